Context: an optimization exercise on an open-source flow, tuned for small area. The choices shown serve that exercise and are no tape-out recipe. In this exercise RTL edits were held to simulation tests only and were not proved equivalent to the original. The runs stand in the order in which they began. Some may have run side by side, so a run need not build on the results above it, and the first need not be the original design. The series may have gaps, and a smaller design here may also do less where the tests do not look. Power figures rest on the tool's default switching activity, not on a simulated workload.

$ cat flow/design.v
module dsce_fp_add (
    input  wire [31:0] a,
    input  wire [31:0] b,
    output reg  [31:0] y
);
    wire       sa = a[31];
    wire       sb = b[31];
    wire [7:0] ea = a[30:23];
    wire [7:0] eb = b[30:23];
    wire [22:0] fa = a[22:0];
    wire [22:0] fb = b[22:0];
    wire a_nan = (ea == 8'hFF) && (fa != 23'd0);
    wire b_nan = (eb == 8'hFF) && (fb != 23'd0);
    wire a_inf = (ea == 8'hFF) && (fa == 23'd0);
    wire b_inf = (eb == 8'hFF) && (fb == 23'd0);
    wire a_big = {ea, fa} >= {eb, fb};
    wire        s_big = a_big ? sa : sb;
    wire [7:0]  e_big_raw = a_big ? ea : eb;
    wire [7:0]  e_sml_raw = a_big ? eb : ea;
    wire [22:0] f_big = a_big ? fa : fb;
    wire [22:0] f_sml = a_big ? fb : fa;
    wire [7:0]  e_big = (e_big_raw == 8'd0) ? 8'd1 : e_big_raw;
    wire [7:0]  e_sml = (e_sml_raw == 8'd0) ? 8'd1 : e_sml_raw;
    wire [23:0] m_big = {e_big_raw != 8'd0, f_big};
    wire [23:0] m_sml = {e_sml_raw != 8'd0, f_sml};
    wire        sub = sa ^ sb;
    wire [7:0]  diff = e_big - e_sml;
    reg  [26:0] sml_al;
    reg  [26:0] lost_mask;
    always @(*) begin
        lost_mask = 27'd0;
        if (diff >= 8'd27) begin
            sml_al = {26'd0, |m_sml};
        end else begin
            lost_mask = (27'd1 << diff) - 27'd1;
            sml_al = ({m_sml, 3'b000} >> diff);
            sml_al[0] = sml_al[0] | (|({m_sml, 3'b000} & lost_mask));
        end
    end
    wire [27:0] big_x = {1'b0, m_big, 3'b000};
    wire [27:0] sum = sub ? (big_x - {1'b0, sml_al}) : (big_x + {1'b0, sml_al});
    reg [4:0] lz;
    integer i;
    always @(*) begin
        lz = 5'd27;
        for (i = 0; i <= 26; i = i + 1)
            if (sum[i]) lz = 5'd26 - i[4:0];
    end
    reg  [26:0] m_n;
    reg  [8:0]  e_n;
    reg  [4:0]  sh;
    reg  [24:0] m_r;
    reg         rnd_up;
    reg  [8:0]  e_r;
    always @(*) begin
        sh = 5'd0;
        if (sum[27]) begin
            m_n = {sum[27:2], sum[1] | sum[0]};
            e_n = {1'b0, e_big} + 9'd1;
        end else begin
            if ({4'd0, lz} <= ({1'b0, e_big} - 9'd1))
                sh = lz;
            else
                sh = e_big[4:0] - 5'd1;
            m_n = sum[26:0] << sh;
            e_n = m_n[26] ? ({1'b0, e_big} - {4'd0, sh}) : 9'd0;
        end
        rnd_up = m_n[2] & (m_n[1] | m_n[0] | m_n[3]);
        m_r = {1'b0, m_n[26:3]} + {24'd0, rnd_up};
        e_r = e_n;
        if (m_r[24]) begin
            m_r = m_r >> 1;
            e_r = e_n + 9'd1;
        end else if (e_n == 9'd0 && m_r[23]) begin
            e_r = 9'd1;
        end
    end
    always @(*) begin
        if (a_nan || b_nan || (a_inf && b_inf && sub))
            y = 32'h7FC00000;
        else if (a_inf)
            y = a;
        else if (b_inf)
            y = b;
        else if (sum == 28'd0)
            y = {sub ? 1'b0 : sa, 31'd0};
        else if (e_r >= 9'd255)
            y = {s_big, 8'hFF, 23'd0};
        else
            y = {s_big, e_r[7:0], m_r[22:0]};
    end
endmodule
module dsce_fp_mul (
    input  wire [31:0] a,
    input  wire [31:0] b,
    output reg  [31:0] y
);
    wire [7:0]  ea = a[30:23];
    wire [7:0]  eb = b[30:23];
    wire [23:0] ma = {1'b1, a[22:0]};
    wire [23:0] mb = {1'b1, b[22:0]};
    wire        s  = a[31] ^ b[31];
    wire [47:0] p = ma * mb;
    reg  [23:0] m;
    reg         g;
    reg         st;
    reg  [9:0]  e;
    reg  [24:0] m_r;
    always @(*) begin
        if (p[47]) begin
            m  = p[47:24];
            g  = p[23];
            st = |p[22:0];
            e  = {2'b00, ea} + {2'b00, eb} - 10'd126;
        end else begin
            m  = p[46:23];
            g  = p[22];
            st = |p[21:0];
            e  = {2'b00, ea} + {2'b00, eb} - 10'd127;
        end
        m_r = {1'b0, m} + {24'd0, g & (st | m[0])};
        if (m_r[24]) begin
            m_r = m_r >> 1;
            e = e + 10'd1;
        end
        if (ea == 8'd0 || eb == 8'd0)
            y = {s, 31'd0};
        else
            y = {s, e[7:0], m_r[22:0]};
    end
endmodule
module dsce_q8_front (
    input  wire [31:0] v,
    output wire [31:0] q
);
    localparam [31:0] ONE     = 32'h3F800000;
    localparam [31:0] NEG_ONE = 32'hBF800000;
    wire is_nan = (v[30:23] == 8'hFF) && (v[22:0] != 23'd0);
    wire above_one = v[30:0] > ONE[30:0];
    wire [31:0] c = is_nan    ? v :
                    above_one ? (v[31] ? NEG_ONE : ONE) : v;
    wire [31:0] a;
    dsce_fp_add u_add (.a(c), .b(ONE), .y(a));
    assign q = (a[30:23] == 8'd0 || a[30:23] == 8'hFF) ? a : {a[31], a[30:23] - 8'd1, a[22:0]};
endmodule
module dsce_q8_back (
    input  wire [31:0] q,
    output reg  [7:0]  code
);
    localparam [31:0] F255 = 32'h437F0000;
    wire is_nan = (q[30:23] == 8'hFF) && (q[22:0] != 23'd0);
    wire [31:0] s;
    dsce_fp_mul u_mul (.a(q), .b(F255), .y(s));
    wire [7:0]  e = s[30:23] - 8'd127;
    wire [23:0] m = {1'b1, s[22:0]};
    always @(*) begin
        if (is_nan || s[30:23] < 8'd127)
            code = 8'd0;
        else
            code = m >> (5'd23 - e[4:0]);
    end
endmodule
module dsce_pixel (
    input  wire        clk,
    input  wire        rst,
    input  wire        in_valid,
    input  wire [31:0] v0,
    input  wire [31:0] v1,
    input  wire [31:0] v2,
    input  wire [31:0] v3,
    input  wire [3:0]  en,
    input  wire [3:0]  enc,
    input  wire [4:0]  bright,
    input  wire        big,
    output reg         out_valid,
    output reg  [31:0] out_word
);
    reg        s1_valid;
    reg [31:0] s1_v [0:3];
    reg [3:0]  s1_en, s1_enc;
    reg [4:0]  s1_bright;
    reg        s1_big;
    always @(posedge clk) begin
        if (rst) s1_valid <= 1'b0;
        else     s1_valid <= in_valid;
        s1_v[0]   <= v0;
        s1_v[1]   <= v1;
        s1_v[2]   <= v2;
        s1_v[3]   <= v3;
        s1_en     <= en;
        s1_enc    <= enc;
        s1_bright <= bright;
        s1_big    <= big;
    end
    wire [31:0] q [0:3];
    genvar j;
    generate
        for (j = 0; j < 4; j = j + 1) begin : g_front
            dsce_q8_front u_front (.v(s1_v[j]), .q(q[j]));
        end
    endgenerate
    reg        s2_valid;
    reg [31:0] s2_q [0:3];
    reg [3:0]  s2_en, s2_enc;
    reg [4:0]  s2_bright;
    reg        s2_big;
    always @(posedge clk) begin
        if (rst) s2_valid <= 1'b0;
        else     s2_valid <= s1_valid;
        s2_q[0]   <= q[0];
        s2_q[1]   <= q[1];
        s2_q[2]   <= q[2];
        s2_q[3]   <= q[3];
        s2_en     <= s1_en;
        s2_enc    <= s1_enc;
        s2_bright <= s1_bright;
        s2_big    <= s1_big;
    end
    wire [7:0] code [0:3];
    generate
        for (j = 0; j < 4; j = j + 1) begin : g_back
            dsce_q8_back u_back (.q(s2_q[j]), .code(code[j]));
        end
    endgenerate
    wire [31:0] led_base = {3'b111, s2_bright, 24'd0};
    reg [31:0] enc_word [0:3];
    reg [31:0] w;
    integer c;
    always @(*) begin
        enc_word[0] = s2_enc[0] ? (led_base | {24'd0, code[0]})       : {24'd0, code[0]};
        enc_word[1] = s2_enc[1] ? (led_base | {16'd0, code[1], 8'd0}) : {16'd0, code[1], 8'd0};
        enc_word[2] = s2_enc[2] ? (led_base | {8'd0, code[2], 16'd0}) : {8'd0, code[2], 16'd0};
        enc_word[3] = s2_enc[3] ? led_base                            : {code[3], 24'd0};
        w = 32'd0;
        for (c = 0; c < 4; c = c + 1)
            if (s2_en[c]) w = w | enc_word[c];
        w = w | 32'hE0000000;
    end
    always @(posedge clk) begin
        if (rst) out_valid <= 1'b0;
        else     out_valid <= s2_valid;
        out_word <= s2_big ? {w[7:0], w[15:8], w[23:16], w[31:24]} : w;
    end
endmodule
$ cat flow/run.sh
#!/bin/bash
# synth_recipe.tcl (not shown) runs the flow's synth.tcl, then flattens the netlist and writes it again
# the make line also repeats each setting of config.mk as NAME=value (left out here)
make -C /OpenROAD-flow-scripts/flow DESIGN_CONFIG=/design/flow/config.mk WORK_HOME=/design/flow/orfs CLKGATE_MAP_FILE= SYNTH_SCRIPT=/design/flow/synth_recipe.tcl finish
$ cat flow/config.mk
export PLATFORM = sky130hd
export DESIGN_NAME = dsce_pixel
export DESIGN_NICKNAME = dsce_pixel
export VERILOG_FILES = /design/flow/design.v
export SDC_FILE = /design/flow/constraint.sdc
export NUM_CORES = 4
export LEC_CHECK = 0
export CAP_MARGIN = 20
export CORE_MARGIN = 2
export CORE_UTILIZATION = 40
export SLEW_MARGIN = 20
$ cat flow/constraint.sdc
create_clock -name core_clock -period 12.0 [get_ports {clk}]
set_input_delay 2.4000 -clock core_clock [delete_from_list [all_inputs] [get_ports {clk}]]
set_output_delay 2.4000 -clock core_clock [all_outputs]
set_load 0.01 [all_outputs]
==> results of run 1 <==
## cells by family after synthesis
logic type	Yosys count	synth area share
XOR/XNOR	524	0.0631
AO/OA/AOI/OAI	2857	0.266
other	2	0.000102
flip-flops	315	0.0856
adder cells (fa/ha/maj)	995	0.214
multiplexers	381	0.0618
buffers and inverters	1317	0.0684
AND/OR/NAND/NOR	3635	0.241
## stage by stage
step	instances	hold WS, ns	worst slack (ns)
2_1_floorplan	10100	0.310	0.0926
3_3_place_gp	12696	0.312	-0.303
3_5_place_dp	12696	0.312	-0.356
4_1_cts	12778	0.326	0.00172
5_1_grt	12793	0.332	-0.103
6_report	12795	0.324	0.632
## sequential cells by signal, indices dropped and copies added (netlist names)
register / count
s2_en: 4
s1_big: 1
s1_valid: 1
out_valid: 1
s2_q: 124
s2_bright: 5
s1_en: 4
s2_valid: 1
s1_v: 128
s1_enc: 4
s1_bright: 5
s2_big: 1
out_word: 32
s2_enc: 4
## cell type report
type,instances,area [um^2],area share
diodes,2,5.00,0.0000606
clock buffers,50,1190,0.0145
clock inverters,32,499,0.00605
inverters,867,3260,0.0395
multi-input cells,8468,63300,0.766
flip-flops and latches,315,6310,0.0764
well taps,2464,3080,0.0373
repair buffers,597,4960,0.0601
## Yosys cell counts (112+ instances only)
cell type and count:
o211ai_1 158, inv_1 847, nor3_1 284, dfxtp_1 315
xnor2_1 329, a211oi_1 165, nor2_1 918, or3_1 119
and3_1 115, and2_1 179, ha_1 554, clkbuf_1 341
nand2b_1 121, fa_1 440, o21ai_0 535, a21oi_1 618
a21o_1 167, mux2i_1 249, nand3_1 335, xor2_1 190
nor4_1 112, a31oi_1 116, nand2_1 954, nand4_1 124
## worst register-to-register path, delay by kind of cell (launching register included)
family          cells  cell delay (ns)
flops               1             0.41
xor+xnor            1             0.18
fa+ha+maj           3             1.00
simple gates       19             4.71
compound gates     14             3.47
buf+inv             4             0.68
mux                 3             0.83
## worst paths after layout
| kind | startpoint | end | slack (ns) | cells past startpoint |
|---|---|---|---|---|
| max | s1_v[3][30]$_DFF_P_ | s2_q[3][30]$_DFF_P_ | 0.63 | 44 |
| min reg2reg | s1_en[1]$_DFF_P_ | s2_en[1]$_DFF_P_ | 0.32 | 0 |
| max reg2reg | s1_v[3][30]$_DFF_P_ | s2_q[3][30]$_DFF_P_ | 0.63 | 44 |
| min | s1_en[1]$_DFF_P_ | s2_en[1]$_DFF_P_ | 0.32 | 0 |
## repair_timing
item	CTS	global route
endpoints found under the setup margin	6	60
pin swaps	0	11
setup buffers	0	15
gates resized for setup	8	102
cloned	0	0
## metal layers
layer,wire [um],vias to the layer above,share of wire,global-route usage
li1,-,36859,-,-
met1,117000,37109,0.45,0.374
met2,117000,3163,0.45,0.432
met3,18100,592,0.069,0.0310
met4,9950,2,0.038,0.0951
met5,13,-,0.000050,0
==> results.json, run 1 <==
{
  "status": "complete, no violations",
  "worstMarginPinSlew_ns": 1.11,
  "cts_root_buf": "clkbuf_16",
  "tns_ns": 0,
  "critPathRequiredTime_ns": 12.59,
  "synthDistinctLibCells": 129,
  "synth_area_um2": 73700,
  "synth-seq-cells": 315,
  "ys_async_sr_fraction": 0,
  "hold_buffers": 0,
  "max_freq_mhz": 88.0,
  "setup_viol": 0,
  "area_delta_synth_final_pct": 12.1,
  "cp_slowest_cell": "mux4_2",
  "crit_path_start_kind": "register",
  "die_height_um": 433,
  "fin_skew_ns": 0.0235,
  "clkSinkCount": 315,
  "final_util": 0.451,
  "gp_congestion": 1.03,
  "die_width_um": 433,
  "clk_latency_ns": 0.68,
  "arrival_ns": 11.96,
  "path_delay_family": "simple AND/OR/NAND/NOR gates",
  "final_max_slew_viol_count": 0,
  "ctsHtreeMaxLevel": 2,
  "cts_buffers": 45,
  "seq_area_frac_synth": 0.0856,
  "post_dp_cell_area_um2": 80300,
  "grtUsageTotal": 0.270,
  "crit_buf_inv": 4,
  "fin_crit_sh": 0.947,
  "grt_overflow": 0,
  "synth.avg_cell_area_um2": 7.35,
  "grt_first_pass_wirelength_mm": 415,
  "yosysWarnings": 10,
  "drt_iter0_markers": 7564,
  "initial_core_util": 0.402,
  "num_vias": 77725,
  "remaining_drc_errors": 0,
  "layout_commonest_cell": "nand2_1",
  "cts_max_path_buffers": 3,
  "drv_cap": 0,
  "path_class": "reg2reg",
  "fillerInstances": 18706,
  "cts_tree": "done",
  "synth_edf_count": 0,
  "dieArea_um2": 188000,
  "layout.nets": 11433,
  "vias_per_cell": 6.07,
  "antenna_found_initial": 7,
  "numPortBuffers": 177,
  "crit_fanout": 37,
  "hp-class": "reg2reg",
  "hold_viol_final": 0,
  "end_kind": "register",
  "core_area_um2": 183000,
  "grt_pass1_vias": 74077,
  "ys.flop_type": "dfxtp_1",
  "clk_pin_slew_ns": 0.05,
  "synth_largest_area_cell": "fa_1",
  "post-dp-hpwl_mm": 215,
  "syn_inst": 10026,
  "ant_nets": 0,
  "synth.top_cell.area_share": 0.120,
  "drt-total-wl_mm": 262,
  "dr.pass1.iters": 9,
  "drive_gt1_frac": 0.0920,
  "drt-wirelength-per-cell_um": 20.5,
  "layout_common_cells": "nand2_1 (950), nor2_1 (914), inv_1 (847), a21oi_1 (613), ha_1 (549)",
  "grt_max_degree": 64,
  "layout_min_cycle_time_ns": 11.37,
  "synth_area_leaders": "fa_1 (12%), ha_1 (9.4%), dfxtp_1 (8.6%), nand2_1 (4.9%), nor2_1 (4.7%)",
  "rows": 157,
  "slew_headroom": 0.241,
  "fin_area_um2": 82600,
  "max_stage_delay_ns": 0.48,
  "ios": 178
}
Power of run 1 is not shown: default switching activity piles up to over one toggle a cycle in this logic, so the estimate is an artifact.
==> run 2, diff against run 1 <==
==> flow/design.v (replaced) <==
module dsce_q8 (
    input  wire [31:0] v,
    output wire [7:0]  code
);
    wire        s   = v[31];
    wire        pos = ~v[31];
    wire [7:0]  e   = v[30:23];
    wire [23:0] m   = {1'b1, v[22:0]};
    wire nan   = (&e) & (|v[22:0]);
    wire ge1 = e[7] | (&e[6:0]);                        
    wire inrng = (e == 8'd119) | ((e[7:3] == 5'b01111) & ~(&e[2:0]));
    wire [2:0] k = 3'd6 - e[2:0];
    wire [3:0] g = {1'b0, k} + {3'b000, pos};              
    wire [8:0] mg, mg1, oh_g, oh_g1;
    genvar i;
    generate
        for (i = 0; i < 9; i = i + 1) begin : g_mask
            assign mg[i]  = (i < g);
            assign mg1[i] = (i + 1 < g);
            assign oh_g[i]  = (i == g);
            assign oh_g1[i] = (i + 1 == g);
        end
    endgenerate
    wire rbit = |(m[8:0] & oh_g1);         
    wire lbit = |(m[8:0] & oh_g);          
    wire stk  = |(m[8:0] & mg1);           
    wire rb   = rbit & (lbit | stk);
    wire [24:0] c;
    wire [24:0] x;
    assign c[0] = rb;
    generate
        for (i = 0; i < 24; i = i + 1) begin : g_inc
            if (i < 9) begin : g_lo
                wire mo = m[i] | mg[i];
                assign c[i+1] = c[i] & mo;
                assign x[i] = ((mo ^ c[i]) & ~mg[i]) | (pos & (k == i));
            end else begin : g_hi
                assign c[i+1] = c[i] & m[i];
                assign x[i] = m[i] ^ c[i];
            end
        end
    endgenerate
    assign x[24] = c[24];
    wire [33:0] yc;
    wire [32:24] y;
    assign yc[8] = ~(|x[7:0]);
    generate
        for (i = 8; i < 24; i = i + 1) begin : g_cy
            wire a = x[i-8];
            wire b = ~x[i];
            assign yc[i+1] = (a & b) | (yc[i] & (a | b));
        end
        assign y[24]  = x[16] ^ ~x[24] ^ yc[24];
        assign yc[25] = (x[16] & ~x[24]) | (yc[24] & (x[16] | ~x[24]));
        for (i = 25; i < 33; i = i + 1) begin : g_sy
            assign y[i]    = ~(x[i-8] ^ yc[i]);
            assign yc[i+1] = x[i-8] | yc[i];
        end
    endgenerate
    wire [8:0] w = y[32:24] >> k;
    wire [7:0] up = w[8:1] ^ {8{pos}};
    wire [7:0] sum = up + {7'd0, w[0] ^ pos};
    wire [7:0] cd = sum ^ 8'h7F;
    assign code = nan   ? 8'd0 :
                  ge1 ? {8{pos}} :
                  inrng ? cd : 8'h7F;
endmodule
module dsce_pixel (
    input  wire        clk,
    input  wire        rst,
    input  wire        in_valid,
    input  wire [31:0] v0,
    input  wire [31:0] v1,
    input  wire [31:0] v2,
    input  wire [31:0] v3,
    input  wire [3:0]  en,
    input  wire [3:0]  enc,
    input  wire [4:0]  bright,
    input  wire        big,
    output reg         out_valid,
    output wire [31:0] out_word
);
    wire [7:0] q0, q1, q2, q3;
    dsce_q8 u_q0 (.v(v0), .code(q0));
    dsce_q8 u_q1 (.v(v1), .code(q1));
    dsce_q8 u_q2 (.v(v2), .code(q2));
    dsce_q8 u_q3 (.v(v3), .code(q3));
    wire [28:0] w;
    assign w[7:0]   = en[0] ? q0 : 8'd0;
    assign w[15:8]  = en[1] ? q1 : 8'd0;
    assign w[23:16] = en[2] ? q2 : 8'd0;
    assign w[28:24] = ((en[3] & ~enc[3]) ? q3[4:0] : 5'd0) |
                      ((|(en & enc)) ? bright : 5'd0);
    reg [28:0] r_w;
    reg        r_big;
    always @(posedge clk) begin
        if (rst) out_valid <= 1'b0;
        else     out_valid <= in_valid;
        r_w   <= w;
        r_big <= big;
    end
    wire [31:0] fw = {3'b111, r_w};
    assign out_word = r_big ? {fw[7:0], fw[15:8], fw[23:16], fw[31:24]} : fw;
endmodule
==> run 2 against run 1 <==
Effect of this change: via count is 86% lower; largest cell class unchanged; highest routed layer is now met4; critical endpoint is now r_w[22]$_SDFF_PP0_; core utilization grew 23 points; the layout now fails its checks (negative setup slack); global-route usage decreased by 1.0 points.
==> results.json, run 2 <==
{
  "violations": "negative setup slack",
  "drt-wirelength-per-cell_um": 17.2,
  "core_area_um2": 22500,
  "syn_inst": 1211,
  "end_kind": "register",
  "holdWs_ns": 2.57,
  "seq_area_frac_synth": 0.0679,
  "ys_async_sr_fraction": 0,
  "rsz0062_at_grt": "true",
  "synth_comb_area_leader": "compound AO/OA/AOI/OAI gates",
  "setup_viol": 2,
  "synth_largest_area_cell": "ha_1",
  "synth-adder-area-share": 0.239,
  "synth.avg_cell_area_um2": 7.55,
  "peakVddDrop_mv": 0.0555,
  "die_width_um": 155,
  "layout_common_cells": "buf_4 (262), clkdlybuf4s50_1 (161), ha_4 (111), nand2_1 (97), a21oi_1 (81)",
  "hp-class": "in2reg",
  "antenna_found_initial": 0,
  "layout.nets": 1927,
  "cts_buffers": 5,
  "cp_slowest_cell": "mux4_2",
  "cp_common_cell": "ha_4",
  "worstMarginPinSlew_ns": 1.00,
  "numPortBuffers": 177,
  "largest_reg_flops": 29,
  "initial_core_util": 0.406,
  "fin_ws_ns": -0.00555,
  "synthDistinctLibCells": 88,
  "grt_pass1_vias": 10614,
  "rows": 55,
  "num_vias": 10787,
  "cts_tree": "done",
  "synthMuxAreaShare": 0.114,
  "layout_commonest_cell": "buf_4",
  "cts_root_buf": "clkbuf_16",
  "drive_gt1_frac": 0.394,
  "grt_first_pass_wirelength_mm": 51.8,
  "synth-seq-cells": 31,
  "grt_max_degree": 31,
  "crit_path_start_kind": "input port",
  "post-dp-hpwl_mm": 26.8,
  "synth_area_leaders": "ha_1 (22%), dfxtp_1 (6.8%), a21oi_1 (5.1%), nand2_1 (4.2%), mux2_2 (4.2%)",
  "drv_cap": 0,
  "ys.flop_type": "dfxtp_1",
  "netlist_top_cells_count": "ha_1 (160), nand2_1 (103), a21oi_1 (93), nor2_1 (82), inv_1 (80)",
  "synth.top_cell.area_share": 0.219,
  "crit_fanout": 8,
  "final_max_slew_viol_count": 0,
  "ctsHtreeMaxLevel": 2,
  "die_height_um": 155,
  "clk_pin_slew_ns": 0.05,
  "vias_per_cell": 5.67,
  "synth_area_um2": 9140,
  "p_leak_nw": 6.17,
  "top_regs": "r_w: 29 flops, out_valid: 1 flops, r_big: 1 flops",
  "drt-total-wl_mm": 32.7,
  "hold_viol_final": 0,
  "grtUsageTotal": 0.260,
  "max_freq_mhz": 83.3,
  "synth_edf_count": 0,
  "dr.pass1.iters": 5,
  "remaining_drc_errors": 0,
  "powerDensity_nw_per_um2": 69.1,
  "synth_most_common_cell": "ha_1",
  "synth_compound_area_frac": 0.248,
  "cts_max_path_buffers": 2,
  "yosysWarnings": 1,
  "synth-xor-area-share": 0.0441,
  "slew_headroom": 0.330,
  "arrival_ns": 12.16,
  "dp.cells": 1864,
  "antenna_cells": 0,
  "max_stage_delay_ns": 0.49,
  "grt_overflow": 0,
  "regMostFlops": "r_w",
  "status": "finished with violations",
  "critPathRequiredTime_ns": 12.16,
  "ios": 178,
  "ant_nets": 0,
  "layout_min_cycle_time_ns": 12.01,
  "dieArea_um2": 24100,
  "fin_crit_sh": 1.00,
  "clkSinkCount": 31,
  "gp_congestion": 0.947,
  "final_cell_count_no_fill": 1903,
  "path_class": "in2reg",
  "area_delta_synth_final_pct": 67.7,
  "synth-simple-area-share": 0.227,
  "drt_iter0_markers": 531
}
## run 2: critical path: cells and delay by family
kind	cells	cell delay, ns
buf+inv	6	0.38
simple gates	3	0.25
compound gates	11	1.72
xor+xnor	2	0.33
fa+ha+maj	33	5.92
mux	4	1.15
## run 2: repair_timing
action                     4_1_cts  5_1_grt
setup buffers                   21       14
pin swaps                       70       85
resized for setup              111      111
hold buffers                     0        0
cloned                           0        0
setup endpoints to repair       29       26
## run 2: cells by family (layout without fill, tap and decap cells)
group / count (synthesis) / in the layout
buffers and inverters: 135 / 542
flip-flops: 31 / 31
AO/OA/AOI/OAI: 340 / 340
multiplexers: 80 / 80
adder cells (fa/ha/maj): 174 / 174
XOR/XNOR: 46 / 46
AND/OR/NAND/NOR: 405 / 405
## run 2: layout make-up
cell class	count	area, um^2
clock inverters	1	5.00
fillers	1821	7180
repair buffers	452	3890
multi-input cells	1045	9950
flip-flops and latches	31	621
clock buffers	6	139
inverters	83	353
well taps	285	357
## run 2: power by group
group          switching, mW  total [mW]  internal, mW
Combinational          0.387       0.814         0.428
Sequential           0.00514       0.116         0.111
Clock                 0.0467       0.128        0.0809
## run 2: final timing paths
check / startpoint / end / slack, ns / depth (start not counted)
hold / removal: big / r_big$_DFF_P_ / 2.57 / 1
setup / recovery: v2[24] / r_w[22]$_SDFF_PP0_ / -0.006 / 59
## run 2: per-layer routing
| metal | track usage | wire (um) |
|---|---|---|
| met5 | 0 | 0 |
| met4 | 0.0825 | 1040 |
| met3 | 0.0279 | 1540 |
| met2 | 0.443 | 15500 |
| met1 | 0.344 | 14600 |
## run 2: per-stage QoR
step / total power [mW] / TNS [ns] / worst slack (ns) / util / instance area [um^2]
floorplan: 0.582 / -0.142 / -0.0966 / - / 10700
global placement: 0.850 / -18.24 / -1.02 / 0.634 / 14300
detailed placement: 0.857 / -20.60 / -1.06 / 0.634 / 14300
CTS: 1.01 / -0.0441 / -0.0441 / 0.656 / 14800
global route: 1.14 / -3.52 / -0.404 / 0.681 / 15300
finish: 1.06 / -0.00812 / -0.00555 / 0.681 / 15300
==> run 3, diff against run 2 <==
==> flow/design.v (replaced) <==
module dsce_q8 (
    input  wire [31:0] v,
    output wire [7:0]  code
);
    wire        pos = ~v[31];
    wire [7:0]  e   = v[30:23];
    wire [23:0] m   = {1'b1, v[22:0]};
    wire nan   = (&e) & (|v[22:0]);
    wire ge1   = e[7] | (&e[6:0]);                         
    wire inrng = (e == 8'd119) | ((e[7:3] == 5'b01111) & ~(&e[2:0]));
    wire [2:0] k = 3'd6 - e[2:0];                          
    wire [3:0] g = {1'b0, k} + {3'b000, pos};              
    wire [9:0] m_up = {m[8:0], 1'b0};                      
    wire [9:0] sticky;                                     
    assign sticky[0] = 1'b0;
    assign sticky[1] = 1'b0;
    genvar i;
    generate
        for (i = 2; i < 10; i = i + 1) begin : g_st
            assign sticky[i] = sticky[i-1] | m[i-2];
        end
    endgenerate
    wire rbit = m_up[g];
    wire lbit = m[g];
    wire rb   = rbit & (lbit | sticky[g]);
    wire [15:0] m_lo = m[15:0] >> g;
    wire zf = ~(|m_lo[7:0]);
    wire [25:8] c;
    assign c[8] = rb | zf;
    generate
        for (i = 8; i < 24; i = i + 1) begin : g_cy
            wire act = (i - 8 >= g);
            wire gn  = act & m[i-8] & ~m[i];
            wire pr  = ~act | m[i-8] | ~m[i];
            assign c[i+1] = gn | (pr & c[i]);
        end
    endgenerate
    wire kz = (k != 3'd0);
    assign c[25] = (m[16] & kz) | (c[24] & (m[16] | kz));
    wire [32:25] y;
    wire [33:25] cc;
    assign cc[25] = c[25];
    generate
        for (i = 25; i < 33; i = i + 1) begin : g_sum
            wire a = (i < 32) ? m[(i < 32) ? i - 8 : 0] : 1'b0;
            wire b = pos ? (k != i - 24) : (k > i - 24);
            assign y[i]    = a ^ b ^ cc[i];
            assign cc[i+1] = (a & b) | (cc[i] & (a | b));
        end
    endgenerate
    wire        fill = pos & y[32];
    wire [15:0] ys   = {{8{fill}}, y[32:25]};
    wire [15:0] w    = ys >> k;
    wire [7:0] cd = w[7:0] ^ (pos ? 8'h80 : 8'h7F);
    assign code = nan   ? 8'd0 :
                  ge1   ? {8{pos}} :
                  inrng ? cd : 8'h7F;
endmodule
module dsce_pixel (
    input  wire        clk,
    input  wire        rst,
    input  wire        in_valid,
    input  wire [31:0] v0,
    input  wire [31:0] v1,
    input  wire [31:0] v2,
    input  wire [31:0] v3,
    input  wire [3:0]  en,
    input  wire [3:0]  enc,
    input  wire [4:0]  bright,
    input  wire        big,
    output reg         out_valid,
    output wire [31:0] out_word
);
    wire [7:0] q0, q1, q2, q3;
    dsce_q8 u_q0 (.v(v0), .code(q0));
    dsce_q8 u_q1 (.v(v1), .code(q1));
    dsce_q8 u_q2 (.v(v2), .code(q2));
    dsce_q8 u_q3 (.v(v3), .code(q3));
    wire [28:0] w;
    assign w[7:0]   = en[0] ? q0 : 8'd0;
    assign w[15:8]  = en[1] ? q1 : 8'd0;
    assign w[23:16] = en[2] ? q2 : 8'd0;
    assign w[28:24] = ((en[3] & ~enc[3]) ? q3[4:0] : 5'd0) |
                      ((|(en & enc)) ? bright : 5'd0);
    reg [28:0] r_w;
    reg        r_big;
    always @(posedge clk) begin
        if (rst) out_valid <= 1'b0;
        else     out_valid <= in_valid;
        r_w   <= w;
        r_big <= big;
    end
    wire [31:0] fw = {3'b111, r_w};
    assign out_word = r_big ? {fw[7:0], fw[15:8], fw[23:16], fw[31:24]} : fw;
endmodule
==> run 3 against run 2 <==
Effect of this change: now clean on timing, DRC and antenna; global-route usage fell by 2.4 points; clock power rose by about 10%; core utilization fell by 18 points; worst setup slack improved by 1.4 ns; synthesized cell count rose by 5.1%; final area fell by 29%; wire length fell by 11%; critical path depth fell by 29; critical endpoint is now r_w[10]$_SDFF_PP0_; highest routed layer unchanged.
==> results.json, run 3 <==
{
  "cp-startpoint": "v1[23]",
  "p_total_uw": 857,
  "arrival_ns": 10.82,
  "ys.flop_type": "dfxtp_1",
  "hp-class": "in2reg",
  "regMostFlops": "r_w",
  "initial_core_util": 0.408,
  "slew_headroom": 0.293,
  "fin_crit_sh": 0.885,
  "crit_path_start_kind": "input port",
  "drt-wirelength-per-cell_um": 17.5,
  "status": "complete, no violations",
  "yosysWarnings": 1,
  "critPathRequiredTime_ns": 12.20,
  "critPathCapture": "r_w[10]$_SDFF_PP0_",
  "path_class": "in2reg",
  "rows": 54,
  "antenna_found_initial": 0,
  "drt-total-wl_mm": 29.0,
  "tns_ns": 0,
  "cts_resized": 0,
  "seq_area_frac_synth": 0.0695,
  "die_width_um": 153,
  "grtUsageTotal": 0.236,
  "fin_area_um2": 10900,
  "core_area_um2": 21900,
  "layout.nets": 1584,
  "dieArea_um2": 23500,
  "synth_area_leaders": "dfxtp_1 (6.9%), a21oi_1 (6.8%), nor2_1 (6.1%), ha_1 (5.6%), mux2_2 (5.4%)",
  "cts_tree": "done",
  "area_delta_synth_final_pct": 21.9,
  "cts_root_buf": "clkbuf_16",
  "remaining_drc_errors": 0,
  "vias_per_cell": 6.07,
  "hold_viol_final": 0,
  "cts_buffers": 5,
  "peakVddDrop_mv": 0.0520,
  "fillerInstances": 2265,
  "post-dp-hpwl_mm": 22.6,
  "num_vias": 10057,
  "grt_max_degree": 34,
  "p_leak_nw": 4.14,
  "ant_nets": 0,
  "synthDistinctLibCells": 93,
  "largest_reg_flops": 29,
  "rsz0062_at_grt": "false",
  "p_sw_uw": 379,
  "final_max_slew_viol_count": 0,
  "synth_area_um2": 8930,
  "antenna_cells": 0,
  "end_kind": "register",
  "power_frac_comb": 0.695,
  "drt_iter0_markers": 710,
  "dr.pass1.iters": 6,
  "synth_most_common_cell": "nor2_1",
  "holdWs_ns": 2.59,
  "p_seq_frac": 0.140,
  "grt_pass1_vias": 9377,
  "crit_fanout": 23,
  "max_freq_mhz": 94.2,
  "layout_common_cells": "clkdlybuf4s50_1 (177), nor2_1 (146), a21oi_1 (121), nand2_1 (96), inv_1 (78)",
  "clock_power_share": 0.165,
  "cp_slowest_cell": "clkdlybuf4s50_1",
  "drv_cap": 0,
  "die_height_um": 153,
  "internal_power_uw": 478,
  "syn_inst": 1273,
  "synth_edf_count": 0,
  "final_cell_count_no_fill": 1656,
  "path_delay_family": "adder cells",
  "numPortBuffers": 177,
  "layout_commonest_cell": "clkdlybuf4s50_1",
  "cts_setup_buffers": 0,
  "dp.cells": 1648,
  "ios": 178,
  "cp_common_cell": "fa_1",
  "cts_max_path_buffers": 2,
  "grt_first_pass_wirelength_mm": 47.3,
  "ctsHtreeMaxLevel": 2,
  "synth_largest_area_cell": "dfxtp_1",
  "hold_buffers": 0,
  "netlist_top_cells_count": "nor2_1 (146), a21oi_1 (121), nand2_1 (96), inv_1 (78), o21ai_0 (70)",
  "setup_viol": 0,
  "synth-seq-cells": 31,
  "powerDensity_nw_per_um2": 78.7,
  "post_dp_cell_area_um2": 10700,
  "layout_min_cycle_time_ns": 10.62,
  "max_stage_delay_ns": 0.87,
  "min-delay-start": "big",
  "drive_gt1_frac": 0.0741,
  "worstMarginPinSlew_ns": 1.06,
  "clkSinkCount": 31,
  "ys_async_sr_fraction": 0,
  "clk_pin_slew_ns": 0.05,
  "grt_overflow": 0,
  "gp_congestion": 0.927,
  "top_regs": "r_w: 29 flops, out_valid: 1 flops, r_big: 1 flops",
  "synth.top_cell.area_share": 0.0695,
  "crit_buf_inv": 6,
  "netSwitchingFraction": 0.442,
  "synth.avg_cell_area_um2": 7.01,
  "cp.depth": 30
}
==> run 3: worst min path at each step <==
stage	to	slack, ns	depth (start not counted)
after floorplan	r_big$_DFF_P_	2.43	0
after CTS	r_big$_DFF_P_	2.59	1
after global placement	r_big$_DFF_P_	2.88	1
after detailed placement	r_big$_DFF_P_	2.88	1
final	r_big$_DFF_P_	2.59	1
after global routing	r_big$_DFF_P_	2.61	1
==> run 3: routing by layer <==
metal	vias to the layer above	share of wire	track usage
li1	4923	-	-
met4	0	0.017	0.0516
met1	4731	0.49	0.348
met2	362	0.43	0.370
met5	-	0	0
met3	41	0.060	0.0244
==> run 3: logic make-up (layout without fill, tap and decap cells) <==
kind of cell / count (synthesis) / after routing / synth area share
compound gates: 419 / 419 / 0.315
xor+xnor: 32 / 32 / 0.0339
fa+ha+maj: 68 / 68 / 0.114
buf+inv: 177 / 280 / 0.0820
flops: 31 / 31 / 0.0695
mux: 107 / 107 / 0.144
simple gates: 439 / 439 / 0.241
==> run 3: per-stage QoR <==
step,utilization,setup WS [ns]
floorplan,-,3.08
global placement,0.489,1.32
detailed placement,0.489,1.12
CTS,0.497,1.43
global route,0.497,0.682
finish,0.497,1.38
==> run 3: power groups by stage <==
| stage | Combinational [mW] | Sequential [mW] | Clock (mW) |
|---|---|---|---|
| floorplan | 0.410 | 0.119 | 0 |
| global placement | 0.588 | 0.122 | 0 |
| global route | 0.660 | 0.121 | 0.151 |
| finish | 0.595 | 0.120 | 0.141 |
| detailed placement | 0.588 | 0.122 | 0 |
| CTS | 0.591 | 0.120 | 0.145 |
==> run 3: layout make-up <==
class,instances,area [um^2],share of cell area
inverters,86,323,0.0297
repair buffers,186,1840,0.169
flip-flops and latches,31,621,0.0570
well taps,280,350,0.0322
clock buffers,5,125,0.0115
multi-input cells,1065,7580,0.697
clock inverters,3,43.8,0.00402
==> run 4, diff against run 3 <==
==> flow/flow/run.sh (new file) <==
#!/bin/bash
# Layout flow: the standard layout (standard.sh), with two changes made
# through ORFS variables:
#  - synthesis maps with an area-oriented ABC script (flow/abc_area.script)
#    and leaves adders to ABC instead of mapping them to fa/ha cells;
#  - port buffers use the smallest buffer cell.
# Each step's full output goes to a log file in this folder.
set -euo pipefail
here=$(pwd)
rm -rf "$here/scripts_area"
cp -r "$FLOW_HOME/scripts" "$here/scripts_area"
cp "$here/flow/abc_area.script" "$here/scripts_area/abc_area.script"
bash standard.sh SCRIPTS_DIR="$here/scripts_area" ABC_AREA=1 ADDER_MAP_FILE= synth > "$here/synth.log" 2>&1
bash standard.sh "BUFFER_PORTS_ARGS=-buffer_cell sky130_fd_sc_hd__buf_1" finish > "$here/layout.log" 2>&1
==> flow/flow/abc_area.script (new file) <==
strash
dc2
dc2
dch -f
amap
topo
==> flow/standard.sh (new file) <==
#!/bin/bash
# synth_recipe.tcl (not shown) runs the flow's synth.tcl, then flattens the netlist and writes it again
# the make line also repeats each setting of config.mk as NAME=value (left out here)
make -C /OpenROAD-flow-scripts/flow DESIGN_CONFIG=/design/flow/config.mk WORK_HOME=/design/flow/orfs CLKGATE_MAP_FILE= SYNTH_SCRIPT=/design/flow/synth_recipe.tcl "${@:-finish}"
removed: flow/run.sh
==> run 4 against run 3 <==
Effect of this change: worst setup slack got worse by 0.23 ns; sequential cell count unchanged; maximum frequency decreased by 2.1%; largest cell class unchanged; largest power group unchanged; highest routed layer unchanged.
==> results.json, run 4 <==
{
  "ios": 178,
  "regMostFlops": "r_w",
  "area_delta_synth_final_pct": 19.4,
  "internal_power_uw": 316,
  "clkSinkCount": 31,
  "drv_cap": 0,
  "antenna_cells": 0,
  "hp-class": "in2reg",
  "ys.flop_type": "dfxtp_1",
  "p_leak_nw": 2.39,
  "largest_reg_flops": 29,
  "power_frac_comb": 0.591,
  "p_seq_frac": 0.201,
  "numPortBuffers": 177,
  "core_area_um2": 15300,
  "max_stage_delay_ns": 0.35,
  "antenna_found_initial": 0,
  "grt_max_degree": 31,
  "synth.top_cell.area_share": 0.123,
  "ys_async_sr_fraction": 0,
  "slew_headroom": 0.486,
  "netlist_top_cells_count": "nor2_1 (207), clkinv_1 (151), o21ai_0 (126), nand2_1 (89), a21oi_1 (75)",
  "drt-wirelength-per-cell_um": 15.0,
  "fillerInstances": 1688,
  "syn_inst": 1110,
  "max_freq_mhz": 92.2,
  "top_regs": "r_w: 29 flops, out_valid: 1 flops, r_big: 1 flops",
  "fin_crit_sh": 0.904,
  "num_vias": 8997,
  "setup_viol": 0,
  "ctsHtreeMaxLevel": 2,
  "synth.avg_cell_area_um2": 5.67,
  "cts_setup_buffers": 0,
  "fin_ws_ns": 1.15,
  "cts_buffers": 5,
  "synth-seq-cells": 31,
  "die_width_um": 129,
  "grt_pass1_vias": 7512,
  "drt_iter0_markers": 932,
  "hold_buffers": 0,
  "dr.pass1.iters": 6,
  "path_class": "in2reg",
  "critPathRequiredTime_ns": 12.20,
  "clock_power_share": 0.208,
  "crit_path_start_kind": "input port",
  "layout_min_cycle_time_ns": 10.85,
  "fin_area_um2": 7520,
  "rsz0062_at_grt": "false",
  "cp_common_cell": "o21ai_0",
  "cts_max_path_buffers": 2,
  "synth_edf_count": 0,
  "final_max_slew_viol_count": 0,
  "layout.nets": 1459,
  "initial_core_util": 0.411,
  "post-dp-hpwl_mm": 18.7,
  "layout_common_cells": "nor2_1 (207), buf_1 (177), clkinv_1 (151), o21ai_0 (125), nand2_1 (89)",
  "peakVddDrop_mv": 0.0588,
  "tns_ns": 0,
  "grt_first_pass_wirelength_mm": 36.5,
  "remaining_drc_errors": 0,
  "layout_commonest_cell": "nor2_1",
  "cts_tree": "done",
  "synth_most_common_cell": "nor2_1",
  "vias_per_cell": 5.90,
  "worstMarginPinSlew_ns": 0.767,
  "crit_fanout": 12,
  "post_dp_cell_area_um2": 7370,
  "synthDistinctLibCells": 49,
  "clk_pin_slew_ns": 0.05,
  "arrival_ns": 11.05,
  "cts_root_buf": "clkbuf_16",
  "netSwitchingFraction": 0.463,
  "drive_gt1_frac": 0.0213,
  "hold_viol_final": 0,
  "dieArea_um2": 16800,
  "cp_slowest_cell": "or3_1",
  "multi_input_comb_area_um2": 5110,
  "powerDensity_nw_per_um2": 78.2,
  "grt_overflow": 0,
  "synth_area_um2": 6300,
  "gp_congestion": 0.954,
  "rows": 45,
  "yosysWarnings": 1,
  "ff_latch_area_um2": 621,
  "synth_largest_area_cell": "nor2_1",
  "seq_area_frac_synth": 0.0986,
  "dp_worst_setup_slack_ns": 1.16,
  "die_height_um": 129,
  "status": "complete, no violations",
  "end_kind": "register",
  "grtUsageTotal": 0.261,
  "synth_area_leaders": "nor2_1 (12%), o21ai_0 (10%), dfxtp_1 (9.9%), clkinv_1 (9.0%), o22ai_1 (7.1%)",
  "ant_nets": 0,
  "cts_resized": 0,
  "drt-total-wl_mm": 22.9,
  "p_sw_uw": 272
}
==> run 4: changes by cell type after synthesis, moves of 51 or more <==
cell	change
clkinv_1	+145
clkbuf_1	-51
inv_1	-78
o22ai_1	+62
o21ai_0	+56
nor2_1	+61
==> run 4: critical path, delay by kind of cell <==
family,cells,cell delay [ns]
AND/OR/NAND/NOR,11,1.83
AO/OA/AOI/OAI,39,5.53
buffers and inverters,5,1.26
==> run 4: layout make-up <==
class	count	area share
clock buffers	5	0.0166
repair buffers	197	0.108
flip-flops and latches	31	0.0825
multi-input cells	928	0.679
well taps	211	0.0351
clock inverters	3	0.00266
inverters	151	0.0754
==> run 4: stage by stage <==
stage,utilization,hold WS (ns),power [mW],cells
finish,0.491,2.22,0.588,1526
global route,0.491,2.22,0.640,1526
CTS,0.491,2.22,0.583,1526
detailed placement,0.482,2.51,0.459,1518
global placement,0.482,2.49,0.459,1518
floorplan,-,2.43,0.352,1110
==> run 4: worst paths after layout <==
path / start / slack (ns) / cells after the start / endpoint
min: big / 2.22 / 1 / r_big$_DFF_P_
max: v0[23] / 1.15 / 55 / r_w[5]$_SDFF_PP0_
==> run 4: power by group through the flow <==
stage | clock network, mW | logic, mW | registers (mW)
final | 0.122 | 0.347 | 0.118
after global routing | 0.131 | 0.390 | 0.119
after CTS | 0.125 | 0.341 | 0.118
after detailed placement | 0 | 0.339 | 0.120
after global placement | 0 | 0.339 | 0.120
after floorplan | 0 | 0.234 | 0.118
==> run 4: per-layer routing <==
metal | global-route usage | vias up | share of wire
li1 | - | 4611 | -
met1 | 0.391 | 3910 | 0.47
met2 | 0.411 | 456 | 0.43
met3 | 0.0330 | 20 | 0.090
met4 | 0.0335 | 0 | 0.0066
met5 | 0 | - | 0
==> run 4: logic make-up after synthesis <==
kind of cell | share of synthesized area
AOI/OAI and AO/OA | 0.489
and+or+nand+nor | 0.321
buffers and inverters | 0.0900
DFF | 0.0986
xor gates and xnor gates | 0.00139
==> run 5, diff against run 4 <==
==> flow/design.v (replaced) <==
module dsce_q8 (
    input  wire [31:0] v,
    input  wire        zero,       
    output wire [7:0]  code
);
    wire        pos = ~v[31];
    wire [7:0]  e   = v[30:23];
    wire [23:0] m   = {1'b1, v[22:0]};
    wire nan   = (&e) & (|v[22:0]);
    wire ge1   = e[7] | (&e[6:0]);                         
    wire inrng = (e == 8'd119) | ((e[7:3] == 5'b01111) & ~(&e[2:0]));
    wire [2:0] k = 3'd6 - e[2:0];                          
    wire [3:0] g = {1'b0, k} + {3'b000, pos};              
    genvar i;
    wire [8:0] t;
    wire [8:0] h;
    wire [7:0] st;                                         
    assign st[0] = m[0];
    assign h[0] = 1'b0;
    generate
        for (i = 0; i < 9; i = i + 1) begin : g_t
            assign t[i] = (g <= i);
        end
        for (i = 1; i < 8; i = i + 1) begin : g_st
            assign st[i] = st[i-1] | m[i];
        end
        assign h[1] = m[0] & m[1];
        for (i = 2; i < 9; i = i + 1) begin : g_h
            assign h[i] = m[i-1] & (m[i] | st[i-2]);
        end
    endgenerate
    wire rb = h[g];
    wire zf = ~(|(m[7:0] & t[7:0])) & ~(|(m[15:8] & ~t[7:0]));
    wire [25:8] c;
    assign c[8] = rb | zf;
    generate
        for (i = 8; i < 24; i = i + 1) begin : g_cy
            wire act = (i < 17) ? t[(i < 17) ? i - 8 : 0] : 1'b1;
            wire gn  = act & m[i-8] & ~m[i];
            wire pr  = ~act | m[i-8] | ~m[i];
            assign c[i+1] = gn | (pr & c[i]);
        end
    endgenerate
    wire kz = (k != 3'd0);
    assign c[25] = (m[16] & kz) | (c[24] & (m[16] | kz));
    wire [32:25] y;
    wire [33:25] cc;
    assign cc[25] = c[25];
    generate
        for (i = 25; i < 33; i = i + 1) begin : g_sum
            wire a = (i < 32) ? m[(i < 32) ? i - 8 : 0] : 1'b0;
            wire b = pos ? (k != i - 24) : (k > i - 24);
            assign y[i]    = a ^ (b ^ ~pos) ^ cc[i];
            assign cc[i+1] = (a & b) | (cc[i] & (a | b));
        end
    endgenerate
    wire        fill = ~pos | y[32];
    wire [15:0] ys   = {{8{fill}}, y[32:25]};
    wire [15:0] w    = ys >> k;
    wire [7:0]  cd   = {~w[7], w[6:0]};
    assign code = (nan | zero) ? 8'd0 :
                  ge1   ? {8{pos}} :
                  inrng ? cd : 8'h7F;
endmodule
module dsce_pixel (
    input  wire        clk,
    input  wire        rst,
    input  wire        in_valid,
    input  wire [31:0] v0,
    input  wire [31:0] v1,
    input  wire [31:0] v2,
    input  wire [31:0] v3,
    input  wire [3:0]  en,
    input  wire [3:0]  enc,
    input  wire [4:0]  bright,
    input  wire        big,
    output reg         out_valid,
    output wire [31:0] out_word
);
    wire [7:0] q0, q1, q2, q3;
    dsce_q8 u_q0 (.v(v0), .zero(~en[0]), .code(q0));
    dsce_q8 u_q1 (.v(v1), .zero(~en[1]), .code(q1));
    dsce_q8 u_q2 (.v(v2), .zero(~en[2]), .code(q2));
    dsce_q8 u_q3 (.v(v3), .zero(~en[3] | enc[3]), .code(q3));
    wire [28:0] w;
    assign w[7:0]   = q0;
    assign w[15:8]  = q1;
    assign w[23:16] = q2;
    assign w[28:24] = q3[4:0] |
                      ((|(en & enc)) ? bright : 5'd0);
    wire [31:0] fw = {3'b111, w};
    reg [31:0] r_o;
    always @(posedge clk) begin
        if (rst) out_valid <= 1'b0;
        else     out_valid <= in_valid;
        r_o <= big ? {fw[7:0], fw[15:8], fw[23:16], fw[31:24]} : fw;
    end
    assign out_word = r_o;
endmodule
==> flow/flow/abc_area.script (replaced) <==
strash
drw
drf
dc2
dch -f
amap
topo
==> run 5 against run 4 <==
Effect of this change: still clean on timing, DRC and antenna; sequential cell count increased by 2; clock power increased by 21%; first-iteration DRC count decreased by 20%; synthesized area decreased by 9.2%; critical path depth decreased by 2; critical endpoint is now r_o[18]$_DFF_P_; largest cell class unchanged.
==> results.json, run 5 <==
{
  "synth-seq-cells": 33,
  "antenna_cells": 0,
  "synth_area_um2": 5720,
  "die_width_um": 124,
  "post_dp_cell_area_um2": 6670,
  "grt_first_pass_wirelength_mm": 32.4,
  "layout.nets": 1369,
  "drt-total-wl_mm": 20.5,
  "synth.top_cell.area_share": 0.162,
  "remaining_drc_errors": 0,
  "synth-simple-area-share": 0.318,
  "drt-wirelength-per-cell_um": 14.6,
  "grt_max_degree": 31,
  "holdWs_ns": 2.27,
  "p_seq_frac": 0.218,
  "cp_slowest_cell": "o21ai_0",
  "synth_edf_count": 0,
  "grtUsageTotal": 0.259,
  "cts_tree": "done",
  "cts_buffers": 5,
  "yosysWarnings": 1,
  "critPathRequiredTime_ns": 12.18,
  "regMostFlops": "r_o",
  "grt_overflow": 0,
  "synth_most_common_cell": "nor2_1",
  "max_stage_delay_ns": 0.41,
  "layout_common_cells": "nor2_1 (243), buf_1 (176), clkinv_1 (142), a21oi_1 (96), o21ai_0 (94)",
  "p_leak_nw": 2.22,
  "arrival_ns": 10.97,
  "netSwitchingFraction": 0.417,
  "largest_reg_flops": 32,
  "vias_per_cell": 5.83,
  "num_vias": 8188,
  "synth_area_leaders": "nor2_1 (16%), dfxtp_1 (12%), clkinv_1 (9.5%), a21oi_1 (8.5%), o21ai_0 (8.3%)",
  "clkSinkCount": 33,
  "dr.pass1.iters": 8,
  "top_regs": "r_o: 32 flops, out_valid: 1 flops",
  "ys_async_sr_fraction": 0,
  "cp_common_cell": "nor2_1",
  "initial_core_util": 0.410,
  "hp-class": "in2reg",
  "tns_ns": 0,
  "hold_buffers": 0,
  "post-dp-hpwl_mm": 17.2,
  "area_delta_synth_final_pct": 20.0,
  "drv_cap": 0,
  "fin_crit_sh": 0.899,
  "crit_path_start_kind": "input port",
  "synth_comb_area_leader": "compound AO/OA/AOI/OAI gates",
  "dieArea_um2": 15300,
  "synth_compound_area_frac": 0.472,
  "synth-xor-area-share": 0,
  "worstMarginPinSlew_ns": 0.841,
  "netlist_top_cells_count": "nor2_1 (246), clkinv_1 (144), a21oi_1 (97), o21ai_0 (95), nand2_1 (81)",
  "p_sw_uw": 236,
  "layout_commonest_cell": "nor2_1",
  "die_height_um": 124,
  "crit_fanout": 11,
  "ys.flop_type": "dfxtp_1",
  "fillerInstances": 1579,
  "antenna_found_initial": 0,
  "setup_viol": 0,
  "slew_headroom": 0.433,
  "path_class": "in2reg",
  "peakVddDrop_mv": 0.0474,
  "layout_min_cycle_time_ns": 10.79,
  "status": "complete, no violations",
  "hold_viol_final": 0,
  "drt_iter0_markers": 744,
  "seq_area_frac_synth": 0.116,
  "synthMuxAreaShare": 0,
  "gp_congestion": 0.953,
  "final_max_slew_viol_count": 0,
  "clock_power_share": 0.263,
  "synth.avg_cell_area_um2": 5.54,
  "ctsHtreeMaxLevel": 2,
  "ff_latch_area_um2": 661,
  "grt_pass1_vias": 6876,
  "drive_gt1_frac": 0.0188,
  "numPortBuffers": 177,
  "synth-adder-area-share": 0,
  "end_kind": "register",
  "clk_pin_slew_ns": 0.05,
  "rsz0062_at_grt": "false",
  "ant_nets": 0,
  "power_frac_comb": 0.519,
  "syn_inst": 1031,
  "multi_input_comb_area_um2": 4530,
  "powerDensity_nw_per_um2": 82.3,
  "core_area_um2": 13900,
  "rows": 43,
  "synth_largest_area_cell": "nor2_1",
  "max_freq_mhz": 92.7,
  "cts_max_path_buffers": 2,
  "synthDistinctLibCells": 41,
  "internal_power_uw": 329,
  "fin_area_um2": 6860,
  "cts_root_buf": "clkbuf_16",
  "ios": 178
}
run 5: path summary, 6_finish.rpt:
| path | from | end | slack [ns] | depth (start not counted) |
|---|---|---|---|---|
| min | rst | out_valid$_SDFF_PP0_ | 2.27 | 2 |
| max | v2[23] | r_o[18]$_DFF_P_ | 1.21 | 53 |
run 5: critical path, delay by kind of cell:
family	cells	cell delay (ns)
and+or+nand+nor	13	1.54
buffers and inverters	4	0.88
AOI/OAI and AO/OA	36	6.13
run 5: logic make-up after synthesis:
| group | after synthesis |
|---|---|
| buffers and inverters | 144 |
| DFF | 33 |
| and+or+nand+nor | 433 |
| AOI/OAI and AO/OA | 421 |
run 5: timing repair:
action	in CTS	in global routing
setup endpoints to repair	0	16
resized for setup	0	8
setup buffers	0	0
run 5: area by class of cell:
cell class | count | share of cell area
clock buffers | 7 | 0.0208
flip-flops and latches | 33 | 0.0963
multi-input cells | 854 | 0.660
repair buffers | 186 | 0.107
inverters | 144 | 0.0793
clock inverters | 1 | 0.00438
well taps | 180 | 0.0328
run 5: power groups by stage:
stage,sequential (mW),combinational [mW],clock (mW)
2_1_floorplan,0.130,0.191,0
3_3_place_gp,0.126,0.287,0
3_5_place_dp,0.126,0.287,0
4_1_cts,0.123,0.288,0.152
5_1_grt,0.124,0.330,0.158
6_report,0.123,0.293,0.148
run 5: metrics by stage:
stage / worst slack, ns / cells / total power, mW / utilization
global route: 0.0185 / 1405 / 0.612 / 0.493
global placement: 0.707 / 1397 / 0.413 / 0.479
floorplan: 2.19 / 1031 / 0.320 / -
finish: 1.21 / 1405 / 0.565 / 0.493
CTS: 0.745 / 1405 / 0.564 / 0.491
detailed placement: 0.499 / 1397 / 0.412 / 0.479
run 5: layer usage:
metal,vias to the layer above,GRT usage,share of wire
met2,378,0.419,0.45
met5,-,0,0
li1,4226,-,-
met4,0,0.0575,0.016
met3,33,0.0332,0.079
met1,3551,0.364,0.46
==> run 6, diff against run 5 <==
--- a/flow/config.mk
+++ b/flow/config.mk
@@ -8,4 +8,5 @@
 export CAP_MARGIN = 20
 export CORE_MARGIN = 2
 export CORE_UTILIZATION = 40
+export GPL_TIMING_DRIVEN = 0
 export SLEW_MARGIN = 20
==> run 6 against run 5 <==
Effect of this change: maximum frequency fell by 2.0%; synthesized area did not move; power rose by 0.44%; clock power barely moved; first-iteration DRC count fell by 3.1%; critical endpoint is now r_o[2]$_DFF_P_; largest cell class unchanged.
==> results.json, run 6 <==
{
  "clkSinkCount": 33,
  "ys.flop_type": "dfxtp_1",
  "power_frac_comb": 0.516,
  "p_seq_frac": 0.218,
  "ios": 178,
  "fin_crit_sh": 0.918,
  "clock_power_share": 0.266,
  "internal_power_uw": 327,
  "cts_max_path_buffers": 2,
  "grtUsageTotal": 0.258,
  "antenna_cells": 0,
  "cp_slowest_cell": "clkinv_1",
  "netSwitchingFraction": 0.423,
  "die_height_um": 124,
  "grt_max_degree": 31,
  "grt_pass1_vias": 6890,
  "yosysWarnings": 1,
  "fin_area_um2": 6830,
  "remaining_drc_errors": 0,
  "final_util": 0.490,
  "core_area_um2": 13900,
  "layout_min_cycle_time_ns": 11.01,
  "ctsHtreeMaxLevel": 2,
  "numPortBuffers": 177,
  "gr-max-usage-layer": "met2",
  "setup_viol": 0,
  "dieArea_um2": 15300,
  "max_freq_mhz": 90.8,
  "netlist_top_cells_count": "nor2_1 (246), clkinv_1 (144), a21oi_1 (97), o21ai_0 (95), nand2_1 (81)",
  "final_max_slew_viol_count": 0,
  "synth_area_um2": 5720,
  "dr.pass1.iters": 5,
  "layout_commonest_cell": "nor2_1",
  "drt-total-wl_mm": 20.5,
  "synthDistinctLibCells": 41,
  "worstMarginPinSlew_ns": 0.849,
  "cts_root_buf": "clkbuf_16",
  "slew_headroom": 0.428,
  "synth_edf_count": 0,
  "cts_tree": "done",
  "hp-class": "in2reg",
  "fin_ws_ns": 0.988,
  "cts_buffers": 5,
  "synth.avg_cell_area_um2": 5.54,
  "cts_setup_buffers": 0,
  "dp.cells": 1388,
  "drv_cap": 0,
  "top_regs": "r_o: 32 flops, out_valid: 1 flops",
  "antenna_found_initial": 0,
  "layout_common_cells": "nor2_1 (242), buf_1 (174), clkinv_1 (137), a21oi_1 (95), o21ai_0 (91)",
  "rows": 43,
  "rsz0062_at_grt": "false",
  "synth_largest_area_cell": "nor2_1",
  "peakVddDrop_mv": 0.0536,
  "drt_iter0_markers": 721,
  "max_stage_delay_ns": 0.43,
  "ant_nets": 0,
  "cp_common_cell": "nor2_1",
  "gp_congestion": 0.939,
  "initial_core_util": 0.410,
  "status": "complete, no violations",
  "grt_overflow": 0,
  "clk_pin_slew_ns": 0.06,
  "drt-wirelength-per-cell_um": 14.7,
  "p_leak_nw": 2.18,
  "area_delta_synth_final_pct": 19.4,
  "p_sw_uw": 240,
  "synth_area_leaders": "nor2_1 (16%), dfxtp_1 (12%), clkinv_1 (9.5%), a21oi_1 (8.5%), o21ai_0 (8.3%)",
  "synth_most_common_cell": "nor2_1",
  "die_width_um": 124,
  "drive_gt1_frac": 0.0189,
  "largest_reg_flops": 32,
  "grtUsageMet3": 0.0314,
  "ys_async_sr_fraction": 0,
  "crit_fanout": 14,
  "arrival_ns": 11.20,
  "layout.nets": 1360,
  "grt_first_pass_wirelength_mm": 32.3,
  "fillerInstances": 1572,
  "end_kind": "register",
  "tns_ns": 0,
  "synth.top_cell.area_share": 0.162,
  "final_cell_count_no_fill": 1396,
  "use_met1": 0.362,
  "grt_use_met2": 0.420,
  "critPathRequiredTime_ns": 12.19,
  "num_vias": 8191,
  "hold_viol_final": 0,
  "post-dp-hpwl_mm": 16.9,
  "seq_area_frac_synth": 0.116,
  "vias_per_cell": 5.87,
  "powerDensity_nw_per_um2": 83.1,
  "path_class": "in2reg",
  "dp_worst_setup_slack_ns": 0.0429,
  "regMostFlops": "r_o",
  "syn_inst": 1031,
  "post_dp_cell_area_um2": 6610,
  "synth-seq-cells": 33,
  "crit_path_start_kind": "input port"
}
==> run 6: per-stage QoR <==
stage	hold WS, ns	total power [mW]
2_1_floorplan	2.47	0.320
4_1_cts	2.25	0.563
3_5_place_dp	2.56	0.409
5_1_grt	2.25	0.613
3_3_place_gp	2.55	0.409
6_report	2.25	0.567
==> run 6: timing repair <==
item	4_1_cts	5_1_grt
hold buffers	0	0
endpoints found under the setup margin	0	26
resized for setup	0	22
==> run 6: critical path: cells and delay by family <==
kind,cells,cell delay (ns)
buffers and inverters,4,1.23
AND/OR/NAND/NOR,15,2.36
AO/OA/AOI/OAI,37,5.19
==> run 6: final timing paths <==
path	start	endpoint	slack [ns]	cells past startpoint
max	v0[23]	r_o[2]$_DFF_P_	0.99	56
min	rst	out_valid$_SDFF_PP0_	2.25	2
==> run 6: routing by layer <==
metal	wire [um]	share of wire
met5	0	0
met4	279	0.014
met3	1470	0.072
met2	9150	0.45
met1	9580	0.47
==> run 6: cells by family (layout without fill, tap and decap cells) <==
kind of cell,Yosys count,in the layout,share of synthesized area
DFF,33,33,0.116
AOI/OAI and AO/OA,421,421,0.472
buffers and inverters,144,329,0.0946
and+or+nand+nor,433,433,0.318
==> run 6: layout make-up <==
class | count | area, um^2 | area share
Timing Repair Buffer | 177 | 668 | 0.0979
Clock buffer | 7 | 143 | 0.0209
Tap cell | 180 | 225 | 0.0330
Sequential cell | 33 | 661 | 0.0968
Clock inverter | 1 | 30.0 | 0.00440
Multi-Input combinational cell | 854 | 4540 | 0.666
Inverter | 144 | 556 | 0.0814
==> run 6: power groups by stage <==
stage / Sequential [mW] / Combinational, mW / Clock [mW]
after floorplan: 0.130 / 0.191 / 0
after global placement: 0.126 / 0.284 / 0
after detailed placement: 0.126 / 0.284 / 0
after CTS: 0.123 / 0.285 / 0.155
after global routing: 0.124 / 0.329 / 0.160
final: 0.123 / 0.293 / 0.151
==> run 7, diff against run 6 <==
--- a/flow/design.v
+++ b/flow/design.v
@@ -29,7 +29,8 @@
             assign h[i] = m[i-1] & (m[i] | st[i-2]);
         end
     endgenerate
-    wire rb = h[g];
+    wire [8:0] oh = t & ~{t[7:0], 1'b0};                    
+    wire rb = |(oh & h);
     wire zf = ~(|(m[7:0] & t[7:0])) & ~(|(m[15:8] & ~t[7:0]));
     wire [25:8] c;
     assign c[8] = rb | zf;
==> flow/flow/run.sh (replaced) <==
#!/bin/bash
# Layout flow: the standard layout (standard.sh), with these changes made
# through ORFS variables:
#  - synthesis maps with an area-oriented ABC script (flow/abc_area.script)
#    and leaves adders to ABC instead of mapping them to fa/ha cells;
#  - port buffers use the smallest buffer cell;
#  - clock tree synthesis uses small clock buffers and no dummy loads.
# Each step's full output goes to a log file in this folder.
set -euo pipefail
here=$(pwd)
rm -rf "$here/scripts_area"
cp -r "$FLOW_HOME/scripts" "$here/scripts_area"
cp "$here/flow/abc_area.script" "$here/scripts_area/abc_area.script"
bash standard.sh SCRIPTS_DIR="$here/scripts_area" ABC_AREA=1 ADDER_MAP_FILE= synth > "$here/synth.log" 2>&1
bash standard.sh \
    "BUFFER_PORTS_ARGS=-buffer_cell sky130_fd_sc_hd__buf_1" \
    "CTS_ARGS=-sink_clustering_enable -repair_clock_nets -dont_use_dummy_load -buf_list ${CTS_BUF:-sky130_fd_sc_hd__clkbuf_4}" \
    finish > "$here/layout.log" 2>&1
==> run 7 against run 6 <==
Effect of this change: worst setup slack improved by 0.038 ns; final cell count is 0.57% lower; power fell by 18%; core utilization fell by 1.2 points; critical path type unchanged; critical endpoint is now r_o[23]$_DFF_P_.
==> results.json, run 7 <==
{
  "status": "complete, no violations",
  "synth-seq-cells": 33,
  "crit_buf_inv": 5,
  "worstMarginPinSlew_ns": 0.790,
  "setup_viol": 0,
  "fillerInstances": 1509,
  "powerDensity_nw_per_um2": 70.1,
  "dr.pass1.iters": 5,
  "die_height_um": 123,
  "regMostFlops": "r_o",
  "clk_pin_slew_ns": 0.11,
  "cp.depth": 52,
  "rsz0062_at_grt": "false",
  "die_width_um": 123,
  "p_total_uw": 463,
  "end_kind": "register",
  "layout_common_cells": "nor2_1 (246), buf_1 (171), clkinv_1 (140), nand2_1 (98), a21oi_1 (95)",
  "core_area_um2": 13800,
  "cp-startpoint": "v1[23]",
  "critPathCapture": "r_o[23]$_DFF_P_",
  "layout.nets": 1355,
  "cts_tree": "done",
  "hold_depth": 2,
  "arrival_ns": 11.18,
  "syn_inst": 1026,
  "vias_per_cell": 5.80,
  "drv_cap": 0,
  "critPathRequiredTime_ns": 12.20,
  "fin_crit_sh": 0.915,
  "synth_most_common_cell": "nor2_1",
  "drt-wirelength-per-cell_um": 14.2,
  "synth_area_um2": 5630,
  "internal_power_uw": 239,
  "crit_fanout": 14,
  "rows": 43,
  "ios": 178,
  "dieArea_um2": 15000,
  "clock_power_share": 0.120,
  "synth.top_cell.area_share": 0.166,
  "cp_common_cell": "nor2_1",
  "seq_area_frac_synth": 0.117,
  "cts_max_path_buffers": 2,
  "min-delay-start": "rst",
  "crit_path_start_kind": "input port",
  "synthDistinctLibCells": 42,
  "grtUsageMet3": 0.0251,
  "grt_pass1_vias": 6455,
  "drt-total-wl_mm": 19.7,
  "peakVddDrop_mv": 0.0337,
  "yosysWarnings": 1,
  "grt_use_met2": 0.382,
  "cts_root_buf": "clkbuf_4",
  "hp-class": "in2reg",
  "remaining_drc_errors": 0,
  "grt_overflow": 0,
  "max_stage_delay_ns": 0.55,
  "netlist_top_cells_count": "nor2_1 (249), clkinv_1 (145), nand2_1 (98), a21oi_1 (96), o21ai_0 (87)",
  "gp_congestion": 0.956,
  "ant_nets": 0,
  "ff_latch_area_um2": 661,
  "synth_edf_count": 0,
  "p_leak_nw": 2.14,
  "fin_area_um2": 6600,
  "path_class": "in2reg",
  "hold_buffers": 0,
  "top_regs": "r_o: 32 flops, out_valid: 1 flops",
  "max_freq_mhz": 91.1,
  "layout_commonest_cell": "nor2_1",
  "antenna_found_initial": 0,
  "cts_setup_buffers": 0,
  "p_seq_frac": 0.264,
  "cts_resized": 0,
  "final_max_slew_viol_count": 0,
  "numPortBuffers": 177,
  "synth_area_leaders": "nor2_1 (17%), dfxtp_1 (12%), clkinv_1 (9.7%), a21oi_1 (8.5%), o21ai_0 (7.7%)",
  "netSwitchingFraction": 0.484,
  "synth.avg_cell_area_um2": 5.49,
  "multi_input_comb_area_um2": 4450,
  "path_delay_family": "compound AO/OA/AOI/OAI gates",
  "post-dp-hpwl_mm": 16.5,
  "drt_iter0_markers": 771,
  "drive_gt1_frac": 0.0182,
  "cp_slowest_cell": "or4_1",
  "slew_headroom": 0.468,
  "holdWs_ns": 2.20,
  "ctsHtreeMaxLevel": 2,
  "ys.flop_type": "dfxtp_1",
  "antenna_cells": 0,
  "clkSinkCount": 33,
  "grtUsageTotal": 0.249,
  "synth_largest_area_cell": "nor2_1",
  "grt_max_degree": 31,
  "cts_buffers": 5,
  "num_vias": 8048,
  "hold_viol_final": 0,
  "power_frac_comb": 0.616,
  "use_met1": 0.382,
  "largest_reg_flops": 32,
  "initial_core_util": 0.407,
  "layout_min_cycle_time_ns": 10.97,
  "p_sw_uw": 224,
  "gr-max-usage-layer": "met1",
  "grt_first_pass_wirelength_mm": 31.0,
  "post_dp_cell_area_um2": 6520,
  "area_delta_synth_final_pct": 17.2,
  "ys_async_sr_fraction": 0
}
==> run 7: changes by cell type in the layout (fill, tap and decap cells not counted), moves of 8 or more <==
cell | before | now
o21bai_1 | 14 | 6
o221ai_1 | 21 | 12
a31oi_1 | 24 | 35
o21ai_0 | 91 | 83
nand2_1 | 81 | 98
nor4_1 | 8 | 18
==> run 7: area by class of cell <==
cell class | instances | area share
sequential | 33 | 0.100
tap | 180 | 0.0341
timing repair buffer | 177 | 0.102
clock buffer | 5 | 0.00569
inverter | 145 | 0.0847
multi-input combinational | 848 | 0.674
==> run 7: how the worst min path moves through the flow <==
| stage | end | slack, ns |
|---|---|---|
| finish | out_valid$_SDFF_PP0_ | 2.20 |
| global placement | out_valid$_SDFF_PP0_ | 2.55 |
| detailed placement | out_valid$_SDFF_PP0_ | 2.57 |
| CTS | out_valid$_SDFF_PP0_ | 2.20 |
| global route | out_valid$_SDFF_PP0_ | 2.20 |
| floorplan | out_valid$_SDFF_PP0_ | 2.47 |
==> run 7: logic make-up (layout without fill, tap and decap cells) <==
logic type / Yosys count / count (layout) / share of synthesized area
AOI/OAI and AO/OA: 408 / 408 / 0.462
xor gates and xnor gates: 2 / 2 / 0.00311
buffers and inverters: 145 / 327 / 0.0966
DFF: 33 / 33 / 0.117
and+or+nand+nor: 438 / 438 / 0.321
==> run 7: metrics by stage <==
stage | TNS [ns] | instances | worst slack, ns | util
finish | 0 | 1388 | 1.03 | 0.478
global route | 0 | 1388 | 0.0772 | 0.478
CTS | 0 | 1388 | 0.171 | 0.474
detailed placement | -0.283 | 1383 | -0.149 | 0.472
global placement | -0.384 | 1383 | -0.171 | 0.472
floorplan | 0 | 1026 | 2.21 | -
==> run 7: routing by layer <==
metal	wire length, um	vias up
met2	8460	339
met3	1540	16
met1	9560	3521
li1	-	4172
met5	0	-
met4	169	0
==> run 7: power by group through the flow <==
stage / logic (mW) / clock network [mW] / registers (mW)
5_1_grt: 0.319 / 0.0635 / 0.123
3_5_place_dp: 0.276 / 0 / 0.125
2_1_floorplan: 0.183 / 0 / 0.130
4_1_cts: 0.278 / 0.0578 / 0.122
6_report: 0.285 / 0.0557 / 0.122
3_3_place_gp: 0.277 / 0 / 0.125
==> run 8, diff against run 7 <==
--- a/flow/flow/run.sh
+++ b/flow/flow/run.sh
@@ -14,5 +14,5 @@
 bash standard.sh SCRIPTS_DIR="$here/scripts_area" ABC_AREA=1 ADDER_MAP_FILE= synth > "$here/synth.log" 2>&1
 bash standard.sh \
     "BUFFER_PORTS_ARGS=-buffer_cell sky130_fd_sc_hd__buf_1" \
-    "CTS_ARGS=-sink_clustering_enable -repair_clock_nets -dont_use_dummy_load -buf_list ${CTS_BUF:-sky130_fd_sc_hd__clkbuf_4}" \
+    "CTS_ARGS=-sink_clustering_enable -repair_clock_nets -dont_use_dummy_load -sink_clustering_size 8 -buf_list sky130_fd_sc_hd__clkbuf_4" \
     finish > "$here/layout.log" 2>&1
==> run 8 against run 7 <==
Effect of this change: first-iteration DRC count unchanged; final area stayed put; synthesized area stayed put; critical path depth unchanged; core utilization is the same; via count unchanged; largest cell class unchanged.
==> results.json, run 8 <==
{
  "status": "complete, no violations",
  "grt_max_degree": 31,
  "path_class": "in2reg",
  "layout.nets": 1355,
  "grt_first_pass_wirelength_mm": 31.0,
  "numPortBuffers": 177,
  "ys_async_sr_fraction": 0,
  "final_util": 0.478,
  "antenna_found_initial": 0,
  "initial_core_util": 0.407,
  "drt-total-wl_mm": 19.7,
  "critPathRequiredTime_ns": 12.20,
  "fin_ws_ns": 1.03,
  "seq_area_frac_synth": 0.117,
  "largest_reg_flops": 32,
  "netlist_top_cells_count": "nor2_1 (249), clkinv_1 (145), nand2_1 (98), a21oi_1 (96), o21ai_0 (87)",
  "worstMarginPinSlew_ns": 0.790,
  "synth.top_cell.area_share": 0.166,
  "cts_max_path_buffers": 2,
  "drt_iter0_markers": 771,
  "layout_common_cells": "nor2_1 (246), buf_1 (171), clkinv_1 (140), nand2_1 (98), a21oi_1 (95)",
  "tns_ns": 0,
  "ys.flop_type": "dfxtp_1",
  "synth_largest_area_cell": "nor2_1",
  "dieArea_um2": 15000,
  "p_leak_nw": 2.14,
  "cts_root_buf": "clkbuf_4",
  "slew_headroom": 0.468,
  "grtUsageTotal": 0.249,
  "fillerInstances": 1509,
  "layout_min_cycle_time_ns": 10.97,
  "yosysWarnings": 1,
  "area_delta_synth_final_pct": 17.2,
  "syn_inst": 1026,
  "end_kind": "register",
  "synth-seq-cells": 33,
  "cp_slowest_cell": "or4_1",
  "ios": 178,
  "drt-wirelength-per-cell_um": 14.2,
  "gp_congestion": 0.956,
  "crit_fanout": 14,
  "core_area_um2": 13800,
  "hold_depth": 2,
  "dp_worst_setup_slack_ns": -0.149,
  "cp_common_cell": "nor2_1",
  "regMostFlops": "r_o",
  "clk_pin_slew_ns": 0.11,
  "multi_input_comb_area_um2": 4450,
  "max_freq_mhz": 91.1,
  "drive_gt1_frac": 0.0182,
  "dr.pass1.iters": 5,
  "synth_area_um2": 5630,
  "setup_viol": 0,
  "rows": 43,
  "num_vias": 8048,
  "drv_cap": 0,
  "die_width_um": 123,
  "die_height_um": 123,
  "hold_viol_final": 0,
  "synth_most_common_cell": "nor2_1",
  "clkSinkCount": 33,
  "ant_nets": 0,
  "powerDensity_nw_per_um2": 70.1,
  "cts_tree": "done",
  "top_regs": "r_o: 32 flops, out_valid: 1 flops",
  "max_stage_delay_ns": 0.55,
  "grt_pass1_vias": 6455,
  "crit_path_start_kind": "input port",
  "peakVddDrop_mv": 0.0337,
  "grt_overflow": 0,
  "vias_per_cell": 5.80,
  "dp.cells": 1383,
  "cts_buffers": 5,
  "synth.avg_cell_area_um2": 5.49,
  "holdWs_ns": 2.20,
  "post-dp-hpwl_mm": 16.5,
  "arrival_ns": 11.18,
  "antenna_cells": 0,
  "rsz0062_at_grt": "false",
  "hp-class": "in2reg",
  "final_cell_count_no_fill": 1388,
  "ctsHtreeMaxLevel": 2,
  "synth_edf_count": 0,
  "remaining_drc_errors": 0,
  "layout_commonest_cell": "nor2_1",
  "ff_latch_area_um2": 661,
  "synth_area_leaders": "nor2_1 (17%), dfxtp_1 (12%), clkinv_1 (9.7%), a21oi_1 (8.5%), o21ai_0 (7.7%)",
  "fin_crit_sh": 0.915,
  "final_max_slew_viol_count": 0,
  "synthDistinctLibCells": 42
}
-- run 8: cell counts in the layout (fill, tap and decap cells not counted) --
No cell type changed its count.
-- run 8: path summary, 6_finish.rpt --
| check | start | end | slack, ns |
|---|---|---|---|
| max | v1[23] | r_o[23]$_DFF_P_ | 1.03 |
| min | rst | out_valid$_SDFF_PP0_ | 2.20 |
-- run 8: logic make-up (layout without fill, tap and decap cells) --
group           Yosys count  after routing  share of synthesized area
simple gates            438            438                      0.321
flops                    33             33                      0.117
xor+xnor                  2              2                    0.00311
buf+inv                 145            327                     0.0966
compound gates          408            408                      0.462
-- run 8: layer usage --
metal  global-route usage  share of wire  routed length [um]  vias to the layer above
li1                     -              -                   -                     4172
met1                0.382           0.48                9560                     3521
met2                0.382           0.43                8460                      339
met3               0.0251          0.078                1540                       16
met4               0.0287         0.0086                 169                        0
met5                    0              0                   0                        -
-- run 8: critical path, delay by kind of cell --
kind | cells | cell delay, ns
AOI/OAI and AO/OA | 34 | 6.20
and+or+nand+nor | 13 | 1.63
buffers and inverters | 5 | 0.96
-- run 8: layout make-up --
| type | count | share of cell area |
|---|---|---|
| Timing Repair Buffer | 177 | 0.102 |
| Tap cell | 180 | 0.0341 |
| Clock buffer | 5 | 0.00569 |
| Inverter | 145 | 0.0847 |
| Sequential cell | 33 | 0.100 |
| Multi-Input combinational cell | 848 | 0.674 |
-- run 8: what timing repair did --
action,in CTS,in global routing
setup buffers,0,0
endpoints found under the setup margin,0,32
hold buffers,0,0
resized for setup,0,19
-- run 8: report_power, final --
part	leakage, nW	total (mW)	switching (mW)	internal [mW]
Clock	0.0230	0.0557	0.0361	0.0196
Sequential	0.277	0.122	0.00267	0.119
Combinational	1.84	0.285	0.185	0.0999
-- run 8: stage by stage --
| step | area (um^2) | power (mW) |
|---|---|---|
| global route | 6600 | 0.506 |
| finish | 6600 | 0.463 |
| detailed placement | 6520 | 0.401 |
| floorplan | 5630 | 0.313 |
| global placement | 6520 | 0.402 |
| CTS | 6560 | 0.458 |
==> run 9, diff against run 8 <==
--- a/flow/flow/run.sh
+++ b/flow/flow/run.sh
@@ -14,5 +14,5 @@
 bash standard.sh SCRIPTS_DIR="$here/scripts_area" ABC_AREA=1 ADDER_MAP_FILE= synth > "$here/synth.log" 2>&1
 bash standard.sh \
     "BUFFER_PORTS_ARGS=-buffer_cell sky130_fd_sc_hd__buf_1" \
-    "CTS_ARGS=-sink_clustering_enable -repair_clock_nets -dont_use_dummy_load -sink_clustering_size 8 -buf_list sky130_fd_sc_hd__clkbuf_4" \
+    "CTS_ARGS=-sink_clustering_enable -repair_clock_nets -dont_use_dummy_load -sink_buffer_max_cap_derate 0.5 -buf_list sky130_fd_sc_hd__clkbuf_4" \
     finish > "$here/layout.log" 2>&1
==> run 9 against run 8 <==
Effect of this change: synthesized cell count stayed put; largest power group unchanged; critical path depth stayed put; maximum frequency stayed put; highest routed layer unchanged; non-clock buffer count stayed put; first-iteration DRC count stayed put; clock power hardly changed; global-route usage stayed put; via count stayed put; core utilization stayed put.
==> results.json, run 9 <==
{
  "crit_fanout": 14,
  "worstMarginPinSlew_ns": 0.790,
  "cts_buffers": 5,
  "layout_common_cells": "nor2_1 (246), buf_1 (171), clkinv_1 (140), nand2_1 (98), a21oi_1 (95)",
  "critPathRequiredTime_ns": 12.20,
  "die_height_um": 123,
  "cts_tree": "done",
  "synthDistinctLibCells": 42,
  "dp.cells": 1383,
  "drt_iter0_markers": 771,
  "cts_root_buf": "clkbuf_4",
  "dp_worst_setup_slack_ns": -0.149,
  "max_freq_mhz": 91.1,
  "netlist_top_cells_count": "nor2_1 (249), clkinv_1 (145), nand2_1 (98), a21oi_1 (96), o21ai_0 (87)",
  "path_delay_family": "compound AO/OA/AOI/OAI gates",
  "p_leak_nw": 2.14,
  "grtUsageTotal": 0.249,
  "synth_largest_area_cell": "nor2_1",
  "ys_async_sr_fraction": 0,
  "drv_cap": 0,
  "layout.nets": 1355,
  "area_delta_synth_final_pct": 17.2,
  "post-dp-hpwl_mm": 16.5,
  "top_regs": "r_o: 32 flops, out_valid: 1 flops",
  "grt_pass1_vias": 6455,
  "max_stage_delay_ns": 0.55,
  "ios": 178,
  "layout_min_cycle_time_ns": 10.97,
  "final_max_slew_viol_count": 0,
  "initial_core_util": 0.407,
  "vias_per_cell": 5.80,
  "fin_crit_sh": 0.915,
  "hold_viol_final": 0,
  "dieArea_um2": 15000,
  "synth_edf_count": 0,
  "syn_inst": 1026,
  "grt_first_pass_wirelength_mm": 31.0,
  "crit_buf_inv": 5,
  "core_area_um2": 13800,
  "peakVddDrop_mv": 0.0337,
  "synth_area_um2": 5630,
  "crit_path_start_kind": "input port",
  "path_class": "in2reg",
  "fin_area_um2": 6600,
  "antenna_found_initial": 0,
  "synth-seq-cells": 33,
  "cp_slowest_cell": "or4_1",
  "tns_ns": 0,
  "holdWs_ns": 2.20,
  "synth.top_cell.area_share": 0.166,
  "setup_viol": 0,
  "synth_area_leaders": "nor2_1 (17%), dfxtp_1 (12%), clkinv_1 (9.7%), a21oi_1 (8.5%), o21ai_0 (7.7%)",
  "clk_pin_slew_ns": 0.11,
  "yosysWarnings": 1,
  "remaining_drc_errors": 0,
  "num_vias": 8048,
  "gp_congestion": 0.956,
  "seq_area_frac_synth": 0.117,
  "drt-total-wl_mm": 19.7,
  "drt-wirelength-per-cell_um": 14.2,
  "slew_headroom": 0.468,
  "rows": 43,
  "end_kind": "register",
  "grt_overflow": 0,
  "hp-class": "in2reg",
  "regMostFlops": "r_o",
  "dr.pass1.iters": 5,
  "arrival_ns": 11.18,
  "layout_commonest_cell": "nor2_1",
  "die_width_um": 123,
  "post_dp_cell_area_um2": 6520,
  "cts_setup_buffers": 0,
  "p_total_uw": 463,
  "clkSinkCount": 33,
  "status": "complete, no violations",
  "numPortBuffers": 177,
  "powerDensity_nw_per_um2": 70.1,
  "synth.avg_cell_area_um2": 5.49,
  "drive_gt1_frac": 0.0182,
  "largest_reg_flops": 32,
  "ys.flop_type": "dfxtp_1",
  "ctsHtreeMaxLevel": 2,
  "grt_max_degree": 31,
  "ant_nets": 0,
  "cts_max_path_buffers": 2,
  "final_util": 0.478,
  "antenna_cells": 0,
  "final_cell_count_no_fill": 1388,
  "cp_common_cell": "nor2_1",
  "synth_most_common_cell": "nor2_1",
  "rsz0062_at_grt": "false",
  "fin_ws_ns": 1.03
}
[run 9: cell counts after synthesis]
Identical to the previous run, type by type.
[run 9: layout make-up]
type / instances / area [um^2]
fillers: 1509 / 7220
multi-input cells: 848 / 4450
repair buffers: 177 / 672
flip-flops and latches: 33 / 661
inverters: 145 / 559
well taps: 180 / 225
clock buffers: 5 / 37.5
[run 9: per-layer routing]
metal  vias to the layer above  global-route usage  wire length (um)
met5                         -                   0                 0
met1                      3521               0.382              9560
li1                       4172                   -                 -
met4                         0              0.0287               169
met2                       339               0.382              8460
met3                        16              0.0251              1540
[run 9: power breakdown]
part	leakage, nW	internal (mW)	switching, mW
sequential	0.277	0.119	0.00267
combinational	1.84	0.0999	0.185
clock	0.0230	0.0196	0.0361
[run 9: path summary, 6_finish.rpt]
| kind | startpoint | endpoint | cells after the start |
|---|---|---|---|
| worst min-delay path | rst | out_valid$_SDFF_PP0_ | 2 |
| worst max-delay path | v1[23] | r_o[23]$_DFF_P_ | 52 |
[run 9: logic make-up after synthesis]
logic type      count (synthesis)  synth area share
buf+inv                       145            0.0966
flops                          33             0.117
compound gates                408             0.462
xor+xnor                        2           0.00311
simple gates                  438             0.321
[run 9: what timing repair did]
item / 4_1_cts / 5_1_grt
gates resized for setup: 0 / 19
hold buffers: 0 / 0
setup endpoints to repair: 0 / 32
hold endpoints to repair: 0 / 0
==> run 10, diff against run 9 <==
--- a/flow/flow/run.sh
+++ b/flow/flow/run.sh
@@ -14,5 +14,5 @@
 bash standard.sh SCRIPTS_DIR="$here/scripts_area" ABC_AREA=1 ADDER_MAP_FILE= synth > "$here/synth.log" 2>&1
 bash standard.sh \
     "BUFFER_PORTS_ARGS=-buffer_cell sky130_fd_sc_hd__buf_1" \
-    "CTS_ARGS=-sink_clustering_enable -repair_clock_nets -dont_use_dummy_load -sink_buffer_max_cap_derate 0.5 -buf_list sky130_fd_sc_hd__clkbuf_4" \
+    "CTS_ARGS=-sink_clustering_enable -repair_clock_nets -dont_use_dummy_load -buf_list sky130_fd_sc_hd__clkbuf_8" \
     finish > "$here/layout.log" 2>&1
==> run 10 against run 9 <==
Effect of this change: still clean on timing, DRC and antenna; count of clock-buffer cells in the layout stayed put; first-iteration DRC count increased by 1.9%; synthesized area stayed put; non-clock buffer count unchanged; via count decreased by 0.19%; final cell count unchanged; largest cell class unchanged.
==> results.json, run 10 <==
{
  "status": "complete, no violations",
  "synthDistinctLibCells": 42,
  "drt_iter0_markers": 786,
  "use_met1": 0.383,
  "core_area_um2": 13800,
  "cts_setup_buffers": 0,
  "max_stage_delay_ns": 0.55,
  "end_kind": "register",
  "drt-wirelength-per-cell_um": 14.3,
  "grt_pass1_vias": 6445,
  "layout_min_cycle_time_ns": 11.05,
  "dr.pass1.iters": 5,
  "ys.flop_type": "dfxtp_1",
  "synth.top_cell.area_share": 0.166,
  "peakVddDrop_mv": 0.0318,
  "crit_path_start_kind": "input port",
  "synth_most_common_cell": "nor2_1",
  "cp_slowest_cell": "or4_1",
  "max_freq_mhz": 90.5,
  "gp_congestion": 0.956,
  "arrival_ns": 11.19,
  "cts_tree": "done",
  "clkSinkCount": 33,
  "hold_buffers": 0,
  "num_vias": 8033,
  "layout_common_cells": "nor2_1 (246), buf_1 (171), clkinv_1 (140), nand2_1 (98), a21oi_1 (95)",
  "die_height_um": 123,
  "synth.avg_cell_area_um2": 5.49,
  "antenna_cells": 0,
  "worstMarginPinSlew_ns": 0.755,
  "vias_per_cell": 5.79,
  "ys_async_sr_fraction": 0,
  "grt_overflow": 0,
  "final_util": 0.480,
  "numPortBuffers": 177,
  "seq_area_frac_synth": 0.117,
  "area_delta_synth_final_pct": 17.8,
  "p_total_uw": 482,
  "drive_gt1_frac": 0.0182,
  "dieArea_um2": 15000,
  "crit_fanout": 14,
  "layout_commonest_cell": "nor2_1",
  "cts_resized": 0,
  "ctsHtreeMaxLevel": 2,
  "powerDensity_nw_per_um2": 72.7,
  "hp-class": "in2reg",
  "post_dp_cell_area_um2": 6520,
  "cts_max_path_buffers": 2,
  "synth_area_um2": 5630,
  "layout.nets": 1355,
  "top_regs": "r_o: 32 flops, out_valid: 1 flops",
  "cts_root_buf": "clkbuf_8",
  "grt_max_degree": 31,
  "grtUsageTotal": 0.250,
  "die_width_um": 123,
  "grt_use_met2": 0.382,
  "fin_area_um2": 6630,
  "netlist_top_cells_count": "nor2_1 (249), clkinv_1 (145), nand2_1 (98), a21oi_1 (96), o21ai_0 (87)",
  "rsz0062_at_grt": "false",
  "rows": 43,
  "cts_buffers": 5,
  "holdWs_ns": 2.26,
  "synth_largest_area_cell": "nor2_1",
  "critPathRequiredTime_ns": 12.14,
  "syn_inst": 1026,
  "largest_reg_flops": 32,
  "synth_area_leaders": "nor2_1 (17%), dfxtp_1 (12%), clkinv_1 (9.7%), a21oi_1 (8.5%), o21ai_0 (7.7%)",
  "slew_headroom": 0.491,
  "drt-total-wl_mm": 19.8,
  "antenna_found_initial": 0,
  "clk_pin_slew_ns": 0.07,
  "p_leak_nw": 2.15,
  "post-dp-hpwl_mm": 16.5,
  "grtUsageMet3": 0.0279,
  "ant_nets": 0,
  "fin_crit_sh": 0.920,
  "synth-seq-cells": 33,
  "initial_core_util": 0.407,
  "drv_cap": 0,
  "path_class": "in2reg",
  "final_max_slew_viol_count": 0,
  "yosysWarnings": 1,
  "gr-max-usage-layer": "met1",
  "setup_viol": 0,
  "grt_first_pass_wirelength_mm": 31.1,
  "hold_viol_final": 0,
  "synth_edf_count": 0,
  "regMostFlops": "r_o",
  "ios": 178,
  "remaining_drc_errors": 0
}
==> run 10: cell counts after synthesis <==
Identical to the previous run, type by type.
==> run 10: area by class of cell <==
| type | count | area (um^2) |
|---|---|---|
| clock buffer | 5 | 68.8 |
| fill | 1506 | 7190 |
| inverter | 145 | 559 |
| multi-input combinational | 848 | 4450 |
| sequential | 33 | 661 |
| tap | 180 | 225 |
| timing repair buffer | 177 | 672 |
==> run 10: kinds of logic (layout without fill, tap and decap cells) <==
family / count (synthesis) / count (layout) / synth area share
AOI/OAI and AO/OA: 408 / 408 / 0.462
and+or+nand+nor: 438 / 438 / 0.321
DFF: 33 / 33 / 0.117
buffers and inverters: 145 / 327 / 0.0966
xor gates and xnor gates: 2 / 2 / 0.00311
==> run 10: per-stage QoR <==
step | setup WS [ns] | setup TNS (ns) | std cells
global placement | -0.171 | -0.384 | 1383
detailed placement | -0.149 | -0.283 | 1383
CTS | 0.110 | 0 | 1388
finish | 0.955 | 0 | 1388
global route | 0.0147 | 0 | 1388
floorplan | 2.21 | 0 | 1026
==> run 10: worst paths after layout <==
check,start,endpoint,slack [ns],depth (start not counted)
max,v1[23],r_o[12]$_DFF_P_,0.95,54
min,rst,out_valid$_SDFF_PP0_,2.26,2
==> run 10: where the power goes <==
part,internal [mW],total (mW),switching (mW)
Clock,0.0373,0.0743,0.0371
Sequential,0.120,0.122,0.00263
Combinational,0.0999,0.285,0.186
==> run 10: per-layer routing <==
layer | up-vias | share of wire | wire, um
met4 | 0 | 0.0086 | 170
met2 | 339 | 0.43 | 8530
met1 | 3506 | 0.48 | 9600
met3 | 18 | 0.076 | 1510
li1 | 4170 | - | -
met5 | - | 0 | 0
==> run 10: critical path, delay by kind of cell <==
kind | cells | cell delay [ns]
AOI/OAI and AO/OA | 35 | 6.22
buffers and inverters | 4 | 0.86
and+or+nand+nor | 15 | 1.72
==> run 11, diff against run 10 <==
==> flow/flow/abc_area.script (replaced) <==
strash
&get -n
&deepsyn -T 300
&put
dch -f
amap
topo
==> run 11 against run 10 <==
Effect of this change: final area shrank 21%; critical path type unchanged; largest power group unchanged; worst hold slack gained 0.044 ns; clock power shrank 5.1%; highest routed layer unchanged; still clean on timing, DRC and antenna; die area shrank 22%; synthesized area shrank 23%; largest cell class unchanged; combinational power shrank 31%; critical path depth shrank 11.
==> results.json, run 11 <==
{
  "final_max_slew_viol_count": 0,
  "holdWs_ns": 2.31,
  "layout_commonest_cell": "buf_1",
  "dieArea_um2": 11700,
  "die_width_um": 108,
  "numPortBuffers": 177,
  "antenna_found_initial": 0,
  "max_stage_delay_ns": 0.73,
  "crit_buf_inv": 5,
  "synth_area_um2": 4330,
  "synth.top_cell.area_share": 0.153,
  "synth.avg_cell_area_um2": 5.94,
  "drive_gt1_frac": 0.00659,
  "clk_pin_slew_ns": 0.06,
  "cts_root_buf": "clkbuf_8",
  "grtUsageTotal": 0.264,
  "crit_path_start_kind": "input port",
  "top_regs": "r_o: 32 flops, out_valid: 1 flops",
  "synth_compound_area_frac": 0.462,
  "powerDensity_nw_per_um2": 74.7,
  "drt-wirelength-per-cell_um": 15.2,
  "vias_per_cell": 5.97,
  "ios": 178,
  "gp_congestion": 0.959,
  "dp_worst_setup_slack_ns": 2.10,
  "critPathRequiredTime_ns": 12.12,
  "netlist_top_cells_count": "nor2_1 (151), clkinv_1 (130), o21ai_0 (66), nand2_1 (58), o22ai_1 (39)",
  "worstMarginPinSlew_ns": 0.921,
  "remaining_drc_errors": 0,
  "core_area_um2": 10400,
  "post-dp-hpwl_mm": 13.3,
  "ys.flop_type": "dfxtp_1",
  "clkSinkCount": 33,
  "layout_min_cycle_time_ns": 9.88,
  "synth-simple-area-share": 0.272,
  "hold_viol_final": 0,
  "dr.pass1.iters": 5,
  "tns_ns": 0,
  "cts_setup_buffers": 0,
  "layout.nets": 1058,
  "drv_cap": 0,
  "end_kind": "register",
  "cts_tree": "done",
  "synth_comb_area_leader": "compound AO/OA/AOI/OAI gates",
  "arrival_ns": 10.00,
  "p_leak_nw": 1.68,
  "grt_first_pass_wirelength_mm": 25.6,
  "slew_headroom": 0.370,
  "regMostFlops": "r_o",
  "layout_common_cells": "buf_1 (176), nor2_1 (151), clkinv_1 (130), o21ai_0 (66), nand2_1 (58)",
  "synth_largest_area_cell": "dfxtp_1",
  "post_dp_cell_area_um2": 5170,
  "ys_async_sr_fraction": 0,
  "cts_max_path_buffers": 2,
  "seq_area_frac_synth": 0.153,
  "peakVddDrop_mv": 0.0599,
  "cp_slowest_cell": "a2111oi_0",
  "grt_max_degree": 31,
  "cp_common_cell": "nor2_1",
  "path_class": "in2reg",
  "cts_buffers": 5,
  "drt-total-wl_mm": 15.9,
  "syn_inst": 729,
  "synth_most_common_cell": "nor2_1",
  "largest_reg_flops": 32,
  "ctsHtreeMaxLevel": 2,
  "crit_fanout": 9,
  "synth-xor-area-share": 0,
  "antenna_cells": 0,
  "rows": 37,
  "setup_viol": 0,
  "fin_area_um2": 5240,
  "cts_resized": 0,
  "path_delay_family": "compound AO/OA/AOI/OAI gates",
  "max_freq_mhz": 101,
  "synthMuxAreaShare": 0,
  "num_vias": 6251,
  "synthDistinctLibCells": 50,
  "synth_area_leaders": "dfxtp_1 (15%), nor2_1 (13%), clkinv_1 (11%), o21ai_0 (7.6%), o22ai_1 (5.6%)",
  "yosysWarnings": 1,
  "area_delta_synth_final_pct": 20.9,
  "die_height_um": 108,
  "fin_crit_sh": 0.823,
  "status": "complete, no violations",
  "grt_pass1_vias": 5579,
  "ant_nets": 0,
  "fin_ws_ns": 2.12,
  "synth-seq-cells": 33,
  "hp-class": "in2reg",
  "rsz0062_at_grt": "false",
  "grt_overflow": 0,
  "synth_edf_count": 0,
  "hold_buffers": 0,
  "drt_iter0_markers": 434,
  "initial_core_util": 0.416,
  "synth-adder-area-share": 0
}
[run 11: cell types whose count changed in the layout (fill, tap and decap cells not counted), moves of 8 or more]
| cell | previous run | this run |
|---|---|---|
| nor2_1 | 246 | 151 |
| a21oi_1 | 95 | 35 |
| nand2_1 | 98 | 58 |
| o22ai_1 | 67 | 39 |
| a31oi_1 | 35 | 16 |
| nor3_1 | 39 | 20 |
| o21ai_0 | 83 | 66 |
| clkinv_1 | 140 | 130 |
| nor4_1 | 18 | 9 |
| a221oi_1 | 4 | 12 |
[run 11: through the flow]
stage	utilization	std cells	power (mW)
after floorplan	-	729	0.247
after global placement	0.496	1042	0.317
after detailed placement	0.496	1042	0.318
after CTS	0.503	1047	0.389
after global routing	0.503	1047	0.419
final	0.503	1047	0.391
[run 11: kinds of logic after synthesis]
logic type      count (synthesis)
buf+inv                       130
flops                          33
compound gates                289
simple gates                  277
[run 11: path summary, 6_finish.rpt]
check | start | endpoint | slack, ns | depth (start not counted)
setup / recovery | v3[24] | r_o[1]$_DFF_P_ | 2.12 | 43
hold / removal | rst | out_valid$_SDFF_PP0_ | 2.31 | 2
[run 11: layout make-up]
class / count / area, um^2
repair buffers: 177 / 666
inverters: 130 / 488
well taps: 136 / 170
clock buffers: 5 / 68.8
multi-input cells: 566 / 3180
flip-flops and latches: 33 / 661
fillers: 1148 / 5180
[run 11: report_power, final]
| part | switching, mW | internal, mW |
|---|---|---|
| combinational | 0.128 | 0.0688 |
| clock | 0.0333 | 0.0372 |
| sequential | 0.00372 | 0.120 |
[run 11: metal layers]
layer  GRT usage  part of all wire  up-vias
li1            -                 -     3088
met4      0.0623             0.017        0
met2       0.442              0.45      334
met1       0.360              0.44     2800
met5           0                 0        -
met3      0.0332             0.091       29
==> run 12, diff against run 11 <==
--- a/flow/flow/run.sh
+++ b/flow/flow/run.sh
@@ -14,5 +14,5 @@
 bash standard.sh SCRIPTS_DIR="$here/scripts_area" ABC_AREA=1 ADDER_MAP_FILE= synth > "$here/synth.log" 2>&1
 bash standard.sh \
     "BUFFER_PORTS_ARGS=-buffer_cell sky130_fd_sc_hd__buf_1" \
-    "CTS_ARGS=-sink_clustering_enable -repair_clock_nets -dont_use_dummy_load -buf_list sky130_fd_sc_hd__clkbuf_8" \
+    "CTS_ARGS=-repair_clock_nets -dont_use_dummy_load -buf_list sky130_fd_sc_hd__clkbuf_8" \
     finish > "$here/layout.log" 2>&1
==> flow/flow/abc_area.script (replaced) <==
strash
drw
drf
dc2
dch -f
amap
topo
==> run 12 against run 11 <==
Effect of this change: still clean; critical path depth up 11; worst hold slack worse by 0.044 ns; via count grew 29%; global-route usage down 1.4 points; sequential power hardly changed; sequential cell count unchanged; first-iteration DRC count grew 81%; synthesized area increased by 30%; count of clock-buffer cells in the layout is the same; synthesized cell count grew 41%; sequential share of layout area down 2.7 points.
==> results.json, run 12 <==
{
  "synth_largest_area_cell": "nor2_1",
  "fin_area_um2": 6630,
  "layout.nets": 1355,
  "ys.flop_type": "dfxtp_1",
  "rows": 43,
  "grt_max_degree": 31,
  "regMostFlops": "r_o",
  "peakVddDrop_mv": 0.0318,
  "final_util": 0.480,
  "antenna_found_initial": 0,
  "hold_buffers": 0,
  "cp-startpoint": "v1[23]",
  "p_leak_nw": 2.15,
  "gp_congestion": 0.956,
  "cts_resized": 0,
  "layout_common_cells": "nor2_1 (246), buf_1 (171), clkinv_1 (140), nand2_1 (98), a21oi_1 (95)",
  "ys_async_sr_fraction": 0,
  "ant_nets": 0,
  "max_freq_mhz": 90.5,
  "ios": 178,
  "slew_headroom": 0.491,
  "min-delay-start": "rst",
  "core_area_um2": 13800,
  "clk_pin_slew_ns": 0.07,
  "initial_core_util": 0.407,
  "cp_slowest_cell": "or4_1",
  "rsz0062_at_grt": "false",
  "dieArea_um2": 15000,
  "remaining_drc_errors": 0,
  "synth_area_um2": 5630,
  "grtUsageTotal": 0.250,
  "max_stage_delay_ns": 0.55,
  "crit_path_start_kind": "input port",
  "synth.avg_cell_area_um2": 5.49,
  "path_class": "in2reg",
  "cts_max_path_buffers": 2,
  "synth_most_common_cell": "nor2_1",
  "vias_per_cell": 5.79,
  "post_dp_cell_area_um2": 6520,
  "worstMarginPinSlew_ns": 0.755,
  "status": "complete, no violations",
  "drt_iter0_markers": 786,
  "antenna_cells": 0,
  "fillerInstances": 1506,
  "die_height_um": 123,
  "grt_overflow": 0,
  "layout_commonest_cell": "nor2_1",
  "clkSinkCount": 33,
  "syn_inst": 1026,
  "numPortBuffers": 177,
  "powerDensity_nw_per_um2": 72.7,
  "synth_area_leaders": "nor2_1 (17%), dfxtp_1 (12%), clkinv_1 (9.7%), a21oi_1 (8.5%), o21ai_0 (7.7%)",
  "hp-class": "in2reg",
  "final_max_slew_viol_count": 0,
  "fin_crit_sh": 0.920,
  "grt_first_pass_wirelength_mm": 31.1,
  "yosysWarnings": 1,
  "drt-total-wl_mm": 19.8,
  "synth_edf_count": 0,
  "dr.pass1.iters": 5,
  "seq_area_frac_synth": 0.117,
  "synthDistinctLibCells": 42,
  "cts_root_buf": "clkbuf_8",
  "hold_viol_final": 0,
  "end_kind": "register",
  "drt-wirelength-per-cell_um": 14.3,
  "netlist_top_cells_count": "nor2_1 (249), clkinv_1 (145), nand2_1 (98), a21oi_1 (96), o21ai_0 (87)",
  "ctsHtreeMaxLevel": 2,
  "crit_fanout": 14,
  "synth-seq-cells": 33,
  "setup_viol": 0,
  "drive_gt1_frac": 0.0182,
  "synth.top_cell.area_share": 0.166,
  "die_width_um": 123,
  "grt_pass1_vias": 6445,
  "layout_min_cycle_time_ns": 11.05,
  "largest_reg_flops": 32,
  "cts_tree": "done",
  "cts_setup_buffers": 0,
  "critPathRequiredTime_ns": 12.14,
  "arrival_ns": 11.19,
  "cts_buffers": 5,
  "top_regs": "r_o: 32 flops, out_valid: 1 flops",
  "area_delta_synth_final_pct": 17.8,
  "num_vias": 8033,
  "post-dp-hpwl_mm": 16.5,
  "drv_cap": 0
}
==> run 12: cell types whose count changed after synthesis, moves of 8 or more <==
cell | before | now
a31oi_1 | 16 | 35
o21ai_0 | 66 | 87
nor3_1 | 20 | 39
a21oi_1 | 35 | 96
clkinv_1 | 130 | 145
nor4_1 | 9 | 18
nand2_1 | 58 | 98
o22ai_1 | 39 | 67
nor2_1 | 151 | 249
a221oi_1 | 12 | 4
==> run 12: cell type report <==
| type | count | area, um^2 | area share |
|---|---|---|---|
| multi-input combinational | 848 | 4450 | 0.671 |
| timing repair buffer | 177 | 672 | 0.101 |
| sequential | 33 | 661 | 0.0996 |
| inverter | 145 | 559 | 0.0843 |
| tap | 180 | 225 | 0.0339 |
| clock buffer | 5 | 68.8 | 0.0104 |
==> run 12: final timing paths <==
check / to / slack (ns) / cells after the start
max: r_o[12]$_DFF_P_ / 0.95 / 54
min: out_valid$_SDFF_PP0_ / 2.26 / 2
==> run 12: per-layer routing <==
metal | part of all wire | wire [um] | up-vias | track usage
met4 | 0.0086 | 170 | 0 | 0.0287
met5 | 0 | 0 | - | 0
met3 | 0.076 | 1510 | 18 | 0.0279
met1 | 0.48 | 9600 | 3506 | 0.383
li1 | - | - | 4170 | -
met2 | 0.43 | 8530 | 339 | 0.382
==> run 12: where the power goes <==
| group | internal, mW | total (mW) | switching (mW) |
|---|---|---|---|
| Combinational | 0.0999 | 0.285 | 0.186 |
| Clock | 0.0373 | 0.0743 | 0.0371 |
| Sequential | 0.120 | 0.122 | 0.00263 |
| Total | 0.257 | 0.482 | 0.225 |
==> run 12: worst max-delay path: cells and delay by family <==
family                 cells  cell delay, ns
AO/OA/AOI/OAI             35            6.22
buffers and inverters      4            0.86
AND/OR/NAND/NOR           15            1.72
==> run 12: cells by family after synthesis <==
| group | Yosys count | synth area share |
|---|---|---|
| xor gates and xnor gates | 2 | 0.00311 |
| and+or+nand+nor | 438 | 0.321 |
| buffers and inverters | 145 | 0.0966 |
| DFF | 33 | 0.117 |
| AOI/OAI and AO/OA | 408 | 0.462 |
==> run 12: through the flow <==
| step | setup slack [ns] | TNS [ns] | instances | power [mW] | hold WS, ns |
|---|---|---|---|---|---|
| 2_1_floorplan | 2.21 | 0 | 1026 | 0.313 | 2.47 |
| 6_report | 0.955 | 0 | 1388 | 0.482 | 2.26 |
| 3_5_place_dp | -0.149 | -0.283 | 1383 | 0.401 | 2.57 |
| 3_3_place_gp | -0.171 | -0.384 | 1383 | 0.402 | 2.55 |
| 5_1_grt | 0.0147 | 0 | 1388 | 0.527 | 2.26 |
| 4_1_cts | 0.110 | 0 | 1388 | 0.478 | 2.26 |
==> run 13, diff against run 12 <==
--- a/flow/flow/run.sh
+++ b/flow/flow/run.sh
@@ -14,5 +14,5 @@
 bash standard.sh SCRIPTS_DIR="$here/scripts_area" ABC_AREA=1 ADDER_MAP_FILE= synth > "$here/synth.log" 2>&1
 bash standard.sh \
     "BUFFER_PORTS_ARGS=-buffer_cell sky130_fd_sc_hd__buf_1" \
-    "CTS_ARGS=-repair_clock_nets -dont_use_dummy_load -buf_list sky130_fd_sc_hd__clkbuf_8" \
+    "CTS_ARGS=-sink_clustering_enable -repair_clock_nets -dont_use_dummy_load -sink_clustering_size 40 -buf_list sky130_fd_sc_hd__clkbuf_16" \
     finish > "$here/layout.log" 2>&1
==> run 13 against run 12 <==
Effect of this change: still clean on timing, DRC and antenna; final area increased by 0.85%; clock power up 55%; sequential cell count is the same; via count about the same; critical path type unchanged; largest cell class unchanged.
==> results.json, run 13 <==
{
  "status": "complete, no violations",
  "remaining_drc_errors": 0,
  "regMostFlops": "r_o",
  "grt_pass1_vias": 6458,
  "drt_iter0_markers": 692,
  "synth_edf_count": 0,
  "cp.depth": 52,
  "syn_inst": 1026,
  "cts_tree": "done",
  "min-delay-start": "rst",
  "internal_power_uw": 293,
  "dr.pass1.iters": 6,
  "die_width_um": 123,
  "area_delta_synth_final_pct": 18.8,
  "final_util": 0.484,
  "fin_crit_sh": 0.923,
  "netSwitchingFraction": 0.440,
  "crit_fanout": 14,
  "crit_path_start_kind": "input port",
  "yosysWarnings": 1,
  "setup_viol": 0,
  "netlist_top_cells_count": "nor2_1 (249), clkinv_1 (145), nand2_1 (98), a21oi_1 (96), o21ai_0 (87)",
  "antenna_cells": 0,
  "dieArea_um2": 15000,
  "cts_max_path_buffers": 2,
  "p_seq_frac": 0.234,
  "critPathRequiredTime_ns": 12.13,
  "crit_buf_inv": 5,
  "num_vias": 8037,
  "layout_min_cycle_time_ns": 11.07,
  "layout_commonest_cell": "nor2_1",
  "hold_buffers": 0,
  "dp.cells": 1383,
  "layout_common_cells": "nor2_1 (246), buf_1 (171), clkinv_1 (140), nand2_1 (98), a21oi_1 (95)",
  "layout.nets": 1355,
  "grtUsageTotal": 0.250,
  "ios": 178,
  "gp_congestion": 0.956,
  "grt_max_degree": 31,
  "ys.flop_type": "dfxtp_1",
  "drive_gt1_frac": 0.0182,
  "path_delay_family": "compound AO/OA/AOI/OAI gates",
  "synth_largest_area_cell": "nor2_1",
  "rows": 43,
  "cts_root_buf": "clkbuf_16",
  "p_leak_nw": 2.18,
  "critPathCapture": "r_o[23]$_DFF_P_",
  "slew_headroom": 0.467,
  "grt_overflow": 0,
  "max_freq_mhz": 90.3,
  "clkSinkCount": 33,
  "dp_worst_setup_slack_ns": -0.149,
  "ctsHtreeMaxLevel": 2,
  "drt-total-wl_mm": 19.7,
  "powerDensity_nw_per_um2": 78.1,
  "clk_pin_slew_ns": 0.06,
  "synth_area_leaders": "nor2_1 (17%), dfxtp_1 (12%), clkinv_1 (9.7%), a21oi_1 (8.5%), o21ai_0 (7.7%)",
  "synth_area_um2": 5630,
  "antenna_found_initial": 0,
  "top_regs": "r_o: 32 flops, out_valid: 1 flops",
  "cp_slowest_cell": "or4_1",
  "end_kind": "register",
  "post-dp-hpwl_mm": 16.5,
  "cp_common_cell": "nor2_1",
  "cp-startpoint": "v1[23]",
  "final_cell_count_no_fill": 1388,
  "arrival_ns": 11.20,
  "cts_buffers": 5,
  "largest_reg_flops": 32,
  "synthDistinctLibCells": 42,
  "final_max_slew_viol_count": 0,
  "peakVddDrop_mv": 0.0413,
  "seq_area_frac_synth": 0.117,
  "hp-class": "in2reg",
  "tns_ns": 0,
  "synth.top_cell.area_share": 0.166,
  "ys_async_sr_fraction": 0,
  "ant_nets": 0,
  "die_height_um": 123,
  "power_frac_comb": 0.545,
  "synth.avg_cell_area_um2": 5.49,
  "synth-seq-cells": 33,
  "p_sw_uw": 230,
  "grt_first_pass_wirelength_mm": 31.1,
  "max_stage_delay_ns": 0.55,
  "synth_most_common_cell": "nor2_1",
  "drt-wirelength-per-cell_um": 14.2,
  "hold_viol_final": 0,
  "vias_per_cell": 5.79,
  "worstMarginPinSlew_ns": 0.791,
  "fin_ws_ns": 0.929,
  "drv_cap": 0,
  "clock_power_share": 0.221,
  "initial_core_util": 0.407,
  "core_area_um2": 13800,
  "numPortBuffers": 177,
  "path_class": "in2reg"
}
[run 13: final cells by class]
type | count | area, um^2
tap | 180 | 225
fill | 1499 | 7140
multi-input combinational | 848 | 4450
inverter | 145 | 559
clock buffer | 5 | 125
sequential | 33 | 661
timing repair buffer | 177 | 672
[run 13: timing repair]
action                                  4_1_cts  5_1_grt
setup buffers                                 0        0
resized for setup                             0       19
endpoints found under the setup margin        0       32
[run 13: cells by family after synthesis]
kind of cell / synth area share
compound gates: 0.462
xor+xnor: 0.00311
buf+inv: 0.0966
flops: 0.117
simple gates: 0.321
[run 13: layer usage]
metal	up-vias	track usage	share of wire
met5	-	0	0
li1	4171	-	-
met2	338	0.381	0.43
met3	25	0.0297	0.078
met4	0	0.0388	0.013
met1	3503	0.381	0.48
[run 13: worst min path at each step]
| stage | cells after the start | end |
|---|---|---|
| floorplan | 1 | out_valid$_SDFF_PP0_ |
| global placement | 2 | out_valid$_SDFF_PP0_ |
| detailed placement | 2 | out_valid$_SDFF_PP0_ |
| CTS | 2 | out_valid$_SDFF_PP0_ |
| global route | 2 | out_valid$_SDFF_PP0_ |
| finish | 2 | out_valid$_SDFF_PP0_ |
[run 13: through the flow]
stage	hold WS, ns	cell area (um^2)	power (mW)
global route	2.28	6690	0.568
finish	2.27	6690	0.523
floorplan	2.47	5630	0.313
global placement	2.55	6520	0.402
CTS	2.27	6650	0.518
detailed placement	2.57	6520	0.401
[run 13: power by group through the flow]
stage,sequential (mW),clock [mW],combinational [mW]
floorplan,0.130,0,0.183
CTS,0.123,0.118,0.278
global placement,0.125,0,0.277
detailed placement,0.125,0,0.276
global route,0.123,0.125,0.320
finish,0.122,0.115,0.285
==> run 14, diff against run 13 <==
--- a/flow/flow/run.sh
+++ b/flow/flow/run.sh
@@ -14,5 +14,5 @@
 bash standard.sh SCRIPTS_DIR="$here/scripts_area" ABC_AREA=1 ADDER_MAP_FILE= synth > "$here/synth.log" 2>&1
 bash standard.sh \
     "BUFFER_PORTS_ARGS=-buffer_cell sky130_fd_sc_hd__buf_1" \
-    "CTS_ARGS=-sink_clustering_enable -repair_clock_nets -dont_use_dummy_load -sink_clustering_size 40 -buf_list sky130_fd_sc_hd__clkbuf_16" \
+    "CTS_ARGS=-sink_clustering_enable -repair_clock_nets -dont_use_dummy_load -buf_list sky130_fd_sc_hd__clkbuf_8" \
     finish > "$here/layout.log" 2>&1
==> flow/flow/abc_area.script (replaced) <==
strash
&get -n
&deepsyn -T 300
&dch -f
&nf -R 1000
&put
mfs3 -a -e -H 6 -R 3 -K 8
mfs3 -a -e -H 6 -R 3 -K 8 -r
topo
==> run 14 against run 13 <==
Effect of this change: still clean on timing, DRC and antenna; maximum frequency rose by 20%; clock power shrank 38%; sequential power about the same; final cell count is 27% lower; combinational power shrank 32%; synthesized area decreased by 25%; core utilization is 1.5 points higher; non-clock buffer count unchanged; highest routed layer is now met5.
==> results.json, run 14 <==
{
  "status": "complete, no violations",
  "die_width_um": 107,
  "post-dp-hpwl_mm": 12.7,
  "cts_max_path_buffers": 2,
  "ys_async_sr_fraction": 0,
  "drt-wirelength-per-cell_um": 15.1,
  "grt_overflow": 0,
  "setup_viol": 0,
  "synth_most_common_cell": "nand2_1",
  "gp_congestion": 0.942,
  "path_class": "in2reg",
  "cp_common_cell": "nor2_1",
  "drt_iter0_markers": 462,
  "drv_cap": 0,
  "fin_crit_sh": 0.770,
  "grtUsageMet3": 0.0322,
  "cts_buffers": 5,
  "crit_fanout": 19,
  "layout.nets": 1027,
  "dr.pass1.iters": 5,
  "seq_area_frac_synth": 0.155,
  "hold_viol_final": 0,
  "remaining_drc_errors": 0,
  "synth_largest_area_cell": "dfxtp_1",
  "fin_ws_ns": 2.76,
  "powerDensity_nw_per_um2": 75.6,
  "grt_use_met2": 0.448,
  "numPortBuffers": 177,
  "num_vias": 6056,
  "rsz0062_at_grt": "false",
  "regMostFlops": "r_o",
  "p_sw_uw": 163,
  "p_seq_frac": 0.317,
  "synth.top_cell.area_share": 0.155,
  "gr-max-usage-layer": "met2",
  "crit_path_start_kind": "input port",
  "peakVddDrop_mv": 0.0405,
  "cts_root_buf": "clkbuf_8",
  "p_leak_nw": 1.72,
  "dp_worst_setup_slack_ns": 2.64,
  "grt_first_pass_wirelength_mm": 24.6,
  "top_regs": "r_o: 32 flops, out_valid: 1 flops",
  "ant_nets": 0,
  "synthDistinctLibCells": 56,
  "max_stage_delay_ns": 0.56,
  "syn_inst": 698,
  "core_area_um2": 10300,
  "die_height_um": 107,
  "worstMarginPinSlew_ns": 0.791,
  "max_freq_mhz": 108,
  "layout_commonest_cell": "buf_1",
  "largest_reg_flops": 32,
  "netSwitchingFraction": 0.418,
  "grtUsageTotal": 0.259,
  "yosysWarnings": 1,
  "layout_common_cells": "buf_1 (176), nand2_1 (97), nor2_1 (95), o21ai_0 (77), a21oi_1 (70)",
  "grt_pass1_vias": 5346,
  "synth_edf_count": 0,
  "cts_resized": 0,
  "drt-total-wl_mm": 15.3,
  "initial_core_util": 0.412,
  "hold_buffers": 0,
  "power_frac_comb": 0.498,
  "netlist_top_cells_count": "nand2_1 (97), nor2_1 (95), o21ai_0 (77), a21oi_1 (70), clkinv_1 (57)",
  "cp_slowest_cell": "buf_1",
  "holdWs_ns": 2.28,
  "fillerInstances": 1173,
  "clkSinkCount": 33,
  "antenna_cells": 0,
  "tns_ns": 0,
  "end_kind": "register",
  "slew_headroom": 0.459,
  "antenna_found_initial": 1,
  "critPathRequiredTime_ns": 12.12,
  "dieArea_um2": 11500,
  "synth_area_leaders": "dfxtp_1 (16%), o21ai_0 (9.1%), nand2_1 (8.6%), nor2_1 (8.4%), a21oi_1 (8.2%)",
  "hp-class": "in2reg",
  "grt_max_degree": 51,
  "clock_power_share": 0.184,
  "cts_setup_buffers": 0,
  "cts_tree": "done",
  "use_met1": 0.333,
  "synth.avg_cell_area_um2": 6.09,
  "ctsHtreeMaxLevel": 2,
  "vias_per_cell": 5.96,
  "ys.flop_type": "dfxtp_1",
  "synth-seq-cells": 33,
  "internal_power_uw": 227,
  "drive_gt1_frac": 0.00682,
  "rows": 37,
  "ios": 178,
  "final_max_slew_viol_count": 0,
  "arrival_ns": 9.36,
  "area_delta_synth_final_pct": 21.3,
  "synth_area_um2": 4250,
  "clk_pin_slew_ns": 0.06,
  "layout_min_cycle_time_ns": 9.24
}
run 14: changes by cell type after synthesis, moves of 10 or more:
cell,before,now
a21oi_1,96,70
o21ai_0,87,77
nor2b_1,2,15
clkinv_1,145,57
nor3_1,39,29
nand2b_1,0,20
nor2_1,249,95
nor4_1,18,7
a31oi_1,35,8
o22ai_1,67,22
run 14: critical path: cells and delay by family:
family                     cells  cell delay, ns
adders and majority gates      2            0.72
buffers and inverters          1            0.56
and+or+nand+nor               15            2.73
AOI/OAI and AO/OA             16            2.77
muxes                          1            0.15
run 14: cell type report:
class                   count  area (um^2)  area share
repair buffers            177          666       0.129
inverters                  57          214      0.0415
multi-input cells         608         3380       0.655
flip-flops and latches     33          661       0.128
clock buffers               5         68.8      0.0133
well taps                 136          170      0.0330
run 14: metal layers:
layer | wire length (um) | vias up
li1 | - | 2988
met1 | 6420 | 2711
met2 | 7290 | 324
met3 | 1270 | 31
met4 | 353 | 2
met5 | 16 | -
run 14: cell families after synthesis:
logic type | share of synthesized area
AOI/OAI and AO/OA | 0.425
xor gates and xnor gates | 0.0103
adders and majority gates | 0.00942
buffers and inverters | 0.0503
DFF | 0.155
muxes | 0.0200
and+or+nand+nor | 0.330
run 14: power groups by stage:
| stage | Combinational [mW] | Clock [mW] | Sequential [mW] |
|---|---|---|---|
| 2_1_floorplan | 0.111 | 0 | 0.131 |
| 3_3_place_gp | 0.188 | 0 | 0.126 |
| 3_5_place_dp | 0.191 | 0 | 0.126 |
| 4_1_cts | 0.191 | 0.0746 | 0.124 |
| 5_1_grt | 0.217 | 0.0787 | 0.124 |
| 6_report | 0.194 | 0.0718 | 0.124 |
run 14: worst paths after layout:
check	from	endpoint	cells past startpoint
setup / recovery	v0[24]	r_o[27]$_DFF_P_	35
hold / removal	rst	out_valid$_SDFF_PP0_	2
run 14: metrics by stage:
stage | power, mW | instance area [um^2] | instances | util
2_1_floorplan | 0.242 | 4250 | 698 | -
3_3_place_gp | 0.314 | 5080 | 1011 | 0.493
3_5_place_dp | 0.317 | 5090 | 1011 | 0.493
4_1_cts | 0.390 | 5150 | 1016 | 0.499
5_1_grt | 0.420 | 5150 | 1016 | 0.499
6_report | 0.390 | 5150 | 1016 | 0.499
==> run 15, diff against run 14 <==
--- a/flow/design.v
+++ b/flow/design.v
@@ -90,11 +90,18 @@
     assign w[28:24] = q3[4:0] |
                       ((|(en & enc)) ? bright : 5'd0);
     wire [31:0] fw = {3'b111, w};
-    reg [31:0] r_o;
+    wire [31:0] sw = big ? {fw[7:0], fw[15:8], fw[23:16], fw[31:24]} : fw;
+    reg  [28:8] r_mid;
+    reg  [4:0]  r_lo;
+    reg  [2:0]  r_m;
+    reg         r_big;
     always @(posedge clk) begin
         if (rst) out_valid <= 1'b0;
         else     out_valid <= in_valid;
-        r_o <= big ? {fw[7:0], fw[15:8], fw[23:16], fw[31:24]} : fw;
+        r_mid <= sw[28:8];
+        r_lo  <= sw[4:0];
+        r_m   <= w[7:5];
+        r_big <= big;
     end
-    assign out_word = r_o;
+    assign out_word = {r_m | {3{~r_big}}, r_mid, r_m | {3{r_big}}, r_lo};
 endmodule
==> run 15 against run 14 <==
Effect of this change: the flow now stops in synthesis (1_2_yosys).
==> results.json, run 15 <==
{
  "firstError": "ERROR: ABC failed with status 6",
  "yosysWarnings": 1,
  "haltStage": "synthesis (1_2_yosys)",
  "status": "stopped before the end"
}
==> run 16, diff against run 15 <==
--- a/flow/design.v
+++ b/flow/design.v
@@ -90,18 +90,11 @@
     assign w[28:24] = q3[4:0] |
                       ((|(en & enc)) ? bright : 5'd0);
     wire [31:0] fw = {3'b111, w};
-    wire [31:0] sw = big ? {fw[7:0], fw[15:8], fw[23:16], fw[31:24]} : fw;
-    reg  [28:8] r_mid;
-    reg  [4:0]  r_lo;
-    reg  [2:0]  r_m;
-    reg         r_big;
+    reg [31:0] r_o;
     always @(posedge clk) begin
         if (rst) out_valid <= 1'b0;
         else     out_valid <= in_valid;
-        r_mid <= sw[28:8];
-        r_lo  <= sw[4:0];
-        r_m   <= w[7:5];
-        r_big <= big;
+        r_o <= big ? {fw[7:0], fw[15:8], fw[23:16], fw[31:24]} : fw;
     end
-    assign out_word = {r_m | {3{~r_big}}, r_mid, r_m | {3{r_big}}, r_lo};
+    assign out_word = r_o;
 endmodule
==> flow/flow/run.sh (replaced) <==
#!/bin/bash
# Layout flow: the standard layout (standard.sh), with these changes made
# through ORFS variables:
#  - synthesis maps the quantizer module once for its four instances
#    (SYNTH_HIERARCHICAL; the netlist is flattened afterwards as usual),
#    with an area-oriented ABC script (flow/abc_area.script: deepsyn logic
#    optimization, area mapping, don't-care resynthesis), and leaves adders
#    to ABC instead of mapping them to fa/ha cells. If ABC fails with that
#    script, synthesis is run again with flow/abc_fallback1.script, then
#    flow/abc_fallback2.script;
#  - port buffers use the smallest buffer cell;
#  - clock tree synthesis uses clkbuf_8 buffers and no dummy loads.
# Each step's full output goes to a log file in this folder.
set -euo pipefail
here=$(pwd)
synth () {
    rm -rf "$here/scripts_area"
    cp -r "$FLOW_HOME/scripts" "$here/scripts_area"
    cp "$1" "$here/scripts_area/abc_area.script"
    bash standard.sh SCRIPTS_DIR="$here/scripts_area" ABC_AREA=1 ADDER_MAP_FILE= \
        SYNTH_HIERARCHICAL=1 synth
}
synth "$here/flow/abc_area.script" > "$here/synth.log" 2>&1 ||
    synth "$here/flow/abc_fallback1.script" > "$here/synth_fallback1.log" 2>&1 ||
    synth "$here/flow/abc_fallback2.script" > "$here/synth_fallback2.log" 2>&1
bash standard.sh \
    "BUFFER_PORTS_ARGS=-buffer_cell sky130_fd_sc_hd__buf_1" \
    "CTS_ARGS=-sink_clustering_enable -repair_clock_nets -dont_use_dummy_load -buf_list sky130_fd_sc_hd__clkbuf_8" \
    finish > "$here/layout.log" 2>&1
==> flow/flow/abc_fallback1.script (new file) <==
strash
&get -n
&deepsyn -T 300
&dch -f
&nf -R 1000
&put
topo
==> flow/flow/abc_fallback2.script (new file) <==
strash
drw
drf
dc2
dch -f
amap
topo
==> run 16 against run 15 <==
Effect of this change: now clean on timing, DRC and antenna.
==> results.json, run 16 <==
{
  "status": "complete, no violations",
  "dp_worst_setup_slack_ns": 2.99,
  "crit_fanout": 13,
  "area_delta_synth_final_pct": 21.8,
  "path_delay_family": "compound AO/OA/AOI/OAI gates",
  "max_freq_mhz": 113,
  "slew_headroom": 0.507,
  "grt_max_degree": 43,
  "layout.nets": 1001,
  "layout_common_cells": "buf_1 (176), nor2_1 (111), a21oi_1 (90), o21ai_0 (65), nand2_1 (58)",
  "critPathRequiredTime_ns": 12.23,
  "final_max_slew_viol_count": 0,
  "fin_ws_ns": 3.16,
  "gp_congestion": 0.967,
  "synth.avg_cell_area_um2": 6.16,
  "peakVddDrop_mv": 0.0403,
  "yosysWarnings": 7,
  "end_kind": "register",
  "grt_overflow": 0,
  "drt-total-wl_mm": 14.0,
  "num_vias": 5741,
  "die_width_um": 106,
  "drt_iter0_markers": 347,
  "antenna_found_initial": 0,
  "worstMarginPinSlew_ns": 0.740,
  "cts_buffers": 5,
  "grtUsageTotal": 0.238,
  "dr.pass1.iters": 5,
  "rows": 37,
  "path_class": "in2reg",
  "synth_area_um2": 4140,
  "rsz0062_at_grt": "false",
  "drive_gt1_frac": 0.00703,
  "drv_cap": 0,
  "hold_viol_final": 0,
  "top_regs": "r_o: 32 flops, out_valid: 1 flops",
  "p_total_uw": 376,
  "ios": 178,
  "clk_pin_slew_ns": 0.07,
  "remaining_drc_errors": 0,
  "p_leak_nw": 1.72,
  "largest_reg_flops": 32,
  "fillerInstances": 1108,
  "layout_min_cycle_time_ns": 8.84,
  "post_dp_cell_area_um2": 4980,
  "crit_buf_inv": 2,
  "p_sw_uw": 155,
  "drt-wirelength-per-cell_um": 14.2,
  "power_frac_comb": 0.480,
  "clkSinkCount": 33,
  "die_height_um": 106,
  "regMostFlops": "r_o",
  "p_seq_frac": 0.328,
  "post-dp-hpwl_mm": 11.5,
  "cp_common_cell": "a21oi_1",
  "grt_pass1_vias": 5068,
  "fin_crit_sh": 0.737,
  "hold_buffers": 0,
  "tns_ns": 0,
  "ctsHtreeMaxLevel": 2,
  "cts_root_buf": "clkbuf_8",
  "arrival_ns": 9.07,
  "grt_first_pass_wirelength_mm": 22.6,
  "cts_max_path_buffers": 2,
  "fin_area_um2": 5040,
  "ant_nets": 0,
  "dieArea_um2": 11200,
  "internal_power_uw": 221,
  "initial_core_util": 0.407,
  "layout_commonest_cell": "buf_1",
  "cts_resized": 0,
  "antenna_cells": 0,
  "powerDensity_nw_per_um2": 74.4,
  "cts_tree": "done",
  "crit_path_start_kind": "input port",
  "cts_setup_buffers": 0,
  "hp-class": "in2reg",
  "max_stage_delay_ns": 0.56,
  "vias_per_cell": 5.80,
  "setup_viol": 0,
  "core_area_um2": 10200,
  "netSwitchingFraction": 0.412,
  "syn_inst": 672,
  "clock_power_share": 0.192,
  "numPortBuffers": 177,
  "cp_slowest_cell": "xnor2_1"
}
## run 16: path summary, 6_finish.rpt
| kind | end | slack, ns | from | cells after the start |
|---|---|---|---|---|
| min | out_valid$_SDFF_PP0_ | 2.29 | rst | 2 |
| max | r_o[22]$_DFF_P_ | 3.16 | v1[24] | 32 |
## run 16: through the flow
| stage | hold WS [ns] | cells | util |
|---|---|---|---|
| after CTS | 2.28 | 990 | 0.495 |
| after floorplan | 2.47 | 672 | - |
| after detailed placement | 2.56 | 985 | 0.489 |
| after global placement | 2.55 | 985 | 0.488 |
| after global routing | 2.28 | 990 | 0.495 |
| final | 2.29 | 990 | 0.495 |
## run 16: cell type report
type,count,area (um^2),area share
multi-input combinational,584,3270,0.649
timing repair buffer,177,666,0.132
sequential,33,661,0.131
inverter,55,206,0.0409
tap,136,170,0.0337
clock buffer,5,68.8,0.0136
## run 16: power by group through the flow
stage                     clock network, mW  logic, mW  registers (mW)
after floorplan                           0      0.104           0.130
after global placement                    0      0.175           0.126
after detailed placement                  0      0.177           0.126
after CTS                            0.0741      0.178           0.123
after global routing                 0.0800      0.202           0.124
final                                0.0722      0.180           0.123
## run 16: routing by layer
| layer | GRT usage | part of all wire |
|---|---|---|
| met5 | 0 | 0 |
| met1 | 0.319 | 0.44 |
| met4 | 0.0282 | 0.0059 |
| met2 | 0.412 | 0.48 |
| met3 | 0.0408 | 0.078 |

afterwards: timing with drivers on the ports:
In the flow no input, the clock included, has a driving cell. The finished layouts below were timed again as built, in two steps.
Step 1: set_driving_cell puts a clkbuf_16 on clk and a buf_2 on each other input, an assumption about the parent block.
Step 2 moves the port delays by t, midway between the first and last clock arrival at a register: inputs arrive t later, outputs are due t later. That takes back most of the time a late clock gives input paths.
a / b / c = ideal ports / drivers / drivers and shift; a / b = the first two.
run	t (ns)	slack for setup (ns)	worst slew at a driven data input, ns
run 1	0.760	0.632 / 0.632 / 0.632	0.10
run 2	0.317	-0.006 / -0.029 / -0.345	0.06
run 3	0.307	1.384 / 1.362 / 1.055	0.06
run 4	0.314	1.154 / 1.158 / 0.844	0.05
run 5	0.307	1.208 / 1.207 / 0.899	0.04
run 6	0.322	0.988 / 0.991 / 0.669	0.05
run 7	0.344	1.026 / 1.024 / 0.680	0.06
run 8	0.344	1.026 / 1.024 / 0.680	0.06
run 9	0.344	1.026 / 1.024 / 0.680	0.06
run 10	0.299	0.955 / 0.955 / 0.656	0.06
run 11	0.298	2.122 / 2.117 / 1.819	0.04
run 12	0.299	0.955 / 0.955 / 0.656	0.06
run 13	0.301	0.929 / 0.934 / 0.633	0.07
run 14	0.307	2.763 / 2.768 / 2.461	0.04
run 16	0.299	3.158 / 3.163 / 2.864	0.05
